Background: an optimization exercise with open tools, aiming at small area. Do not read the settings as production practice. RTL that was checked went through simulation tests only; none was proved equivalent to the original. The runs stand in the order in which they began. Some may have run side by side, so a run need not build on the results above it, and the first need not be the original design. Not every run is shown, and edits may drop behaviour that the tests do not exercise. No functional check of the RTL was part of runs 5 to 8. In runs 14 and 15 the design's own scripts or RTL, not TritonCTS, make the clock network. The clock input has no modelled driver; a real chip could not lean on it and would need a root buffer or a full tree.

--- config.mk ---
export PLATFORM = sky130hd
export DESIGN_NAME = tripolar_pce
export DESIGN_NICKNAME = tripolar_pce
export VERILOG_FILES = /design/flow/design.v
export SDC_FILE = /design/flow/constraint.sdc
export NUM_CORES = 4
export LEC_CHECK = 0
export CAP_MARGIN = 20
export CORE_MARGIN = 2
export CORE_UTILIZATION = 40
export PLACE_DENSITY = 0.6
export SLEW_MARGIN = 20
--- constraint.sdc ---
create_clock -name core_clock -period 18.0 [get_ports {clk}]
set_input_delay 3.6000 -clock core_clock [delete_from_list [all_inputs] [get_ports {clk}]]
set_output_delay 3.6000 -clock core_clock [all_outputs]
set_load 0.01 [all_outputs]
--- design.v ---
module pce_builder #(
    parameter FULL_SCALE      = 1000,
    parameter CYCLE_LENGTH    = 8000,
    parameter DEAD_TIME       = 32,
    parameter MIN_TIMER_DELTA = 64
) (
    input  wire [15:0]    duty_a,
    input  wire [15:0]    duty_b,
    input  wire [15:0]    duty_c,
    output wire [8*25-1:0] table_out    
);
    localparam integer CLAMP      = CYCLE_LENGTH - 2*DEAD_TIME - 1;
    localparam integer TS_ALLOFF  = CYCLE_LENGTH - DEAD_TIME;
    localparam [15:0]  CLAMP16    = CLAMP;
    localparam [7:0] CMD_START  = 8'd0;
    localparam [7:0] CMD_ALLOFF = 8'd7;
    localparam integer COUNTS_PER_STEP = CYCLE_LENGTH / FULL_SCALE;
    wire [31:0] on_a = duty_a * COUNTS_PER_STEP;
    wire [31:0] on_b = duty_b * COUNTS_PER_STEP;
    wire [31:0] on_c = duty_c * COUNTS_PER_STEP;
    wire [15:0] off_a = (on_a > CLAMP) ? CLAMP16 : on_a[15:0];
    wire [15:0] off_b = (on_b > CLAMP) ? CLAMP16 : on_b[15:0];
    wire [15:0] off_c = (on_c > CLAMP) ? CLAMP16 : on_c[15:0];
    reg [1:0]  ord0, ord1, ord2, t;
    reg [15:0] k0, k1, k2, tk;
    always @* begin
        ord0 = 2'd0; ord1 = 2'd1; ord2 = 2'd2;
        k0 = off_a;  k1 = off_b;  k2 = off_c;
        if (k1 < k0) begin
            t = ord0; ord0 = ord1; ord1 = t;
            tk = k0;  k0 = k1;     k1 = tk;
        end
        if (k2 < k1) begin
            t = ord1; ord1 = ord2; ord2 = t;
            tk = k1;  k1 = k2;     k2 = tk;
            if (k1 < k0) begin
                t = ord0; ord0 = ord1; ord1 = t;
                tk = k0;  k0 = k1;     k1 = tk;
            end
        end
    end
    reg [16:0] acc;
    reg [15:0] d1, d3, d5, d7;
    always @* begin
        d1  = k0;
        acc = {1'b0, k0} + DEAD_TIME;
        d3  = ({1'b0, k1} > acc) ? (k1 - acc[15:0]) : 16'd0;
        acc = acc + d3 + DEAD_TIME;
        d5  = ({1'b0, k2} > acc) ? (k2 - acc[15:0]) : 16'd0;
        acc = acc + d5 + DEAD_TIME;
        d7  = (TS_ALLOFF > acc) ? (TS_ALLOFF - acc[15:0]) : 16'd0;
    end
    wire [15:0] dt = DEAD_TIME;
    wire [15:0] delta [0:7];
    wire [7:0]  cmd   [0:7];
    assign delta[0] = dt;  assign cmd[0] = CMD_START;
    assign delta[1] = d1;  assign cmd[1] = 8'd1 + ord0;
    assign delta[2] = dt;  assign cmd[2] = 8'd4 + ord0;
    assign delta[3] = d3;  assign cmd[3] = 8'd1 + ord1;
    assign delta[4] = dt;  assign cmd[4] = 8'd4 + ord1;
    assign delta[5] = d5;  assign cmd[5] = 8'd1 + ord2;
    assign delta[6] = dt;  assign cmd[6] = 8'd4 + ord2;
    assign delta[7] = d7;  assign cmd[7] = CMD_ALLOFF;
    genvar i;
    generate
        for (i = 0; i < 8; i = i + 1) begin : g_entry
            assign table_out[25*i +: 25] = {(delta[i] < MIN_TIMER_DELTA), cmd[i], delta[i]};
        end
    endgenerate
endmodule
module pce_exec_step (
    input  wire            fire,         
    input  wire [16*25-1:0] tbl,         
    input  wire            act,
    input  wire [2:0]      cursor,
    input  wire            pend,
    input  wire            next_bank,
    input  wire [5:0]      fet,
    input  wire            enabled,
    input  wire            wait_st,      
    input  wire [15:0]     tfire,
    input  wire [15:0]     ocr,
    output reg             act_o,
    output reg  [2:0]      cursor_o,
    output reg             pend_o,
    output reg  [5:0]      fet_o,
    output reg             enabled_o,
    output reg             wait_o,
    output reg  [15:0]     ocr_o
);
    localparam [7:0] CMD_START  = 8'd0;
    localparam [7:0] CMD_ALLOFF = 8'd7;
    wire [24:0] cur  = tbl[25*{act, cursor} +: 25];
    wire [7:0]  cmd  = cur[23:16];
    reg  [24:0] nxt;
    reg         stop;
    always @* begin
        act_o     = act;
        cursor_o  = cursor;
        pend_o    = pend;
        fet_o     = fet;
        enabled_o = enabled;
        wait_o    = wait_st;
        ocr_o     = ocr;
        stop      = 1'b0;
        nxt       = 25'd0;
        if (fire) begin
            if (cmd > CMD_ALLOFF) begin
                stop = 1'b1;                         
            end else if (cmd == CMD_ALLOFF) begin
                fet_o[1] = 1'b0;
                fet_o[3] = 1'b0;
                fet_o[5] = 1'b0;
                if (pend) begin
                    act_o  = next_bank;
                    pend_o = 1'b0;
                end
                cursor_o = 3'd0;
            end else begin
                case (cmd)
                    8'd0: begin fet_o[0] = 1'b1; fet_o[2] = 1'b1; fet_o[4] = 1'b1; end
                    8'd1: fet_o[0] = 1'b0;
                    8'd2: fet_o[2] = 1'b0;
                    8'd3: fet_o[4] = 1'b0;
                    8'd4: fet_o[1] = 1'b1;
                    8'd5: fet_o[3] = 1'b1;
                    default: fet_o[5] = 1'b1;
                endcase
                if (cursor == 3'd7) stop = 1'b1;     
                else cursor_o = cursor + 3'd1;
            end
            if (stop) begin
                enabled_o = 1'b0;
                wait_o    = 1'b0;
            end else begin
                nxt    = tbl[25*{act_o, cursor_o} +: 25];
                ocr_o  = tfire + nxt[15:0];
                wait_o = nxt[24];
            end
        end
    end
endmodule
module tripolar_pce #(
    parameter FULL_SCALE      = 1000,
    parameter CYCLE_LENGTH    = 8000,
    parameter DEAD_TIME       = 32,
    parameter MIN_TIMER_DELTA = 64,
    parameter INIT_DELAY      = 8000
) (
    input  wire        clk,
    input  wire        rst,         
    input  wire        op_valid,
    input  wire [2:0]  op_code,
    input  wire [1:0]  op_ch,
    input  wire [15:0] op_val,
    output wire        op_ready,
    output wire [5:0]  fet,         
    output wire        busy
);
    localparam [2:0] OP_SET_PWM    = 3'd0;
    localparam [2:0] OP_UPDATE     = 3'd1;
    localparam [2:0] OP_TICKLE     = 3'd2;
    localparam [2:0] OP_ISR_ENABLE = 3'd3;
    localparam [2:0] OP_INIT       = 3'd4;
    localparam [15:0] FULL_SCALE16 = FULL_SCALE;
    localparam [15:0] INIT_DELAY16 = INIT_DELAY;
    localparam [24:0] IDLE_ENTRY   = {1'b0, 8'd7, INIT_DELAY16};
    reg [15:0] duty_a, duty_b, duty_c;
    reg        upd;
    reg [16*25-1:0] tbl;                
    reg        act;
    reg [2:0]  cursor;
    reg        next_bank;
    reg        pend;
    reg        enabled;
    reg        wait_st;                 
    reg [15:0] tfire;
    reg [15:0] tcnt;
    reg [15:0] ocr;
    reg        ocf;
    reg [5:0]  fet_r;
    assign fet  = fet_r;
    assign busy = pend;
    wire [15:0] tcnt_n = tcnt + 16'd1;
    wire        ocf_t  = ocf | (tcnt_n == ocr);
    wire [24:0] wait_entry_a = tbl[25*{act, cursor} +: 25];
    wire [15:0] elapsed_a    = tcnt_n - tfire;
    wire        poll_a       = wait_st & (elapsed_a >= wait_entry_a[15:0]);
    wire        enter_a      = ~wait_st & ocf_t;
    wire        fire_a       = poll_a | (enter_a & enabled);
    wire        ocf_a        = (poll_a | enter_a) ? 1'b0 : ocf_t;
    wire [15:0] tfire_a      = fire_a ? ocr : tfire;
    wire        act_a, pend_a, enabled_a, wait_a;
    wire [2:0]  cursor_a;
    wire [5:0]  fet_a;
    wire [15:0] ocr_a;
    pce_exec_step u_step_a (
        .fire(fire_a), .tbl(tbl), .act(act), .cursor(cursor), .pend(pend),
        .next_bank(next_bank), .fet(fet_r), .enabled(enabled), .wait_st(wait_st),
        .tfire(tfire_a), .ocr(ocr),
        .act_o(act_a), .cursor_o(cursor_a), .pend_o(pend_a), .fet_o(fet_a),
        .enabled_o(enabled_a), .wait_o(wait_a), .ocr_o(ocr_a)
    );
    wire [24:0] wait_entry_b = tbl[25*{act_a, cursor_a} +: 25];
    wire [15:0] elapsed_b    = tcnt_n - tfire_a;
    wire        fire_b       = wait_a & (elapsed_b >= wait_entry_b[15:0]);
    wire        ocf_b        = fire_b ? 1'b0 : ocf_a;
    wire [15:0] tfire_b      = fire_b ? ocr_a : tfire_a;
    wire        act_b, pend_b, enabled_b, wait_b;
    wire [2:0]  cursor_b;
    wire [5:0]  fet_b;
    wire [15:0] ocr_b;
    pce_exec_step u_step_b (
        .fire(fire_b), .tbl(tbl), .act(act_a), .cursor(cursor_a), .pend(pend_a),
        .next_bank(next_bank), .fet(fet_a), .enabled(enabled_a), .wait_st(wait_a),
        .tfire(tfire_b), .ocr(ocr_a),
        .act_o(act_b), .cursor_o(cursor_b), .pend_o(pend_b), .fet_o(fet_b),
        .enabled_o(enabled_b), .wait_o(wait_b), .ocr_o(ocr_b)
    );
    assign op_ready = ~wait_b;
    wire   host_op  = op_valid & ~wait_b;
    wire [8*25-1:0] built;
    pce_builder #(
        .FULL_SCALE(FULL_SCALE), .CYCLE_LENGTH(CYCLE_LENGTH),
        .DEAD_TIME(DEAD_TIME), .MIN_TIMER_DELTA(MIN_TIMER_DELTA)
    ) u_builder (
        .duty_a(duty_a), .duty_b(duty_b), .duty_c(duty_c), .table_out(built)
    );
    wire [15:0] sat_val = (op_val > FULL_SCALE16) ? FULL_SCALE16 : op_val;
    wire upd_req = host_op & (op_code == OP_UPDATE);
    wire do_build = host_op & ((op_code == OP_UPDATE) | (op_code == OP_TICKLE))
                    & (upd | upd_req) & ~pend_b;
    wire do_init  = host_op & (op_code == OP_INIT);
    always @(posedge clk) begin
        if (rst || do_init) begin
            duty_a    <= 16'd0;
            duty_b    <= 16'd0;
            duty_c    <= 16'd0;
            upd       <= 1'b0;
            tbl       <= {16{IDLE_ENTRY}};
            act       <= 1'b0;
            cursor    <= 3'd0;
            next_bank <= 1'b0;
            pend      <= 1'b0;
            enabled   <= 1'b0;
            wait_st   <= 1'b0;
            ocf       <= 1'b0;
            fet_r     <= 6'd0;
            if (rst) begin
                tcnt  <= 16'd0;
                tfire <= 16'd0;
                ocr   <= INIT_DELAY16;
            end else begin
                tcnt  <= tcnt_n;
                tfire <= tcnt_n;
                ocr   <= tcnt_n + INIT_DELAY16;
            end
        end else begin
            tcnt    <= tcnt_n;
            ocf     <= ocf_b;
            tfire   <= tfire_b;
            ocr     <= ocr_b;
            act     <= act_b;
            cursor  <= cursor_b;
            fet_r   <= fet_b;
            wait_st <= wait_b;
            enabled <= enabled_b;
            pend    <= pend_b;
            if (host_op && op_code == OP_SET_PWM) begin
                case (op_ch)
                    2'd0: duty_a <= sat_val;
                    2'd1: duty_b <= sat_val;
                    2'd2: duty_c <= sat_val;
                    default: ;
                endcase
            end
            if (host_op && op_code == OP_ISR_ENABLE)
                enabled <= op_val[0];
            if (upd_req)
                upd <= 1'b1;
            if (do_build) begin
                if (next_bank) tbl[0 +: 8*25]    <= built;    
                else           tbl[8*25 +: 8*25] <= built;    
                next_bank <= ~next_bank;
                pend      <= 1'b1;
                upd       <= 1'b0;
            end
        end
    end
endmodule
--- run.sh ---
#!/bin/bash
# synth_recipe.tcl (not shown) runs the flow's synth.tcl, then flattens the netlist and writes it again
# the make line also repeats each setting of config.mk as NAME=value (left out here)
make -C /OpenROAD-flow-scripts/flow DESIGN_CONFIG=/design/flow/config.mk WORK_HOME=/design/flow/orfs CLKGATE_MAP_FILE= SYNTH_SCRIPT=/design/flow/synth_recipe.tcl finish
==> results of run 1 <==
-- final cells by class --
class / instances / area share
repair buffers: 101 / 0.0289
inverters: 174 / 0.0227
flip-flops and latches: 276 / 0.192
clock inverters: 11 / 0.00422
well taps: 864 / 0.0376
clock buffers: 49 / 0.0359
multi-input cells: 2838 / 0.678
-- cells in the mapped netlist, types with 27 or more instances --
cell type,count
nand4_1,50
buf_2,50
inv_1,170
mux2i_1,170
dfxtp_1,276
and3_1,65
a21oi_1,288
a31oi_1,40
o22ai_1,36
nor3_1,65
mux2_2,29
o21ai_0,279
xnor2_1,102
nor2b_1,34
nor2_1,232
nand3_1,157
ha_1,231
nand2_1,338
a21o_1,62
o211ai_1,50
a211oi_1,43
nand2b_1,27
o21bai_1,32
xor2_1,51
clkbuf_1,131
-- state kept, by name (all words and copies together) (netlist names) --
name / count
ocf: 1
enabled: 1
tcnt: 16
pend: 1
duty_a: 16
fet_r: 6
next_bank: 1
upd: 1
tfire: 16
act: 1
tbl: 164
duty_c: 16
duty_b: 16
cursor: 3
ocr: 16
wait_st: 1
-- metrics by stage --
step / hold WS [ns] / setup slack, ns / cell area (um2)
3_3_place_gp: 0.460 / 0.890 / 27500
2_1_floorplan: 0.443 / 1.49 / 26600
5_1_grt: 0.483 / 0.0104 / 28700
6_report: 0.474 / 1.16 / 28700
3_5_place_dp: 0.460 / 0.628 / 27500
4_1_cts: 0.477 / 0.549 / 28600
-- worst paths after layout --
check / to / startpoint / slack (ns)
min reg2reg: duty_b[13] / duty_b[13] / 0.47
min: duty_b[13] / duty_b[13] / 0.47
max reg2reg: tbl[380] / duty_a[10] / 1.16
max: tbl[380] / duty_a[10] / 1.16
-- what timing repair did --
| action | CTS | global route |
|---|---|---|
| resized for setup | 0 | 21 |
| setup endpoints to repair | 0 | 31 |
| setup buffers | 0 | 5 |
-- cells by family (layout without fill, tap and decap cells) --
family,count (synthesis),after routing,synth area share
compound gates,1087,1087,0.260
xor+xnor,153,153,0.0506
fa+ha+maj,240,240,0.115
buf+inv,410,335,0.0666
flops,276,276,0.209
mux,226,227,0.0982
other cells,2,32,0.000284
simple gates,1099,1099,0.200
-- worst max-delay path, delay by kind of cell, from the launching register on --
kind | cells | cell delay (ns)
buffers and inverters | 8 | 1.28
DFF | 1 | 0.30
xor gates and xnor gates | 2 | 0.32
AOI/OAI and AO/OA | 42 | 8.50
adders and majority gates | 8 | 2.20
muxes | 1 | 0.31
and+or+nand+nor | 17 | 3.82
-- routing by layer --
metal / wire length (um) / share of wire
met3: 7970 / 0.083
met2: 43500 / 0.45
met4: 4080 / 0.042
met5: 0 / 0
met1: 40900 / 0.42
==> notes.md, run 1 <==
Critical-path top delay cell or4_1; predominant post-synthesis flop cell dfxtp_1; kind of critical path flop to flop; ANT cells 0; GRT Resource Usage Total 0.277; first-pass GRT wire length 149000 um; Sequential Area 0.00553 mm2; Avg Vias per Cell 6.18; most frequent cells in the layout nand2_1 (337), a21oi_1 (284), dfxtp_1 (275); filler cell count in the final layout 6744; grt met2 use 0.447; Ports 32; worst-case headroom to the max-slew limit 0.272; Final Max Tran Viols 0; CTS Sinks 276; RSZ-0062 raised after global routing false; largest net degree at the start of global routing 97; first drt pass iteration count 6; area leader, netlist dfxtp_1; crit path launch type flop; CTS tree done; period utilisation layout 0.936; share of cells above drive strength 1 0.0821; sequential cell area fraction in the yosys report 0.209; Synth Register Bits 276; worst stage delay on the critical path 0.59 ns; CTS H-tree lvls 2; area of the multi-input gates 0.0195 mm2; outcome timing/DRC/antenna clean; synth top area cells dfxtp_1 (21%), ha_1 (11%), mux2i_1 (6.4%), a21oi_1 (5.4%), o21ai_0 (5.3%); CTS Buffer Depth 3; Max Cap Viol 0; worst path required time 18.46 ns; commonest non-fill, non-tap cell in the layout nand2_1; Mean Syn Cell Area 7.58 um2; Die X 261 um; CTS root buffer clkbuf_16; Post-Synthesis Cell Area 0.0265 mm2; Clk Latency, worst-skew pair 0.57 ns; final cell count without fillers 4313; Area Growth Syn to Fin 8.45%; asr flop ratio synth 0; Rows 94; CP arrival 17.31 ns; die area 0.0683 mm2; GP Congestion 0.935; initial antenna violation count 1; synth unique cells 106; Initial Utilization 0.404; via count 26700; die height 261 um; Routed Wire Length 96400 um; Synth warnings 3; Fmax achieved 59.4 MHz; clk slew on worst S/H paths 0.06 ns; fin util 0.438; GR peak layer met2; Fin. Hold Viols 0; Final setup violation count 0; Hold Crit Depth 1; final net count 3688; Core Area 0.0656 mm2; Iteration-0 DRC Markers 2923; Post-synth EDFFs 0; critical path peak fanout 16; top cell type's share of synthesized area 0.209; DR DRC count 0; clock skew 0.0345 ns; Post-DRT Antenna Nets 0; Worst Setup End Kind flop; DR WL/cell 22.4 um; R2R cell count 78; number of global-route vias before repair 24800; Tightest Pin Transition 1.09 ns; CTS buffer count 35; placed cells 4247; crit path time final 16.84 ns; met3 usage 0.0437; CTS Hold Bufs 0; cells after synthesis 3493; GRT met1 Usage 0.368; Tightest Hold Check Type flop to flop; GR Overflow Total 0; Post-DP HPWL 70600 um; setup_tns 0 ns; Port Buf Inserts 31
Power of run 1 is not shown: the default activity estimate is doubtful for this run.
==> run 2: changes to the inputs <==
==> design.v (replaced) <==
module tripolar_pce #(
    parameter FULL_SCALE      = 1000,
    parameter CYCLE_LENGTH    = 8000,
    parameter DEAD_TIME       = 32,
    parameter MIN_TIMER_DELTA = 64,
    parameter INIT_DELAY      = 8000
) (
    input  wire        clk,
    input  wire        rst,         
    input  wire        op_valid,
    input  wire [2:0]  op_code,
    input  wire [1:0]  op_ch,
    input  wire [15:0] op_val,
    output wire        op_ready,
    output wire [5:0]  fet,         
    output wire        busy
);
    reg [9:0]  da, db, dc;       
    reg [9:0]  pa, pb, pc;       
    reg [9:0]  aa, ab, ac;       
    reg        idle;             
    reg        pend;
    reg        upd;
    reg        enabled;
    reg        wt;               
    reg [2:0]  cur;              
    reg [15:0] p;                
    reg [2:0]  lb;               
    assign busy = pend;
    wire c_ab = ab < aa;         
    wire c_ac = ac < aa;
    wire c_bc = ac < ab;
    wire [1:0] rk_a = {1'b0, c_ab} + {1'b0, c_ac};
    wire [1:0] rk_b = {1'b0, ~c_ab} + {1'b0, c_bc};
    wire [1:0] rk_c = {1'b0, ~c_ac} + {1'b0, ~c_bc};
    wire [3:0] c4 = {1'b0, cur};
    assign fet[0] = (cur != 3'd0) & (c4 < {1'b0, rk_a, 1'b0} + 4'd2);
    assign fet[1] = (cur != 3'd0) & (c4 > {1'b0, rk_a, 1'b0} + 4'd2);
    assign fet[2] = (cur != 3'd0) & (c4 < {1'b0, rk_b, 1'b0} + 4'd2);
    assign fet[3] = (cur != 3'd0) & (c4 > {1'b0, rk_b, 1'b0} + 4'd2);
    assign fet[4] = (cur != 3'd0) & (c4 < {1'b0, rk_c, 1'b0} + 4'd2);
    assign fet[5] = (cur != 3'd0) & (c4 > {1'b0, rk_c, 1'b0} + 4'd2);
    wire [1:0] r    = cur[2:1];
    wire [9:0] ks   = (rk_a == r) ? aa : (rk_b == r) ? ab : ac;
    wire       ke   = &ks[9:5];                  
    wire [12:0] koff = {ks[9:6], ks[5] & ~ke, ks[4:0] | {5{ke}}, {3{ke}}};
    wire        tall = idle | (r == 2'd3);       
    wire [12:0] tgt  = tall ? 13'd7968 : koff;
    wire [15:0] pn  = p + 16'd1;
    wire [13:0] dif = {1'b0, tgt} - {1'b0, pn[12:0]};
    wire        dz  = (dif == 14'd0);
    wire        eqt = dz & (pn[15:13] == 3'd0);
    wire        chn = dif[13] | dz;              
    wire        urg = dif[13] | (dif[12:6] == 7'd0);
    wire        eql = (pn[4:0] == {lb[2], lb[1], {3{lb[0]}}});
    wire evw    = ~idle & ~cur[0];               
    wire fire_a = evw ? eql : (eqt & (wt | enabled));
    wire chain  = fire_a & evw & chn;            
    wire alloff = fire_a & (tall & ~evw | chain & (cur == 3'd6));
    wire swap   = alloff & pend;
    wire pend_b = pend & ~swap;
    wire [2:0] cur_b  = ~fire_a ? cur :
                        alloff  ? 3'd0 :
                        cur + {chain, ~chain};
    wire       wait_b = ~fire_a ? wt :
                        alloff  ? (~idle | pend) :
                        (evw & ~chn) ? urg : 1'b1;
    assign op_ready = ~wait_b;
    wire host   = op_valid & ~wait_b;
    wire op_set = host & (op_code == 3'd0);
    wire op_upd = host & (op_code == 3'd1);
    wire op_tck = host & (op_code == 3'd2);
    wire op_ena = host & (op_code == 3'd3);
    wire op_ini = host & (op_code == 3'd4);
    wire build  = (op_upd | op_tck & upd) & ~pend_b;
    wire       vsat = (|op_val[15:10]) | (&op_val[9:5]);
    wire [9:0] sval = {op_val[9:5] | {5{vsat}}, op_val[4:0] & {5{~vsat}}};
    always @(posedge clk) begin
        if (rst || op_ini) begin
            da      <= 10'd0;
            db      <= 10'd0;
            dc      <= 10'd0;
            upd     <= 1'b0;
            idle    <= 1'b1;
            pend    <= 1'b0;
            enabled <= 1'b0;
            wt      <= 1'b0;
            cur     <= 3'd0;
            p       <= 16'hffe0;
        end else begin
            p    <= alloff ? 16'hffe0 : pn;
            cur  <= cur_b;
            wt   <= wait_b;
            idle <= idle & ~swap;
            pend <= pend_b | build;
            upd  <= ~build & (upd | op_upd);
            if (op_ena) enabled <= op_val[0];
            if (op_set && op_ch == 2'd0) da <= sval;
            if (op_set && op_ch == 2'd1) db <= sval;
            if (op_set && op_ch == 2'd2) dc <= sval;
        end
        if (fire_a) lb <= alloff ? 3'd0 : {pn[4], pn[3], pn[0]};
        if (swap) begin
            aa <= pa;
            ab <= pb;
            ac <= pc;
        end
        if (build) begin
            pa <= da;
            pb <= db;
            pc <= dc;
        end
    end
endmodule
==> notes.md, run 2 <==
CTS tree done; asr flop ratio synth 0 (unchanged); cells after synthesis 694 (-80%); Critical-path top delay cell clkdlybuf4s50_1; Final Max Tran Viols 0 (unchanged); max FFs per register 16 (-90%); CP arrival 8.27 ns (-9.04 ns); CTS buffer count 17 (-51%); Fmax achieved 84.2 MHz (+42%); initial antenna violation count 0 (-1); ANT cells 0 (unchanged); worst path required time 14.40 ns (-4.06 ns); worst stage delay on the critical path 0.62 ns (+0.03 ns); Avg Vias per Cell 5.50 (-11%); predominant post-synthesis flop cell edfxtp_1; Initial Utilization 0.406 (+0.00192); outcome timing/DRC/antenna clean; CTS root buffer clkbuf_16; DR WL/cell 16.5 um (-26%); RSZ-0062 raised after global routing false; area of the multi-input gates 0.00344 mm2 (-82%); hold path start pa[0]; cell mode on critical path ha_1; die height 133 um (-49%); period utilisation layout 0.660 (-0.276); GP Congestion 0.961 (+2.8%); synth unique cells 67 (-37%); most instantiated cells after synthesis a21oi_1 (66), edfxtp_1 (63), o21ai_0 (57); Max Cap Viol 0 (unchanged); clk slew on worst S/H paths 0.06 ns (about the same); Fin. Hold Viols 0 (unchanged); CTS Hold Bufs 0 (unchanged); commonest non-fill, non-tap cell in the layout a21oi_1; Largest Register p; Sequential Area 0.00297 mm2 (-46%); DR DRC count 0 (unchanged); post-CTS sizing 0 (unchanged); Post-DP HPWL 12100 um (-83%); die area 0.0177 mm2 (-74%); Area Growth Syn to Fin 16.4%; Clk Latency, worst-skew pair 0.42 ns (-0.15 ns); largest net degree at the start of global routing 38 (-61%); Post-synth EDFFs 63 (+63); CTS H-tree lvls 4 (+2); Port Buf Inserts 31 (unchanged); Die X 133 um (-49%); CTS Buffer Depth 2 (-1); Post-DRT Antenna Nets 0 (unchanged); crit path time final 11.87 ns (-4.97 ns); kind of critical path flop to output port; GR Overflow Total 0 (unchanged); via count 5258 (-80%); Iteration-0 DRC Markers 277 (-91%); Core Area 0.0165 mm2 (-75%); first-pass GRT wire length 25700 um (-83%); synth top area cells edfxtp_1 (28%), dfxtp_1 (16%), ha_1 (9.6%), a21oi_1 (4.9%), o21ai_0 (4.3%); Worst Setup End Kind output port; top-count cell post-synth a21oi_1; area leader, netlist edfxtp_1; Tightest Pin Transition 0.812 ns (-0.275 ns); top cell type's share of synthesized area 0.283 (+0.0747); Post-Synthesis Cell Area 0.00668 mm2 (-75%); crit path launch type flop; number of global-route vias before repair 5008 (-80%); clock skew 0.0122 ns (-0.0224 ns); Synth warnings 1 (-2); critical path peak fanout 35 (+19); share of cells above drive strength 1 0.101 (+0.0185); Final setup violation count 0 (unchanged); Ports 32 (unchanged); worst r2r src aa[9]; first drt pass iteration count 5 (-1); GRT Resource Usage Total 0.183 (-0.0940); most frequent cells in the layout a21oi_1 (66), edfxtp_1 (63), o21ai_0 (57); final net count 798 (-78%); CTS Sinks 117 (-58%); sequential cell area fraction in the yosys report 0.445 (+0.237); post-CTS setup buffers 0 (unchanged); Synth Register Bits 117 (-58%); Tightest Hold Check Type flop to flop; filler cell count in the final layout 1570 (-77%); worst-case headroom to the max-slew limit 0.458 (+0.186); critical path launch point aa[9]; Mean Syn Cell Area 9.62 um2 (+27%); setup_tns 0 ns (unchanged); Rows 47 (-50%); Routed Wire Length 15800 um (-84%)
[run 2: changes by cell type after synthesis, sizes merged, moves of 57 or more]
cell    change
nor2      -197
mux2i     -164
edfxtp     +63
xnor2      -95
clkbuf    -114
inv       -132
and3       -57
nand2     -286
dfxtp     -222
a21oi     -234
buf        -96
nand3     -122
o21ai     -241
ha        -180
[run 2: path summary, 6_finish.rpt]
path | end | slack (ns) | cells past startpoint
setup / recovery | op_ready | 6.13 | 30
hold / removal | aa[0] | 0.41 | 0
setup reg to reg | p[6] | 9.67 | 29
hold reg to reg | aa[0] | 0.41 | 0
[run 2: final cells by class]
class                   instances  share of cell area
well taps                     220              0.0354
inverters                      41              0.0198
multi-input cells             510               0.443
clock buffers                  17              0.0547
repair buffers                 36              0.0448
clock inverters                15              0.0198
flip-flops and latches        117               0.382
[run 2: cell families after synthesis]
| logic type | share of synthesized area |
|---|---|
| buffers and inverters | 0.0423 |
| DFF | 0.445 |
| muxes | 0.0204 |
| AOI/OAI and AO/OA | 0.174 |
| adders and majority gates | 0.0956 |
| xor gates and xnor gates | 0.0262 |
| and+or+nand+nor | 0.196 |
[run 2: metal layers]
metal / share of wire / GRT usage
met3: 0.046 / 0.0381
met1: 0.48 / 0.253
met2: 0.45 / 0.285
met5: 0 / 0
met4: 0.026 / 0.0686
[run 2: stage by stage]
step,setup slack (ns),hold slack (ns),util,area (um2),instances
2_1_floorplan,8.45,0.400,-,6680,694
3_3_place_gp,6.59,0.405,0.437,7190,924
3_5_place_dp,6.59,0.405,0.437,7190,924
4_1_cts,6.12,0.410,0.472,7770,956
5_1_grt,5.67,0.418,0.472,7770,956
6_report,6.13,0.405,0.472,7770,956
[run 2: critical path, delay by kind of cell, from the launching register on]
| family | cells | cell delay (ns) |
|---|---|---|
| compound gates | 13 | 3.38 |
| buf+inv | 6 | 1.43 |
| fa+ha+maj | 4 | 1.31 |
| flops | 1 | 0.43 |
| simple gates | 7 | 1.29 |
Power of run 2 is not shown: the default activity estimate is doubtful for this run.
==> run 3: changes to the inputs <==
--- a/design.v
+++ b/design.v
@@ -27,31 +27,45 @@
     reg [15:0] p;                
     reg [2:0]  lb;               
     assign busy = pend;
-    wire c_ab = ab < aa;         
-    wire c_ac = ac < aa;
-    wire c_bc = ac < ab;
-    wire [1:0] rk_a = {1'b0, c_ab} + {1'b0, c_ac};
-    wire [1:0] rk_b = {1'b0, ~c_ab} + {1'b0, c_bc};
-    wire [1:0] rk_c = {1'b0, ~c_ac} + {1'b0, ~c_bc};
-    wire [3:0] c4 = {1'b0, cur};
-    assign fet[0] = (cur != 3'd0) & (c4 < {1'b0, rk_a, 1'b0} + 4'd2);
-    assign fet[1] = (cur != 3'd0) & (c4 > {1'b0, rk_a, 1'b0} + 4'd2);
-    assign fet[2] = (cur != 3'd0) & (c4 < {1'b0, rk_b, 1'b0} + 4'd2);
-    assign fet[3] = (cur != 3'd0) & (c4 > {1'b0, rk_b, 1'b0} + 4'd2);
-    assign fet[4] = (cur != 3'd0) & (c4 < {1'b0, rk_c, 1'b0} + 4'd2);
-    assign fet[5] = (cur != 3'd0) & (c4 > {1'b0, rk_c, 1'b0} + 4'd2);
-    wire [1:0] r    = cur[2:1];
-    wire [9:0] ks   = (rk_a == r) ? aa : (rk_b == r) ? ab : ac;
-    wire       ke   = &ks[9:5];                  
-    wire [12:0] koff = {ks[9:6], ks[5] & ~ke, ks[4:0] | {5{ke}}, {3{ke}}};
+    function automatic lt10(input [9:0] x, input [9:0] y);
+        integer i;
+        begin
+            lt10 = 1'b0;
+            for (i = 0; i < 10; i = i + 1)
+                lt10 = (~x[i] & y[i]) | ((~x[i] | y[i]) & lt10);
+        end
+    endfunction
+    wire c_ab = lt10(ab, aa);    
+    wire c_ac = lt10(ac, aa);
+    wire c_bc = lt10(ac, ab);
+    wire a1 = c_ab | c_ac,   a2 = c_ab & c_ac;
+    wire b1 = ~c_ab | c_bc,  b2 = ~c_ab & c_bc;
+    wire c1 = ~c_ac | ~c_bc, c2 = ~c_ac & ~c_bc;
+    wire [1:0] r  = cur[2:1];
+    wire cu1 = (cur == 3'd1);
+    wire ge3 = (cur >= 3'd3), ge5 = (cur >= 3'd5), ge7 = (cur == 3'd7);
+    wire r1  = (r == 2'd1), r2 = (r == 2'd2);
+    assign fet[0] = cu1 | r1 & a1 | r2 & a2;
+    assign fet[1] = ge7 | ge5 & ~a2 | ge3 & ~a1;
+    assign fet[2] = cu1 | r1 & b1 | r2 & b2;
+    assign fet[3] = ge7 | ge5 & ~b2 | ge3 & ~b1;
+    assign fet[4] = cu1 | r1 & c1 | r2 & c2;
+    assign fet[5] = ge7 | ge5 & ~c2 | ge3 & ~c1;
+    wire sa = (r == 2'd0) ? ~a1 : r1 ? a1 & ~a2 : a2;
+    wire sb = (r == 2'd0) ? ~b1 : r1 ? b1 & ~b2 : b2;
+    wire sc = (r == 2'd0) ? ~c1 : r1 ? c1 & ~c2 : c2;
+    wire [9:0]  ks   = ({10{sa}} & aa) | ({10{sb}} & ab) | ({10{sc}} & ac);
+    wire        ke   = &ks[9:5];                  
+    wire [10:0] kc   = {ks[9:6], ks[5] & ~ke, ks[4:0] | {5{ke}}, ke};
     wire        tall = idle | (r == 2'd3);       
-    wire [12:0] tgt  = tall ? 13'd7968 : koff;
+    wire [10:0] tc   = tall ? {10'd996, 1'b0} : kc;
     wire [15:0] pn  = p + 16'd1;
-    wire [13:0] dif = {1'b0, tgt} - {1'b0, pn[12:0]};
-    wire        dz  = (dif == 14'd0);
-    wire        eqt = dz & (pn[15:13] == 3'd0);
-    wire        chn = dif[13] | dz;              
-    wire        urg = dif[13] | (dif[12:6] == 7'd0);
+    wire [10:0] pcm = {pn[12:3], pn[0]};
+    wire [11:0] dx  = {1'b0, tc} - {1'b0, pcm};
+    wire        dz  = (dx == 12'd0);
+    wire        eqt = dz & (pn[15:13] == 3'd0) & (pn[2] == pn[0]) & (pn[1] == pn[0]);
+    wire        chn = dx[11] | dz;               
+    wire        urg = dx[11] | (dx[10:4] == 7'd0);
     wire        eql = (pn[4:0] == {lb[2], lb[1], {3{lb[0]}}});
     wire evw    = ~idle & ~cur[0];               
     wire fire_a = evw ? eql : (eqt & (wt | enabled));
@@ -75,11 +89,13 @@
     wire build  = (op_upd | op_tck & upd) & ~pend_b;
     wire       vsat = (|op_val[15:10]) | (&op_val[9:5]);
     wire [9:0] sval = {op_val[9:5] | {5{vsat}}, op_val[4:0] & {5{~vsat}}};
+    wire       clr  = rst | op_ini;
+    wire [9:0] dval = sval & {10{~clr}};
+    wire       we_a = clr | op_set & (op_ch == 2'd0);
+    wire       we_b = clr | op_set & (op_ch == 2'd1);
+    wire       we_c = clr | op_set & (op_ch == 2'd2);
     always @(posedge clk) begin
         if (rst || op_ini) begin
-            da      <= 10'd0;
-            db      <= 10'd0;
-            dc      <= 10'd0;
             upd     <= 1'b0;
             idle    <= 1'b1;
             pend    <= 1'b0;
@@ -95,10 +111,10 @@
             pend <= pend_b | build;
             upd  <= ~build & (upd | op_upd);
             if (op_ena) enabled <= op_val[0];
-            if (op_set && op_ch == 2'd0) da <= sval;
-            if (op_set && op_ch == 2'd1) db <= sval;
-            if (op_set && op_ch == 2'd2) dc <= sval;
         end
+        if (we_a) da <= dval;
+        if (we_b) db <= dval;
+        if (we_c) dc <= dval;
         if (fire_a) lb <= alloff ? 3'd0 : {pn[4], pn[3], pn[0]};
         if (swap) begin
             aa <= pa;
==> notes.md, run 3 <==
Post-DRT Antenna Nets 0 (unchanged); Max Cap Viol 0 (unchanged); largest net degree at the start of global routing 32 (-16%); predominant post-synthesis flop cell edfxtp_1; setup_tns 0 ns (unchanged); top cell type's share of synthesized area 0.478 (+0.195); worst setup margin 7.19 ns (+1.06 ns); CTS tree done; worst-case headroom to the max-slew limit 0.264 (-0.194); CTS Buffer Depth 2 (unchanged); Fmax achieved 92.5 MHz (+9.8%); GP Congestion 0.912 (-5.1%); post-CTS setup buffers 0 (unchanged); post-CTS sizing 0 (unchanged); top-count cell post-synth edfxtp_1; Core Area 0.0144 mm2 (-12%); most frequent cells in the layout edfxtp_1 (93), nand2_1 (47), nor2_1 (44); Largest Register p; DR WL/cell 15.7 um (-4.6%); Mean Syn Cell Area 11.3 um2 (+18%); Final setup violation count 0 (unchanged); asr flop ratio synth 0 (unchanged); Post-DP HPWL 9060 um (-25%); outcome timing/DRC/antenna clean; synth unique cells 71 (+6.0%); CP cell instances nor2b_1, maj3_2, maj3_2, a211o_1, o21ai_1, nor2_1, a221o_1, a222oi_1, or4_1, or2_1, ha_1, inv_1, fa_1, a211o_1, a311oi_1, nor3_1, a2111oi_0, o2111ai_1, o311a_1, a31oi_2, clkdlybuf4s50_1; Post-synth EDFFs 93 (+48%); Synth warnings 1 (unchanged); Area Growth Syn to Fin 20.3%; Clk Latency, worst-skew pair 0.42 ns (about the same); max FFs per register 16 (unchanged); commonest non-fill, non-tap cell in the layout edfxtp_1; hold_ws 0.410 ns (+0.00493 ns); CTS H-tree lvls 4 (unchanged); filler cell count in the final layout 1327 (-15%); period utilisation layout 0.601 (-0.0588); cells after synthesis 516 (-26%); Final Max Tran Viols 0 (unchanged); GRT Resource Usage Total 0.162 (-0.0208); CP arrival 7.21 ns (-1.06 ns); area leader, netlist edfxtp_1; Initial Utilization 0.405 (-0.000533); CTS buffer count 17 (unchanged); Post-Synthesis Cell Area 0.00584 mm2 (-13%); die height 125 um (-6.3%); ANT cells 0 (unchanged); first-pass GRT wire length 19900 um (-23%); Rows 44 (-6.4%); Tightest Hold Check Type flop to flop; Critical-path top delay cell clkdlybuf4s50_1; worst path required time 14.40 ns (about the same); synth top area cells edfxtp_1 (48%), dfxtp_1 (8.2%), nand2_1 (3.0%), nor2_1 (3.0%), ha_1 (2.8%); clk slew on worst S/H paths 0.06 ns (about the same); DR DRC count 0 (unchanged); Avg Vias per Cell 5.49 (-0.16%); sequential cell area fraction in the yosys report 0.560 (+0.115); Port Buf Inserts 31 (unchanged); Ports 32 (unchanged); fin util 0.487 (+0.0154); worst stage delay on the critical path 0.63 ns (about the same); RSZ-0062 raised after global routing false; kind of critical path flop to output port; crit path launch type flop; via count 4146 (-21%); final net count 597 (-25%); CTS Sinks 117 (unchanged); Place WS 7.64 ns (+1.05 ns); Synth Register Bits 117 (unchanged); CTS root buffer clkbuf_16; initial antenna violation count 0 (unchanged); CTS Hold Bufs 0 (unchanged); GR Overflow Total 0 (unchanged); number of global-route vias before repair 3999 (-20%); Iteration-0 DRC Markers 392 (+42%); die area 0.0156 mm2 (-12%); clock skew 0.0100 ns (-0.00213 ns); Tightest Pin Transition 1.10 ns (+0.289 ns); share of cells above drive strength 1 0.0946 (-0.00597); Fin. Hold Viols 0 (unchanged); critical path peak fanout 10 (-71%); most instantiated cells after synthesis edfxtp_1 (93), nand2_1 (47), nor2_1 (46); crit path time final 10.81 ns (-1.06 ns); Die X 125 um (-6.3%); Routed Wire Length 11900 um (-25%); first drt pass iteration count 6 (+1); Worst Setup End Kind output port
## run 3: logic make-up after synthesis
| logic type | Yosys count | share of synthesized area |
|---|---|---|
| AOI/OAI and AO/OA | 130 | 0.169 |
| muxes | 3 | 0.00535 |
| DFF | 117 | 0.560 |
| xor gates and xnor gates | 21 | 0.0315 |
| buffers and inverters | 42 | 0.0289 |
| and+or+nand+nor | 174 | 0.146 |
| adders and majority gates | 29 | 0.0598 |
## run 3: stage by stage
stage	instance area [um2]	instances
floorplan	5840	516
global placement	6350	723
detailed placement	6350	723
CTS	7030	755
global route	7030	755
finish	7030	755
## run 3: critical path, delay by kind of cell, from the launching register on
| family | cells | cell delay, ns |
|---|---|---|
| adder cells (fa/ha/maj) | 4 | 1.23 |
| flip-flops | 1 | 0.40 |
| buffers and inverters | 2 | 0.69 |
| AO/OA/AOI/OAI | 10 | 3.69 |
| AND/OR/NAND/NOR | 5 | 0.80 |
## run 3: layout make-up
type | instances | area, um2 | share of cell area
Inverter | 32 | 120 | 0.0171
Multi-Input combinational cell | 357 | 2400 | 0.342
Sequential cell | 117 | 3270 | 0.466
Clock inverter | 15 | 251 | 0.0358
Clock buffer | 17 | 425 | 0.0605
Tap cell | 184 | 230 | 0.0327
Timing Repair Buffer | 33 | 325 | 0.0463
## run 3: metal layers
layer	share of wire	vias up	global-route usage
li1	-	2045	-
met1	0.45	1968	0.200
met2	0.49	115	0.263
met3	0.043	18	0.0490
met4	0.018	0	0.0758
met5	0	-	0
## run 3: final timing paths
check	start	end	slack, ns	cells after the start
max reg2reg	ab[7]	dc[6]	10.32	22
max	ab[7]	op_ready	7.19	21
min	pb[4]	ab[4]	0.41	0
min reg2reg	pb[4]	ab[4]	0.41	0
Power of run 3 is not shown: the default activity estimate is doubtful for this run.
==> run 4: changes to the inputs <==
--- a/config.mk
+++ b/config.mk
@@ -8,5 +8,8 @@
 export CAP_MARGIN = 20
 export CORE_MARGIN = 2
 export CORE_UTILIZATION = 40
+export CTS_BUF_LIST = sky130_fd_sc_hd__clkbuf_8
+export CTS_CLUSTER_DIAMETER = 500
+export CTS_CLUSTER_SIZE = 100
 export PLACE_DENSITY = 0.6
 export SLEW_MARGIN = 20
==> notes.md, run 4 <==
outcome timing/DRC/antenna clean; max FFs per register 16 (unchanged); CTS H-tree lvls 4 (unchanged); ANT cells 0 (unchanged); CTS Buffer Depth 2 (unchanged); synth unique cells 71 (unchanged); Tightest Pin Transition 1.11 ns (+0.0112 ns); Avg Vias per Cell 5.48 (-0.12%); Hold Crit Depth 0 (unchanged); die height 125 um (unchanged); Fmax achieved 92.2 MHz (-0.24%); sequential cell area fraction in the yosys report 0.560 (unchanged); largest net degree at the start of global routing 32 (unchanged); Largest Register p; Synth warnings 1 (unchanged); Ports 32 (unchanged); Rows 44 (unchanged); CTS buffer count 17 (unchanged); critical path peak fanout 10 (unchanged); first-pass GRT wire length 19600 um (-1.4%); initial antenna violation count 0 (unchanged); top cell type's share of synthesized area 0.478 (unchanged); Post-synth EDFFs 93 (unchanged); GRT Resource Usage Total 0.159 (-0.00299); final net count 597 (unchanged); DR DRC count 0 (unchanged); top-count cell post-synth edfxtp_1; GP Congestion 0.912 (unchanged); setup_tns 0 ns (unchanged); Initial Utilization 0.405 (unchanged); CTS root buffer clkbuf_8; number of global-route vias before repair 3997 (-0.050%); Final setup violation count 0 (unchanged); crit path launch type flop; fin util 0.474 (-0.0133); Mean Syn Cell Area 11.3 um2 (unchanged); asr flop ratio synth 0 (unchanged); Core Area 0.0144 mm2 (unchanged); Port Buf Inserts 31 (unchanged); most frequent cells in the layout edfxtp_1 (93), nand2_1 (47), nor2_1 (44); post-CTS setup buffers 0 (unchanged); area leader, netlist edfxtp_1; Final Max Tran Viols 0 (unchanged); clock skew 0.0160 ns (+0.00594 ns); GR Overflow Total 0 (unchanged); most instantiated cells after synthesis edfxtp_1 (93), nand2_1 (47), nor2_1 (46); commonest non-fill, non-tap cell in the layout edfxtp_1; CTS tree done; period utilisation layout 0.602 (+0.00145); Post-DRT Antenna Nets 0 (unchanged); via count 4141 (-0.12%); clk slew on worst S/H paths 0.08 ns (+0.02 ns); cells after synthesis 516 (unchanged); kind of critical path flop to output port; R2R cell count 22 (unchanged); Fin. Hold Viols 0 (unchanged); crit path time final 10.84 ns (+0.0261 ns); Max Cap Viol 0 (unchanged); Clk Latency, worst-skew pair 0.44 ns (+0.02 ns); Area Growth Syn to Fin 17.1%; DR WL/cell 15.7 um (-0.58%); die area 0.0156 mm2 (unchanged); Iteration-0 DRC Markers 340 (-13%); Synth Register Bits 117 (unchanged); RSZ-0062 raised after global routing false; Post-Synthesis Cell Area 0.00584 mm2 (unchanged); CTS Sinks 117 (unchanged); first drt pass iteration count 8 (+2); share of cells above drive strength 1 0.0946 (unchanged); Post-DP HPWL 9060 um (unchanged); Routed Wire Length 11800 um (-0.58%); worst path required time 14.40 ns (about the same); worst-case headroom to the max-slew limit 0.257 (-0.00749); Tightest Hold Check Type flop to flop; synth top area cells edfxtp_1 (48%), dfxtp_1 (8.2%), nand2_1 (3.0%), nor2_1 (3.0%), ha_1 (2.8%); post-CTS sizing 0 (unchanged); CP arrival 7.24 ns (+0.03 ns); Die X 125 um (unchanged); predominant post-synthesis flop cell edfxtp_1; Worst Setup End Kind output port; CTS Hold Bufs 0 (unchanged)
[run 4: cell counts after synthesis]
No cell type changed its count.
[run 4: path summary, 6_finish.rpt]
| path | endpoint | start | slack, ns |
|---|---|---|---|
| setup reg to reg | db[6] | ab[7] | 10.30 |
| setup / recovery | op_ready | ab[7] | 7.16 |
| hold reg to reg | aa[4] | pa[4] | 0.41 |
| hold / removal | aa[4] | pa[4] | 0.41 |
[run 4: cell type report]
cell class	count	area, um2
fillers	1350	7580
flip-flops and latches	117	3270
multi-input cells	357	2400
repair buffers	33	325
clock inverters	15	251
clock buffers	17	234
well taps	184	230
inverters	32	120
[run 4: worst max-delay path, stage by stage (launching register included)]
cell and delay, ns:
edfxtp_1 0.41, nor2b_1 0.16, maj3_2 0.32, maj3_2 0.32, a211o_1 0.29, o21ai_1 0.28, nor2_1 0.12, a221o_1 0.55
a222oi_1 0.51, or4_1 0.28, or2_1 0.14, ha_1 0.17, inv_1 0.06, fa_1 0.42, a211o_1 0.33, a311oi_1 0.32
nor3_1 0.10, a2111oi_0 0.35, o2111ai_1 0.27, o311a_1 0.36, a31oi_2 0.42, clkdlybuf4s50_1 0.63
[run 4: routing by layer]
layer / routed length, um / up-vias / track usage
li1: - / 2046 / -
met1: 5260 / 1970 / 0.195
met2: 5690 / 96 / 0.259
met3: 536 / 29 / 0.0460
met4: 334 / 0 / 0.0784
met5: 0 / - / 0
[run 4: logic make-up (layout without fill, tap and decap cells)]
group,after synthesis,after routing,synth area share
muxes,3,3,0.00535
xor gates and xnor gates,21,21,0.0315
buffers and inverters,42,97,0.0289
DFF,117,117,0.560
and+or+nand+nor,174,174,0.146
adders and majority gates,29,29,0.0598
AOI/OAI and AO/OA,130,130,0.169
[run 4: through the flow]
| step | cell area (um2) | std cells | setup slack [ns] | hold WS (ns) |
|---|---|---|---|---|
| 2_1_floorplan | 5840 | 516 | 8.86 | 0.400 |
| 3_3_place_gp | 6350 | 723 | 7.88 | 0.402 |
| 3_5_place_dp | 6350 | 723 | 7.64 | 0.405 |
| 4_1_cts | 6840 | 755 | 7.16 | 0.411 |
| 5_1_grt | 6840 | 755 | 6.64 | 0.426 |
| 6_report | 6840 | 755 | 7.16 | 0.408 |
Power of run 4 is not shown: the default activity estimate is doubtful for this run.
==> run 5: changes to the inputs <==
--- a/design.v
+++ b/design.v
@@ -59,9 +59,25 @@
     wire [10:0] kc   = {ks[9:6], ks[5] & ~ke, ks[4:0] | {5{ke}}, ke};
     wire        tall = idle | (r == 2'd3);       
     wire [10:0] tc   = tall ? {10'd996, 1'b0} : kc;
-    wire [15:0] pn  = p + 16'd1;
+    reg  [15:0] pcy;
+    integer ci;
+    always @* begin
+        pcy[0] = 1'b1;
+        for (ci = 1; ci < 16; ci = ci + 1) pcy[ci] = pcy[ci-1] & p[ci-1];
+    end
+    wire [15:0] pn  = p ^ pcy;
     wire [10:0] pcm = {pn[12:3], pn[0]};
-    wire [11:0] dx  = {1'b0, tc} - {1'b0, pcm};
+    reg  [11:0] dx;
+    reg  [11:0] dcy;
+    integer di;
+    always @* begin
+        dcy[0] = 1'b1;
+        for (di = 0; di < 11; di = di + 1) begin
+            dx[di]    = tc[di] ^ ~pcm[di] ^ dcy[di];
+            dcy[di+1] = (tc[di] & ~pcm[di]) | (tc[di] & dcy[di]) | (~pcm[di] & dcy[di]);
+        end
+        dx[11] = ~dcy[11];
+    end
     wire        dz  = (dx == 12'd0);
     wire        eqt = dz & (pn[15:13] == 3'd0) & (pn[2] == pn[0]) & (pn[1] == pn[0]);
     wire        chn = dx[11] | dz;               
==> flow/run.sh (new file) <==
#!/bin/bash
# Layout flow: the standard ORFS flow, with two changes in how the layout
# is made:
#  * Yosys's ABC step maps the logic with an area-oriented script
#    (flow/abc_area.script) instead of the delay-oriented one; the registers
#    are mapped before ABC runs, so they are the standard synthesis's;
#  * CTS runs without dummy loads.
# Each tool's full output goes to the ORFS logs and to flow_make.log here.
set -euo pipefail
W=$(pwd)
mkdir -p "$W/scripts_local"
cp -r "$FLOW_HOME/scripts/." "$W/scripts_local/"
cp "$W/flow/abc_area.script" "$W/scripts_local/abc_speed.script"
export SCRIPTS_DIR="$W/scripts_local"
if [[ -f "$W/flow/cts_args" ]]; then
  CTS_ARGS=$(cat "$W/flow/cts_args")
  export CTS_ARGS
fi
bash "$W/standard.sh" > "$W/flow_make.log" 2>&1
==> flow/abc_area.script (new file) <==
&get -n
&st
&syn2
&dch -f
&nf -a -R 1000
&put
topo
dnsize
==> flow/cts_args (new file) <==
-sink_clustering_enable -repair_clock_nets -dont_use_dummy_load
==> standard.sh (new file) <==
#!/bin/bash
# synth_recipe.tcl (not shown) runs the flow's synth.tcl, then flattens the netlist and writes it again
# the make line also repeats each setting of config.mk as NAME=value (left out here)
make -C /OpenROAD-flow-scripts/flow DESIGN_CONFIG=/design/flow/config.mk WORK_HOME=/design/flow/orfs CLKGATE_MAP_FILE= SYNTH_SCRIPT=/design/flow/synth_recipe.tcl "${@:-finish}"
--- a/config.mk
+++ b/config.mk
@@ -8,8 +8,5 @@
 export CAP_MARGIN = 20
 export CORE_MARGIN = 2
 export CORE_UTILIZATION = 40
-export CTS_BUF_LIST = sky130_fd_sc_hd__clkbuf_8
-export CTS_CLUSTER_DIAMETER = 500
-export CTS_CLUSTER_SIZE = 100
 export PLACE_DENSITY = 0.6
 export SLEW_MARGIN = 20
removed: run.sh
==> notes.md, run 5 <==
period utilisation layout 0.857 (+0.255); number of global-route vias before repair 3117 (-22%); post-CTS setup buffers 0 (unchanged); worst r2r src ab[0]; Core Area 0.0125 mm2 (-14%); placed cell area 0.00562 mm2 (-11%); kind of critical path flop to output port; CTS buffer count 17 (unchanged); GP Congestion 0.839 (-8.1%); cell mode on critical path fa_1; Final Max Tran Viols 0 (unchanged); Area Growth Syn to Fin 19.5%; CTS root buffer clkbuf_16; Post-DP HPWL 6670 um (-26%); sequential cell area fraction in the yosys report 0.647 (+0.0863); CTS Sinks 117 (unchanged); Post-Synthesis Cell Area 0.00506 mm2 (-13%); ANT cells 0 (unchanged); top-count cell post-synth edfxtp_1; via count 3059 (-26%); top cell type's share of synthesized area 0.552 (+0.0736); critical path peak fanout 10 (unchanged); Port Buf Inserts 31 (unchanged); R2R cell count 43 (+95%); Routed Wire Length 9060 um (-23%); initial antenna violation count 0 (unchanged); RSZ-0062 raised after global routing false; GR Overflow Total 0 (unchanged); clk slew on worst S/H paths 0.05 ns (-0.03 ns); hold path start dc[4]; DR WL/cell 14.7 um (-5.9%); Synth warnings 1 (unchanged); GRT Resource Usage Total 0.152 (-0.00705); Ports 32 (unchanged); Largest Register p; cells after synthesis 391 (-24%); Synth Register Bits 117 (unchanged); Worst Hold Endpoint pc[4]; largest net degree at the start of global routing 31 (-3.1%); Final setup violation count 0 (unchanged); max FFs per register 16 (unchanged); synth unique cells 37 (-48%); CP arrival 11.83 ns (+4.59 ns); Die X 117 um (-6.7%); share of cells above drive strength 1 0.0519 (-0.0427); CTS Buffer Depth 2 (unchanged); Rows 41 (-6.8%); Clk Latency, worst-skew pair 0.41 ns (-0.03 ns); Tightest Pin Transition 0.902 ns (-0.211 ns); most instantiated cells after synthesis edfxtp_1 (93), nand2_1 (39), nor2_1 (37); Fmax achieved 64.8 MHz (-30%); Critical-path top delay cell a21oi_1; final instance area 0.00605 mm2 (-12%); worst stage delay on the critical path 0.68 ns (+0.05 ns); Worst Setup End Kind output port; clock skew 0.0240 ns (+0.00802 ns); DR DRC count 0 (unchanged); CTS Hold Bufs 0 (unchanged); Hold Crit Depth 0 (unchanged); reg2reg setup slack 5.73 ns (-4.57 ns); most frequent cells in the layout edfxtp_1 (93), nand2_1 (39), nor2_1 (36); Initial Utilization 0.406 (+0.00109); synth top area cells edfxtp_1 (55%), dfxtp_1 (9.5%), ha_1 (4.2%), fa_1 (4.0%), maj3_1 (3.4%); Mean Syn Cell Area 12.9 um2 (+14%); outcome timing/DRC/antenna clean; first-pass GRT wire length 15200 um (-23%); die area 0.0136 mm2 (-13%); crit path time final 15.43 ns (+4.59 ns); Fin. Hold Viols 0 (unchanged); Iteration-0 DRC Markers 169 (-50%); die height 117 um (-6.7%); Post-DRT Antenna Nets 0 (unchanged); first drt pass iteration count 4 (-4); setup_tns 0 ns (unchanged); final net count 496 (-17%); commonest non-fill, non-tap cell in the layout edfxtp_1; Avg Vias per Cell 4.97 (-9.3%); worst-case headroom to the max-slew limit 0.391 (+0.134); asr flop ratio synth 0 (unchanged); post-CTS sizing 0 (unchanged); CTS tree done; crit path launch type flop; Tightest Hold Check Type flop to flop; worst path required time 14.40 ns (about the same); Post-synth EDFFs 93 (unchanged); predominant post-synthesis flop cell edfxtp_1; RR Endpoint dc[0]; area leader, netlist edfxtp_1; CTS H-tree lvls 4 (unchanged); Max Cap Viol 0 (unchanged)
==> run 5: changes by cell type after synthesis, moves of 9 or more <==
cell	delta
and2_0	+10
nor2_1	-9
inv_1	-31
xor2_1	-12
clkinv_1	+24
and3_1	-9
==> run 5: worst max-delay path by stage <==
stage	start	endpoint	slack (ns)
3_3_place_gp	ab[0]	op_ready	3.41
6_report	ab[0]	op_ready	2.57
5_1_grt	aa[1]	op_ready	1.68
4_1_cts	ab[0]	op_ready	2.61
2_1_floorplan	ab[0]	op_ready	4.62
3_5_place_dp	ab[0]	op_ready	3.05
==> run 5: final cells by class <==
cell class | instances | area [um2]
inverter | 24 | 90.1
sequential | 117 | 3270
clock buffer | 17 | 425
multi-input combinational | 250 | 1710
fill | 1103 | 6420
tap | 172 | 215
timing repair buffer | 35 | 340
==> run 5: logic make-up after synthesis <==
kind of cell,synth area share
compound gates,0.0947
xor+xnor,0.00865
fa+ha+maj,0.115
buf+inv,0.0178
flops,0.647
simple gates,0.117
==> run 5: stage by stage <==
| stage | utilization | std cells | hold WS [ns] | setup WS (ns) |
|---|---|---|---|---|
| 5_1_grt | 0.485 | 615 | 0.419 | 1.68 |
| 3_3_place_gp | 0.451 | 598 | 0.402 | 3.41 |
| 6_report | 0.485 | 615 | 0.414 | 2.57 |
| 3_5_place_dp | 0.451 | 598 | 0.405 | 3.05 |
| 4_1_cts | 0.485 | 615 | 0.413 | 2.61 |
| 2_1_floorplan | - | 391 | 0.400 | 4.62 |
==> run 5: critical path: cells and delay by family, from the launching register on <==
kind	cells	cell delay, ns
adder cells (fa/ha/maj)	18	6.51
AO/OA/AOI/OAI	12	2.73
AND/OR/NAND/NOR	8	0.95
buffers and inverters	3	0.79
flip-flops	1	0.43
==> run 5: metal layers <==
metal  vias to the layer above  routed length, um  GRT usage
li1                       1539                  -          -
met1                      1450               3930      0.182
met2                        56               4590      0.254
met3                        14                352     0.0451
met4                         0                182     0.0738
met5                         -                  0          0
Power of run 5 is not shown: the default activity estimate is doubtful for this run.
==> run 6: changes to the inputs <==
==> flow/cts_args (replaced) <==
-sink_clustering_enable -repair_clock_nets -dont_use_dummy_load -buf_list sky130_fd_sc_hd__clkbuf_4 -sink_clustering_size 40 -sink_clustering_max_diameter 200
==> notes.md, run 6 <==
outcome timing/DRC/antenna clean; number of global-route vias before repair 3083 (-1.1%); Post-DP HPWL 6670 um (unchanged); period utilisation layout 0.862 (+0.00490); worst-case headroom to the max-slew limit 0.406 (+0.0154); fin util 0.462 (-0.0237); Post-synth EDFFs 93 (unchanged); final net count 496 (unchanged); post-CTS setup buffers 0 (unchanged); clk slew on worst S/H paths 0.08 ns (+0.03 ns); Fmax achieved 64.5 MHz (-0.57%); CP arrival 11.92 ns (+0.09 ns); commonest non-fill, non-tap cell in the layout edfxtp_1; GRT met1 Usage 0.178 (-0.00325); Max Cap Viol 0 (unchanged); CTS Hold Bufs 0 (unchanged); share of cells above drive strength 1 0.0519 (unchanged); CTS H-tree lvls 4 (unchanged); Initial Utilization 0.406 (unchanged); asr flop ratio synth 0 (unchanged); Final Max Tran Viols 0 (unchanged); via count 3036 (-0.75%); met3 usage 0.0420 (-0.00311); final instance area 0.00575 mm2 (-4.9%); Post-Synthesis Cell Area 0.00506 mm2 (unchanged); die area 0.0136 mm2 (unchanged); synth unique cells 37 (unchanged); cells after synthesis 391 (unchanged); DR WL/cell 14.5 um (-1.8%); Final setup violation count 0 (unchanged); largest net degree at the start of global routing 31 (unchanged); CTS Sinks 117 (unchanged); GR peak layer met2; RSZ-0062 raised after global routing false; top cell type's share of synthesized area 0.552 (unchanged); CTS Buffer Depth 2 (unchanged); Post-DRT Antenna Nets 0 (unchanged); Tightest Pin Transition 0.879 ns (-0.0228 ns); Core Area 0.0125 mm2 (unchanged); Tightest Hold Check Type flop to flop; first drt pass iteration count 4 (unchanged); Worst Setup End Kind output port; Clk Latency, worst-skew pair 0.50 ns (+0.09 ns); worst path required time 14.40 ns (about the same); predominant post-synthesis flop cell edfxtp_1; first-pass GRT wire length 14900 um (-1.9%); Die X 117 um (unchanged); Iteration-0 DRC Markers 162 (-4.1%); crit path time final 15.52 ns (+0.0882 ns); final cell count without fillers 616 (+0.16%); Avg Vias per Cell 4.93 (-0.91%); Port Buf Inserts 31 (unchanged); CTS root buffer clkbuf_4; reg2reg setup slack 5.72 ns (about the same); most frequent cells in the layout edfxtp_1 (93), nand2_1 (39), nor2_1 (36); Ports 32 (unchanged); kind of critical path flop to output port; CTS tree done; Critical-path top delay cell a21oi_1; Fin. Hold Viols 0 (unchanged); clock skew 0.0393 ns (+0.0153 ns); placed cells 598 (unchanged); Synth warnings 1 (unchanged); GRT Resource Usage Total 0.149 (-0.00362); Synth Register Bits 117 (unchanged); GP Congestion 0.839 (unchanged); initial antenna violation count 1 (+1); cell mode on critical path fa_1; Mean Syn Cell Area 12.9 um2 (unchanged); Area Growth Syn to Fin 13.7%; area leader, netlist edfxtp_1; placed cell area 0.00562 mm2 (unchanged); CTS buffer count 17 (unchanged); top-count cell post-synth edfxtp_1; Largest Register p; max FFs per register 16 (unchanged); worst stage delay on the critical path 0.65 ns (-0.03 ns); Routed Wire Length 8920 um (-1.6%); setup_tns 0 ns (unchanged); GR Overflow Total 0 (unchanged); most instantiated cells after synthesis edfxtp_1 (93), nand2_1 (39), nor2_1 (37); grt met2 use 0.250 (-0.00426); crit path launch type flop; die height 117 um (unchanged); DR DRC count 0 (unchanged); sequential cell area fraction in the yosys report 0.647 (unchanged); Rows 41 (unchanged); critical path peak fanout 10 (unchanged); synth top area cells edfxtp_1 (55%), dfxtp_1 (9.5%), ha_1 (4.2%), fa_1 (4.0%), maj3_1 (3.4%); post-CTS sizing 0 (unchanged)
-- run 6: cell types whose count changed in the layout (fill, tap and decap cells not counted) --
cell,delta
clkbuf_4,+17
diode_2,+1
clkbuf_16,-17
-- run 6: metal layers --
layer  share of wire  vias to the layer above
li1                -                     1542
met3           0.036                        2
met1            0.44                     1438
met2            0.52                       54
met4          0.0064                        0
met5               0                        -
-- run 6: stage by stage --
step | setup slack [ns] | hold WS (ns)
2_1_floorplan | 4.62 | 0.400
3_3_place_gp | 3.41 | 0.402
3_5_place_dp | 3.05 | 0.405
4_1_cts | 2.47 | 0.419
5_1_grt | 1.56 | 0.425
6_report | 2.48 | 0.420
-- run 6: area by class of cell --
class	instances	area, um2
Antenna cell	1	2.50
Clock buffer	17	128
Fill cell	1131	6710
Inverter	24	90.1
Multi-Input combinational cell	250	1710
Sequential cell	117	3270
Tap cell	172	215
Timing Repair Buffer	35	340
-- run 6: logic make-up after synthesis --
| group | synth area share |
|---|---|
| compound gates | 0.0947 |
| flops | 0.647 |
| xor+xnor | 0.00865 |
| fa+ha+maj | 0.115 |
| buf+inv | 0.0178 |
| simple gates | 0.117 |
-- run 6: worst paths after layout --
| kind | start | endpoint | cells after the start |
|---|---|---|---|
| max reg2reg | ab[0] | db[0] | 42 |
| max | ab[0] | op_ready | 41 |
| min reg2reg | pc[7] | ac[7] | 0 |
| min | pc[7] | ac[7] | 0 |
-- run 6: critical path, delay by kind of cell, from the launching register on --
family | cells | cell delay [ns]
compound gates | 12 | 2.70
fa+ha+maj | 18 | 6.51
simple gates | 8 | 0.96
buf+inv | 3 | 0.79
flops | 1 | 0.44
Power of run 6 is not shown: the default activity estimate is doubtful for this run.
==> run 7: changes to the inputs <==
--- a/design.v
+++ b/design.v
@@ -25,7 +25,6 @@
     reg        wt;               
     reg [2:0]  cur;              
     reg [15:0] p;                
-    reg [2:0]  lb;               
     assign busy = pend;
     function automatic lt10(input [9:0] x, input [9:0] y);
         integer i;
@@ -82,19 +81,21 @@
     wire        eqt = dz & (pn[15:13] == 3'd0) & (pn[2] == pn[0]) & (pn[1] == pn[0]);
     wire        chn = dx[11] | dz;               
     wire        urg = dx[11] | (dx[10:4] == 7'd0);
-    wire        eql = (pn[4:0] == {lb[2], lb[1], {3{lb[0]}}});
+    wire        eql = (pn[4:0] == {~p[15], ~p[14], {3{~p[13]}}});
     wire evw    = ~idle & ~cur[0];               
     wire fire_a = evw ? eql : (eqt & (wt | enabled));
     wire chain  = fire_a & evw & chn;            
     wire alloff = fire_a & (tall & ~evw | chain & (cur == 3'd6));
     wire swap   = alloff & pend;
     wire pend_b = pend & ~swap;
+    wire lowin  = fire_a & ~alloff & (cur[0] | chain);    
+    wire oddin  = fire_a & evw & ~chain;                  
     wire [2:0] cur_b  = ~fire_a ? cur :
                         alloff  ? 3'd0 :
                         cur + {chain, ~chain};
     wire       wait_b = ~fire_a ? wt :
                         alloff  ? (~idle | pend) :
-                        (evw & ~chn) ? urg : 1'b1;
+                        oddin   ? urg : 1'b1;
     assign op_ready = ~wait_b;
     wire host   = op_valid & ~wait_b;
     wire op_set = host & (op_code == 3'd0);
@@ -111,7 +112,7 @@
     wire       we_b = clr | op_set & (op_ch == 2'd1);
     wire       we_c = clr | op_set & (op_ch == 2'd2);
     always @(posedge clk) begin
-        if (rst || op_ini) begin
+        if (clr) begin
             upd     <= 1'b0;
             idle    <= 1'b1;
             pend    <= 1'b0;
@@ -120,7 +121,10 @@
             cur     <= 3'd0;
             p       <= 16'hffe0;
         end else begin
-            p    <= alloff ? 16'hffe0 : pn;
+            if (alloff)     p <= 16'hffe0;
+            else if (lowin) p <= {~pn[4], ~pn[3], ~pn[0], pn[12:0]};
+            else if (oddin) p <= {3'b000, pn[12:0]};
+            else            p <= pn;
             cur  <= cur_b;
             wt   <= wait_b;
             idle <= idle & ~swap;
@@ -131,7 +135,6 @@
         if (we_a) da <= dval;
         if (we_b) db <= dval;
         if (we_c) dc <= dval;
-        if (fire_a) lb <= alloff ? 3'd0 : {pn[4], pn[3], pn[0]};
         if (swap) begin
             aa <= pa;
             ab <= pb;
==> flow/run.sh (replaced) <==
#!/bin/bash
# Layout flow: the standard ORFS flow (standard.sh), with these changes in
# how the layout is made:
#  * Yosys's ABC step maps the logic with an area-oriented script
#    (flow/abc_area.script) instead of the delay-oriented one; the registers
#    are mapped before ABC runs, so they are the standard synthesis's;
#  * CTS takes the arguments in flow/cts_args (no dummy loads, small buffers);
#  * the port buffers are the cell named in flow/port_buffer.
# make's full output goes to flow_make.log here; each ORFS step also keeps its
# own log under orfs/logs.
set -euo pipefail
W=$(pwd)
mkdir -p "$W/scripts_local"
cp -r "$FLOW_HOME/scripts/." "$W/scripts_local/"
cp "$W/flow/abc_area.script" "$W/scripts_local/abc_speed.script"
export SCRIPTS_DIR="$W/scripts_local"
if [[ -f "$W/flow/cts_args" ]]; then
  CTS_ARGS=$(cat "$W/flow/cts_args")
  export CTS_ARGS
fi
if [[ -f "$W/flow/port_buffer" ]]; then
  BUFFER_PORTS_ARGS="-buffer_cell $(cat "$W/flow/port_buffer")"
  export BUFFER_PORTS_ARGS
fi
bash "$W/standard.sh" > "$W/flow_make.log" 2>&1
==> flow/cts_args (replaced) <==
-sink_clustering_enable -repair_clock_nets -dont_use_dummy_load -buf_list sky130_fd_sc_hd__clkbuf_4
==> flow/port_buffer (new file) <==
sky130_fd_sc_hd__buf_1
==> notes.md, run 7 <==
outcome timing/DRC/antenna clean; asr flop ratio synth 0 (unchanged); CTS tree done; share of cells above drive strength 1 0.0575 (+0.00560); area leader, netlist edfxtp_1; CP arrival 11.61 ns (-0.31 ns); Die X 116 um (-0.39%); Tightest Hold Check Type flop to flop; largest net degree at the start of global routing 32 (+3.2%); Fin. Hold Viols 0 (unchanged); Avg Vias per Cell 5.10 (+3.5%); Final setup violation count 0 (unchanged); Largest Register p; via count 3168 (+4.3%); reg2reg setup slack 5.70 ns (-0.02 ns); Post-Synthesis Cell Area 0.00502 mm2 (-0.79%); first-pass GRT wire length 15800 um (+6.2%); area of the multi-input gates 0.00175 mm2 (+2.6%); DR DRC count 0 (unchanged); RSZ-0062 raised after global routing false; initial antenna violation count 1 (unchanged); Post-synth EDFFs 90 (-3.2%); kind of critical path flop to output port; worst stage delay on the critical path 0.62 ns (-0.03 ns); max FFs per register 16 (unchanged); CTS root buffer clkbuf_4; worst-case headroom to the max-slew limit 0.459 (+0.0533); clock skew 0.0404 ns (+0.00104 ns); post-CTS sizing 0 (unchanged); synth unique cells 42 (+14%); Clk Latency, worst-skew pair 0.51 ns (about the same); CTS Sinks 114 (-2.6%); worst r2r src ab[0]; Critical-path top delay cell a21oi_1; sequential cell area fraction in the yosys report 0.634 (-0.0128); post-CTS setup buffers 0 (unchanged); fin util 0.457 (-0.00417); Synth Register Bits 114 (-2.6%); Area Growth Syn to Fin 10.3%; die height 116 um (-0.39%); Post-DP HPWL 7120 um (+6.7%); crit path launch type flop; CTS H-tree lvls 4 (unchanged); final instance area 0.00554 mm2 (-3.7%); Worst Hold Endpoint pb[6]; filler cell count in the final layout 1146 (+1.3%); worst path required time 14.40 ns (about the same); Max Cap Viol 0 (unchanged); crit path time final 15.21 ns (-0.309 ns); first drt pass iteration count 5 (+1); Tightest Pin Transition 0.811 ns (-0.0683 ns); RR Endpoint da[0]; CTS buffer count 17 (unchanged); number of global-route vias before repair 3163 (+2.6%); CTS Hold Bufs 0 (unchanged); Hold Crit Depth 0 (unchanged); most frequent cells in the layout edfxtp_1 (90), nand2_1 (41), nor2_1 (38); CTS Buffer Depth 2 (unchanged); Ports 32 (unchanged); clk slew on worst S/H paths 0.10 ns (+0.02 ns); GRT Resource Usage Total 0.161 (+0.0121); Place WS 3.34 ns (+0.286 ns); Routed Wire Length 9580 um (+7.5%); DR WL/cell 15.4 um (+6.6%); worst setup margin 2.79 ns (+0.309 ns); top-count cell post-synth edfxtp_1; critical path peak fanout 10 (unchanged); cells after synthesis 397 (+1.5%); synth top area cells edfxtp_1 (54%), dfxtp_1 (9.6%), ha_1 (4.5%), fa_1 (4.0%), maj3_1 (3.4%); Rows 40 (-2.4%); final net count 506 (+2.0%); Worst Setup End Kind output port; Fmax achieved 65.8 MHz (+2.0%); GR Overflow Total 0 (unchanged); top cell type's share of synthesized area 0.538 (-0.0135); Port Buf Inserts 31 (unchanged); commonest non-fill, non-tap cell in the layout edfxtp_1; die area 0.0135 mm2 (-0.77%); Post-DRT Antenna Nets 0 (unchanged); cell mode on critical path fa_1; most instantiated cells after synthesis edfxtp_1 (90), nand2_1 (41), nor2_1 (39); period utilisation layout 0.845 (-0.0172); setup_tns 0 ns (unchanged); hold path start db[6]; R2R cell count 43 (+2.4%); predominant post-synthesis flop cell edfxtp_1; Core Area 0.0121 mm2 (-2.8%); GP Congestion 0.879 (+4.8%); Initial Utilization 0.415 (+0.00857); placed cell area 0.00541 mm2 (-3.8%); Mean Syn Cell Area 12.7 um2 (-2.3%); Synth warnings 1 (unchanged); Iteration-0 DRC Markers 208 (+28%); Final Max Tran Viols 0 (unchanged); Sequential Area 0.00318 mm2 (-2.8%)
==> run 7: stage by stage <==
stage / hold slack [ns] / instances
after floorplan: 0.400 / 397
after global placement: 0.403 / 603
after detailed placement: 0.405 / 603
after CTS: 0.400 / 620
after global routing: 0.398 / 621
final: 0.402 / 621
==> run 7: how the worst max path moves through the flow <==
stage	start	to	slack [ns]	cells past startpoint
detailed placement	aa[1]	op_ready	3.34	40
floorplan	ab[0]	op_ready	4.52	38
global placement	ab[0]	op_ready	3.78	40
global route	ab[0]	op_ready	1.98	40
finish	ab[0]	op_ready	2.79	39
CTS	ab[0]	op_ready	2.78	40
==> run 7: final cells by class <==
type	count	area share
inverter	26	0.0176
multi-input combinational	257	0.316
tap	168	0.0379
timing repair buffer	38	0.0305
clock buffer	17	0.0230
sequential	114	0.575
antenna	1	0.000452
==> run 7: metal layers <==
| layer | GRT usage | part of all wire | vias to the layer above |
|---|---|---|---|
| li1 | - | - | 1579 |
| met1 | 0.197 | 0.45 | 1495 |
| met2 | 0.264 | 0.50 | 83 |
| met3 | 0.0497 | 0.038 | 11 |
| met4 | 0.0706 | 0.011 | 0 |
| met5 | 0 | 0 | - |
==> run 7: critical path: cells and delay by family (launching register included) <==
kind | cells | cell delay (ns)
simple gates | 8 | 1.40
fa+ha+maj | 18 | 6.54
compound gates | 10 | 2.40
buf+inv | 3 | 0.33
flops | 1 | 0.43
==> run 7: logic make-up after synthesis <==
family	share of synthesized area
flops	0.634
fa+ha+maj	0.119
simple gates	0.115
compound gates	0.104
xor+xnor	0.00872
buf+inv	0.0194
Power of run 7 is not shown: the default activity estimate is doubtful for this run.
==> run 8: changes to the inputs <==
--- a/config.mk
+++ b/config.mk
@@ -7,6 +7,6 @@
 export LEC_CHECK = 0
 export CAP_MARGIN = 20
 export CORE_MARGIN = 2
-export CORE_UTILIZATION = 40
-export PLACE_DENSITY = 0.6
+export CORE_UTILIZATION = 65
+export PLACE_DENSITY = 0.8
 export SLEW_MARGIN = 20
==> notes.md, run 8 <==
critical path launch point ab[0]; crit path time final 15.25 ns (+0.0473 ns); RSZ-0062 raised after global routing false; sequential cell area fraction in the yosys report 0.634 (unchanged); max FFs per register 16 (unchanged); CTS Buffer Depth 2 (unchanged); kind of critical path flop to output port; Initial Utilization 0.660 (+0.246); Tightest Pin Transition 0.791 ns (-0.0197 ns); Fin. Hold Viols 0 (unchanged); hold path start pb[6]; post-CTS setup buffers 0 (unchanged); crit path launch type flop; Routed Wire Length 9120 um (-4.8%); CP arrival 11.65 ns (+0.04 ns); DR DRC count 0 (unchanged); Critical-path top delay cell a21oi_1; final net count 505 (-0.20%); CTS Hold Bufs 0 (unchanged); synth unique cells 42 (unchanged); Synth Register Bits 114 (unchanged); critical path peak fanout 10 (unchanged); Post-DP HPWL 6800 um (-4.5%); number of global-route vias before repair 3211 (+1.5%); share of cells above drive strength 1 0.0554 (-0.00209); GRT Resource Usage Total 0.239 (+0.0782); most instantiated cells after synthesis edfxtp_1 (90), nand2_1 (41), nor2_1 (39); GP Congestion 0.946 (+7.6%); via count 3313 (+4.6%); area leader, netlist edfxtp_1; worst r2r src ab[0]; first-pass GRT wire length 15200 um (-3.9%); Clk Latency, worst-skew pair 0.48 ns (-0.03 ns); worst stage delay on the critical path 0.62 ns (about the same); CTS tree done; Core Area 0.00761 mm2 (-37%); Port Buf Inserts 31 (unchanged); Worst Setup End Kind output port; Max Cap Viol 0 (unchanged); Synth warnings 1 (unchanged); clock skew 0.0464 ns (+0.00600 ns); synth top area cells edfxtp_1 (54%), dfxtp_1 (9.6%), ha_1 (4.5%), fa_1 (4.0%), maj3_1 (3.4%); Largest Register p; Iteration-0 DRC Markers 149 (-28%); Fmax achieved 65.6 MHz (-0.31%); setup_tns 0 ns (unchanged); filler cell count in the final layout 534 (-53%); initial antenna violation count 0 (-1); top-count cell post-synth edfxtp_1; Final setup violation count 0 (unchanged); DR WL/cell 16.5 um (+6.9%); CTS root buffer clkbuf_4; CTS Sinks 114 (unchanged); delay-heaviest family, CP adder cells; Final Max Tran Viols 0 (unchanged); Avg Vias per Cell 5.99 (+17%); CTS H-tree lvls 4 (unchanged); Tightest Hold Check Type flop to flop; worst path required time 14.40 ns (about the same); cell mode on critical path fa_1; most frequent cells in the layout edfxtp_1 (90), nand2_1 (41), nor2_1 (38); Area Growth Syn to Fin 8.47%; Ports 32 (unchanged); GR Overflow Total 0 (unchanged); placed cell area 0.00532 mm2 (-1.7%); top cell type's share of synthesized area 0.538 (unchanged); commonest non-fill, non-tap cell in the layout edfxtp_1; clk slew on worst S/H paths 0.06 ns (-0.04 ns); asr flop ratio synth 0 (unchanged); Post-synth EDFFs 90 (unchanged); largest net degree at the start of global routing 32 (unchanged); CTS buffer count 17 (unchanged); buffers and inverters on the worst path 3 (unchanged); Post-DRT Antenna Nets 0 (unchanged); Die X 91.9 um (-21%); post-CTS sizing 0 (unchanged); ANT cells 0 (-1); worst-case headroom to the max-slew limit 0.470 (+0.0107); die height 91.9 um (-21%); hold_ws 0.423 ns (+0.0210 ns); first drt pass iteration count 9 (+4); Rows 32 (-20%); Mean Syn Cell Area 12.7 um2 (unchanged); cells after synthesis 397 (unchanged); final instance area 0.00545 mm2 (-1.7%); period utilisation layout 0.847 (+0.00263); outcome timing/DRC/antenna clean; Post-Synthesis Cell Area 0.00502 mm2 (unchanged); predominant post-synthesis flop cell edfxtp_1; die area 0.00845 mm2 (-37%)
## run 8: cell count changes in the layout (fill, tap and decap cells not counted), sizes merged
cell,delta
diode,-1
buf,-1
## run 8: final timing paths
path / end / slack, ns / depth (start not counted)
setup / recovery: op_ready / 2.75 / 40
hold / removal: ab[6] / 0.42 / 0
setup reg to reg: dc[6] / 5.41 / 40
hold reg to reg: ab[6] / 0.42 / 0
## run 8: cells by family (layout without fill, tap and decap cells)
group                    after synthesis  count (layout)  synth area share
AO/OA/AOI/OAI                         81              81             0.104
XOR/XNOR                               5               5           0.00872
adder cells (fa/ha/maj)               45              45             0.119
buffers and inverters                 26              80            0.0194
flip-flops                           114             114             0.634
AND/OR/NAND/NOR                      126             126             0.115
## run 8: worst reg2reg max path: cells and delay by family, from the launching register on
kind / cells / cell delay (ns)
flip-flops: 1 / 0.42
adder cells (fa/ha/maj): 18 / 6.57
AO/OA/AOI/OAI: 12 / 3.64
AND/OR/NAND/NOR: 8 / 1.42
buffers and inverters: 2 / 0.15
## run 8: metrics by stage
step                worst slack [ns]  utilization  std cells
global route                    1.96        0.716        553
detailed placement              3.37        0.699        536
finish                          2.75        0.716        553
CTS                             2.82        0.716        553
global placement                3.79        0.699        536
floorplan                       4.52            -        397
## run 8: layout make-up
cell class	instances	area, um2	area share
clock buffer	17	128	0.0234
inverter	26	97.6	0.0179
multi-input combinational	257	1750	0.321
sequential	114	3180	0.584
tap	102	128	0.0234
timing repair buffer	37	161	0.0296
## run 8: metal layers
metal  track usage  share of wire
met3        0.0641          0.058
met2         0.380           0.49
met1         0.326           0.44
met4        0.0771          0.013
met5             0              0
Power of run 8 is not shown: the default activity estimate is doubtful for this run.
==> run 9: changes to the inputs <==
--- a/design.v
+++ b/design.v
@@ -66,21 +66,22 @@
     end
     wire [15:0] pn  = p ^ pcy;
     wire [10:0] pcm = {pn[12:3], pn[0]};
-    reg  [11:0] dx;
-    reg  [11:0] dcy;
+    wire [10:0] ntc = ~tc;
+    reg  [10:0] sm;
+    reg  [11:0] scy;
     integer di;
     always @* begin
-        dcy[0] = 1'b1;
+        scy[0] = 1'b0;
         for (di = 0; di < 11; di = di + 1) begin
-            dx[di]    = tc[di] ^ ~pcm[di] ^ dcy[di];
-            dcy[di+1] = (tc[di] & ~pcm[di]) | (tc[di] & dcy[di]) | (~pcm[di] & dcy[di]);
+            sm[di]    = ntc[di] ^ pcm[di] ^ scy[di];
+            scy[di+1] = (ntc[di] & pcm[di]) | (ntc[di] & scy[di]) | (pcm[di] & scy[di]);
         end
-        dx[11] = ~dcy[11];
     end
-    wire        dz  = (dx == 12'd0);
+    wire        neg = scy[11];                   
+    wire        dz  = ~neg & (&sm);              
     wire        eqt = dz & (pn[15:13] == 3'd0) & (pn[2] == pn[0]) & (pn[1] == pn[0]);
-    wire        chn = dx[11] | dz;               
-    wire        urg = dx[11] | (dx[10:4] == 7'd0);
+    wire        chn = neg | dz;                  
+    wire        urg = neg | (&sm[10:4]);
     wire        eql = (pn[4:0] == {~p[15], ~p[14], {3{~p[13]}}});
     wire evw    = ~idle & ~cur[0];               
     wire fire_a = evw ? eql : (eqt & (wt | enabled));
--- a/config.mk
+++ b/config.mk
@@ -7,6 +7,6 @@
 export LEC_CHECK = 0
 export CAP_MARGIN = 20
 export CORE_MARGIN = 2
-export CORE_UTILIZATION = 65
-export PLACE_DENSITY = 0.8
+export CORE_UTILIZATION = 40
+export PLACE_DENSITY = 0.6
 export SLEW_MARGIN = 20
==> notes.md, run 9 <==
worst path required time 14.40 ns (about the same); top cell type's share of synthesized area 0.539 (+0.000940); die height 116 um (+26%); number of global-route vias before repair 3026 (-5.8%); Final setup violation count 0 (unchanged); most instantiated cells after synthesis edfxtp_1 (90), nand2_1 (36), nor2_1 (33); Avg Vias per Cell 5.16 (-14%); top-count cell post-synth edfxtp_1; Post-DRT Antenna Nets 0 (unchanged); Tightest Hold Check Type flop to flop; R2R cell count 41 (+2.5%); via count 3149 (-5.0%); first-pass GRT wire length 15100 um (-0.86%); RR Endpoint da[2]; die area 0.0134 mm2 (+59%); GP Congestion 0.838 (-11%); GR Overflow Total 0 (unchanged); Mean Syn Cell Area 12.9 um2 (+1.9%); Largest Register p; CTS root buffer clkbuf_4; kind of critical path flop to output port; Initial Utilization 0.414 (-0.246); Clk Latency, worst-skew pair 0.50 ns (+0.02 ns); clk slew on worst S/H paths 0.09 ns (+0.03 ns); area leader, netlist edfxtp_1; multiplexer area fraction after synthesis 0.00200 (+0.00200); period utilisation layout 0.852 (+0.00431); Adder-Cell Fraction of Synth Area 0.113 (-0.00578); worst stage delay on the critical path 0.59 ns (-0.03 ns); Port Buf Inserts 31 (unchanged); fin util 0.455 (-0.261); synth unique cells 46 (+9.5%); Final Max Tran Viols 0 (unchanged); critical path peak fanout 10 (unchanged); Ports 32 (unchanged); ANT cells 0 (unchanged); commonest non-fill, non-tap cell in the layout edfxtp_1; outcome timing/DRC/antenna clean; sequential cell area fraction in the yosys report 0.635 (+0.00111); Routed Wire Length 8980 um (-1.5%); main combinational cell family by area after synthesis simple AND/OR/NAND/NOR gates; crit path launch type flop; Synth warnings 1 (unchanged); Fmax achieved 65.2 MHz (-0.51%); DR WL/cell 14.7 um (-11%); worst r2r src ac[1]; predominant post-synthesis flop cell edfxtp_1; asr flop ratio synth 0 (unchanged); GRT Resource Usage Total 0.152 (-0.0868); Die X 116 um (+26%); final net count 496 (-1.8%); buffers and inverters on the worst path 3 (unchanged); worst setup margin 2.67 ns (-0.0777 ns); cell depth of the worst setup path 39 (-2.5%); CTS Hold Bufs 0 (unchanged); most frequent cells in the layout edfxtp_1 (90), nand2_1 (36), nor2_1 (32); first drt pass iteration count 5 (-4); clock skew 0.0254 ns (-0.0209 ns); CTS Sinks 114 (unchanged); filler cell count in the final layout 1162 (+120%); Area Growth Syn to Fin 9.86%; fraction of the mapped netlist area in simple logic gates 0.116 (+0.000202); share of cells above drive strength 1 0.0520 (-0.00340); CP arrival 11.73 ns (+0.08 ns); RSZ-0062 raised after global routing false; Max Cap Viol 0 (unchanged); Iteration-0 DRC Markers 272 (+83%); Post-synth EDFFs 90 (unchanged); worst-case headroom to the max-slew limit 0.484 (+0.0142); max FFs per register 16 (unchanged); largest net degree at the start of global routing 32 (unchanged); initial antenna violation count 0 (unchanged); Sequential Area 0.00318 mm2 (unchanged); delay-heaviest family, CP adder cells; Post-DP HPWL 6640 um (-2.3%); CTS H-tree lvls 4 (unchanged); Critical Path Sink op_ready; Post-Synthesis Cell Area 0.00501 mm2 (-0.17%); setup_tns 0 ns (unchanged); reg2reg setup slack 5.51 ns (+0.10 ns); post-CTS sizing 0 (unchanged); cells after synthesis 389 (-2.0%); Critical-path top delay cell a21oi_1; Core Area 0.0121 mm2 (+59%); crit path time final 15.33 ns (+0.0777 ns); CTS buffer count 17 (unchanged); Place WS 3.22 ns (-0.149 ns); Tightest Pin Transition 0.773 ns (-0.0176 ns); XOR/XNOR Fraction of Synth Area 0.00524 (-0.00348); post-CTS setup buffers 0 (unchanged); CTS Buffer Depth 2 (unchanged); CTS tree done; cell mode on critical path fa_1; area of the multi-input gates 0.00174 mm2 (-0.43%); critical path launch point ac[1]; post-synthesis compound-gate area fraction 0.112 (+0.00742); Rows 40 (+25%); Worst Setup End Kind output port; synth top area cells edfxtp_1 (54%), dfxtp_1 (9.6%), ha_1 (4.5%), fa_1 (4.0%), maj3_1 (2.8%); DR DRC count 0 (unchanged); Synth Register Bits 114 (unchanged); Fin. Hold Viols 0 (unchanged)
-- run 9: kinds of logic (layout without fill, tap and decap cells) --
family | after synthesis | in the layout
simple gates | 122 | 122
flops | 114 | 114
compound gates | 83 | 83
fa+ha+maj | 42 | 42
buf+inv | 24 | 77
xor+xnor | 3 | 3
mux | 1 | 1
-- run 9: how the worst min path moves through the flow --
stage | slack (ns) | cells past startpoint | startpoint | endpoint
finish | 0.40 | 0 | pc[0] | ac[0]
global route | 0.42 | 0 | pc[7] | ac[7]
CTS | 0.40 | 0 | dc[1] | pc[1]
detailed placement | 0.40 | 0 | pb[7] | ab[7]
global placement | 0.40 | 0 | pc[0] | ac[0]
floorplan | 0.40 | 0 | pa[0] | aa[0]
-- run 9: per-layer routing --
layer	vias to the layer above	track usage	share of wire
li1	1573	-	-
met1	1492	0.199	0.47
met2	75	0.235	0.47
met3	9	0.0523	0.049
met4	0	0.0595	0.013
met5	-	0	0
-- run 9: metrics by stage --
stage	instances	hold WS [ns]	instance area [um2]
final	610	0.404	5510
after global routing	610	0.419	5510
after CTS	610	0.403	5510
after detailed placement	593	0.405	5380
after global placement	593	0.402	5380
after floorplan	389	0.400	5010
-- run 9: cell type report --
| cell class | instances | area share |
|---|---|---|
| clock buffers | 17 | 0.0232 |
| multi-input cells | 251 | 0.316 |
| flip-flops and latches | 114 | 0.578 |
| well taps | 168 | 0.0382 |
| repair buffers | 36 | 0.0279 |
| inverters | 24 | 0.0164 |
Power of run 9 is not shown: the default activity estimate is doubtful for this run.
==> run 10: changes to the inputs <==
--- a/design.v
+++ b/design.v
@@ -50,14 +50,13 @@
     assign fet[3] = ge7 | ge5 & ~b2 | ge3 & ~b1;
     assign fet[4] = cu1 | r1 & c1 | r2 & c2;
     assign fet[5] = ge7 | ge5 & ~c2 | ge3 & ~c1;
-    wire sa = (r == 2'd0) ? ~a1 : r1 ? a1 & ~a2 : a2;
-    wire sb = (r == 2'd0) ? ~b1 : r1 ? b1 & ~b2 : b2;
-    wire sc = (r == 2'd0) ? ~c1 : r1 ? c1 & ~c2 : c2;
+    wire        tall = idle | (r == 2'd3);       
+    wire sa = ~tall & ((r == 2'd0) ? ~a1 : r1 ? a1 & ~a2 : a2);
+    wire sb = ~tall & ((r == 2'd0) ? ~b1 : r1 ? b1 & ~b2 : b2);
+    wire sc = ~tall & ((r == 2'd0) ? ~c1 : r1 ? c1 & ~c2 : c2);
     wire [9:0]  ks   = ({10{sa}} & aa) | ({10{sb}} & ab) | ({10{sc}} & ac);
     wire        ke   = &ks[9:5];                  
-    wire [10:0] kc   = {ks[9:6], ks[5] & ~ke, ks[4:0] | {5{ke}}, ke};
-    wire        tall = idle | (r == 2'd3);       
-    wire [10:0] tc   = tall ? {10'd996, 1'b0} : kc;
+    wire [10:0] tc   = {ks[9:6], ks[5] & ~ke, ks[4:0] | {5{ke}}, ke} | ({11{tall}} & {10'd996, 1'b0});
     reg  [15:0] pcy;
     integer ci;
     always @* begin
@@ -82,7 +81,7 @@
     wire        eqt = dz & (pn[15:13] == 3'd0) & (pn[2] == pn[0]) & (pn[1] == pn[0]);
     wire        chn = neg | dz;                  
     wire        urg = neg | (&sm[10:4]);
-    wire        eql = (pn[4:0] == {~p[15], ~p[14], {3{~p[13]}}});
+    wire        eql = (p[4:0] == {p[15], p[14], 2'b11, p[13]});
     wire evw    = ~idle & ~cur[0];               
     wire fire_a = evw ? eql : (eqt & (wt | enabled));
     wire chain  = fire_a & evw & chn;            
@@ -123,7 +122,7 @@
             p       <= 16'hffe0;
         end else begin
             if (alloff)     p <= 16'hffe0;
-            else if (lowin) p <= {~pn[4], ~pn[3], ~pn[0], pn[12:0]};
+            else if (lowin) p <= {p[4], p[3], p[0], pn[12:0]};
             else if (oddin) p <= {3'b000, pn[12:0]};
             else            p <= pn;
             cur  <= cur_b;
--- a/config.mk
+++ b/config.mk
@@ -8,5 +8,5 @@
 export CAP_MARGIN = 20
 export CORE_MARGIN = 2
 export CORE_UTILIZATION = 40
-export PLACE_DENSITY = 0.6
+export PLACE_DENSITY = 0.5
 export SLEW_MARGIN = 20
==> notes.md, run 10 <==
outcome timing/DRC/antenna clean; area leader, netlist edfxtp_1; final cell count without fillers 610 (unchanged); Max Cap Viol 0 (unchanged); commonest non-fill, non-tap cell in the layout edfxtp_1; max FFs per register 16 (unchanged); via count 3000 (-4.7%); first-pass GRT wire length 15400 um (+1.9%); Fmax achieved 62.8 MHz (-3.7%); Post-synth EDFFs 90 (unchanged); Tightest Hold Check Type flop to flop; GR Overflow Total 0 (unchanged); CTS Buffer Depth 2 (unchanged); Ports 32 (unchanged); CTS tree done; final net count 496 (unchanged); Avg Vias per Cell 4.92 (-4.7%); CTS Sinks 114 (unchanged); post-CTS setup buffers 0 (unchanged); asr flop ratio synth 0 (unchanged); sequential cell area fraction in the yosys report 0.636 (+0.00159); clock skew 0.0349 ns (+0.00948 ns); most instantiated cells after synthesis edfxtp_1 (90), nand2_1 (39), nor2_1 (35); GP Congestion 0.826 (-1.5%); DR WL/cell 15.0 um (+2.1%); Synth Register Bits 114 (unchanged); most frequent cells in the layout edfxtp_1 (90), nand2_1 (39), nor2_1 (34); Rows 40 (unchanged); Hold Crit Depth 0 (unchanged); Post-DRT Antenna Nets 0 (unchanged); CTS buffer count 17 (unchanged); Largest Register p; Critical-path top delay cell a21oi_1; Die X 116 um (-0.12%); largest net degree at the start of global routing 32 (unchanged); Port Buf Inserts 31 (unchanged); RSZ-0062 raised after global routing false; Routed Wire Length 9170 um (+2.1%); share of cells above drive strength 1 0.0543 (+0.00226); Fin. Hold Viols 0 (unchanged); ANT cells 0 (unchanged); fin util 0.454 (-0.000620); crit path time final 15.91 ns (+0.583 ns); Tightest Pin Transition 0.897 ns (+0.123 ns); cells after synthesis 389 (unchanged); first drt pass iteration count 4 (-1); predominant post-synthesis flop cell edfxtp_1; synth unique cells 40 (-13%); placed cells 593 (unchanged); Clk Latency, worst-skew pair 0.50 ns (about the same); final instance area 0.00550 mm2 (-0.14%); clk slew on worst S/H paths 0.07 ns (-0.02 ns); R2R cell count 42 (+2.4%); top-count cell post-synth edfxtp_1; Core Area 0.0121 mm2 (unchanged); worst-case headroom to the max-slew limit 0.402 (-0.0820); placed cell area 0.00537 mm2 (-0.14%); worst stage delay on the critical path 0.69 ns (+0.10 ns); Synth warnings 1 (unchanged); kind of critical path flop to output port; number of global-route vias before repair 3075 (+1.6%); Initial Utilization 0.413 (-0.00103); top cell type's share of synthesized area 0.540 (+0.00135); die area 0.0134 mm2 (-0.24%); crit path launch type flop; Iteration-0 DRC Markers 152 (-44%); Final setup violation count 0 (unchanged); synth top area cells edfxtp_1 (54%), dfxtp_1 (9.6%), ha_1 (4.5%), maj3_1 (4.4%), fa_1 (4.0%); Area Growth Syn to Fin 9.98%; initial antenna violation count 0 (unchanged); setup_tns 0 ns (unchanged); worst path required time 14.40 ns (about the same); CTS H-tree lvls 4 (unchanged); post-CTS sizing 0 (unchanged); Post-Synthesis Cell Area 0.00500 mm2 (-0.25%); Final Max Tran Viols 0 (unchanged); die height 116 um (-0.12%); DR DRC count 0 (unchanged); CP arrival 12.31 ns (+0.58 ns); Worst Setup End Kind output port; Mean Syn Cell Area 12.9 um2 (-0.25%); CTS root buffer clkbuf_4; CTS Hold Bufs 0 (unchanged); period utilisation layout 0.884 (+0.0324); critical path peak fanout 10 (unchanged); GRT Resource Usage Total 0.159 (+0.00627); Post-DP HPWL 6850 um (+3.1%); cell mode on critical path fa_1
run 10: cell count changes after synthesis, moves of 6 or more:
cell / change
a21oi_1: +9
maj3_1: +8
o21ai_0: -8
a222oi_1: -7
clkinv_1: +6
run 10: per-stage QoR:
stage | worst slack [ns] | hold slack, ns
after floorplan | 3.77 | 0.400
after global routing | 1.23 | 0.431
after detailed placement | 2.65 | 0.405
final | 2.09 | 0.411
after CTS | 2.03 | 0.414
after global placement | 2.84 | 0.403
run 10: layout make-up:
cell class              count  area [um2]
clock buffers              17         128
fillers                  1135        6610
inverters                  30         113
multi-input cells         245        1710
flip-flops and latches    114        3180
well taps                 168         210
repair buffers             36         154
run 10: path summary, 6_finish.rpt:
kind          from        to  slack, ns
min          pa[1]     aa[1]       0.41
min reg2reg  pa[1]     aa[1]       0.41
max          ac[0]  op_ready       2.09
max reg2reg  ac[0]     dc[3]       4.61
run 10: kinds of logic after synthesis:
family,share of synthesized area
AND/OR/NAND/NOR,0.112
AO/OA/AOI/OAI,0.0871
flip-flops,0.636
multiplexers,0.00200
XOR/XNOR,0.0105
adder cells (fa/ha/maj),0.129
buffers and inverters,0.0225
run 10: critical path: cells and delay by family (launching register included):
kind	cells	cell delay, ns
adder cells (fa/ha/maj)	20	7.23
AND/OR/NAND/NOR	9	1.92
AO/OA/AOI/OAI	5	1.44
buffers and inverters	3	0.45
flip-flops	1	0.42
multiplexers	1	0.35
run 10: routing by layer:
metal | track usage | wire [um]
met1 | 0.189 | 4160
met2 | 0.268 | 4640
met4 | 0.0548 | 101
met5 | 0 | 0
met3 | 0.0565 | 272
Power of run 10 is not shown: the default activity estimate is doubtful for this run.
==> run 11: changes to the inputs <==
==> config.mk (replaced) <==
export PLATFORM = sky130hd
export DESIGN_NAME = tripolar_pce
export DESIGN_NICKNAME = tripolar_pce
export VERILOG_FILES = /design/flow/design.v
export SDC_FILE = /design/flow/constraint.sdc
export NUM_CORES = 4
export LEC_CHECK = 0
export CAP_MARGIN = 0
export CORE_MARGIN = 2
export CORE_UTILIZATION = 35
export GPL_TIMING_DRIVEN = 0
export PLACE_DENSITY = 0.6
export SLEW_MARGIN = 0
==> notes.md, run 11 <==
setup_tns 0 ns (unchanged); Fin. Hold Viols 0 (unchanged); GR Overflow Total 0 (unchanged); CTS H-tree lvls 4 (unchanged); hold path start pa[0]; Core Area 0.0139 mm2 (+15%); die height 124 um (+6.7%); CTS root buffer clkbuf_4; R2R cell count 42 (unchanged); CP arrival 12.82 ns (+0.51 ns); top-count cell post-synth edfxtp_1; Tightest Hold Check Type flop to flop; sequential cell area fraction in the yosys report 0.636 (unchanged); final net count 495 (-0.20%); crit path time final 16.42 ns (+0.506 ns); most instantiated cells after synthesis edfxtp_1 (90), nand2_1 (39), nor2_1 (35); Synth Register Bits 114 (unchanged); Iteration-0 DRC Markers 189 (+24%); GP Congestion 0.796 (-3.6%); share of cells above drive strength 1 0.0522 (-0.00214); predominant post-synthesis flop cell edfxtp_1; ANT cells 0 (unchanged); area of the multi-input gates 0.00171 mm2 (unchanged); CTS Sinks 114 (unchanged); clock skew 0.0352 ns (+0.000267 ns); Final setup violation count 0 (unchanged); Fmax achieved 60.9 MHz (-3.1%); critical path peak fanout 10 (unchanged); CTS tree done; Post-DP HPWL 6620 um (-3.3%); worst r2r src ac[0]; Mean Syn Cell Area 12.9 um2 (unchanged); reg2reg setup slack 4.27 ns (-0.34 ns); Largest Register p; via count 3076 (+2.5%); Port Buf Inserts 31 (unchanged); synth top area cells edfxtp_1 (54%), dfxtp_1 (9.6%), ha_1 (4.5%), maj3_1 (4.4%), fa_1 (4.0%); cells after synthesis 389 (unchanged); Max Cap Viol 0 (unchanged); DR WL/cell 14.1 um (-6.0%); worst stage delay on the critical path 0.80 ns (+0.11 ns); DR DRC count 0 (unchanged); fraction of the mapped netlist area in simple logic gates 0.112 (unchanged); area leader, netlist edfxtp_1; top cell type's share of synthesized area 0.540 (unchanged); period utilisation layout 0.912 (+0.0281); crit path launch type flop; largest net degree at the start of global routing 25 (-22%); Sequential Area 0.00318 mm2 (unchanged); filler cell count in the final layout 1316 (+16%); Hold Crit Depth 0 (unchanged); post-synthesis compound-gate area fraction 0.0871 (unchanged); XOR/XNOR Fraction of Synth Area 0.0105 (unchanged); Final Max Tran Viols 0 (unchanged); post-CTS sizing 0 (unchanged); clk slew on worst S/H paths 0.08 ns (about the same); Worst Hold Endpoint aa[0]; RR Endpoint pb[7]; commonest non-fill, non-tap cell in the layout edfxtp_1; Post-Synthesis Cell Area 0.00500 mm2 (unchanged); cell mode on critical path fa_1; Post-DRT Antenna Nets 0 (unchanged); number of global-route vias before repair 3065 (-0.33%); GRT Resource Usage Total 0.130 (-0.0291); Critical-path top delay cell a21oi_1; RSZ-0062 raised after global routing false; Tightest Pin Transition 1.02 ns (+0.124 ns); initial antenna violation count 0 (unchanged); CTS Buffer Depth 2 (unchanged); asr flop ratio synth 0 (unchanged); Synth warnings 1 (unchanged); worst-case headroom to the max-slew limit 0.319 (-0.0829); Adder-Cell Fraction of Synth Area 0.129 (unchanged); Die X 124 um (+6.7%); Ports 32 (unchanged); CTS Hold Bufs 0 (unchanged); synth unique cells 40 (unchanged); max FFs per register 16 (unchanged); post-CTS setup buffers 0 (unchanged); Worst Setup End Kind output port; most frequent cells in the layout edfxtp_1 (90), nand2_1 (39), nor2_1 (34); Routed Wire Length 8780 um (-4.3%); multiplexer area fraction after synthesis 0.00200 (unchanged); die area 0.0153 mm2 (+14%); main combinational cell family by area after synthesis adder cells; CTS buffer count 17 (unchanged); Clk Latency, worst-skew pair 0.49 ns (about the same); Avg Vias per Cell 4.95 (+0.72%); Area Growth Syn to Fin 10.7%; outcome timing/DRC/antenna clean; worst path required time 14.40 ns (about the same); kind of critical path flop to output port; first drt pass iteration count 4 (unchanged); Rows 43 (+7.5%); Initial Utilization 0.359 (-0.0540); Post-synth EDFFs 90 (unchanged); first-pass GRT wire length 14600 um (-5.1%)
[run 11: worst max path at each step]
stage               start       end  slack [ns]  cells past startpoint
floorplan           ac[0]  op_ready        3.77                     37
global route        ac[0]  op_ready        0.88                     38
finish              ac[0]  op_ready        1.58                     38
detailed placement  ac[0]  op_ready        2.17                     38
CTS                 ac[0]  op_ready        1.55                     38
global placement    ac[0]  op_ready        2.30                     38
[run 11: worst max-delay path, delay by kind of cell, from the launching register on]
kind / cells / cell delay, ns
adders and majority gates: 20 / 7.43
AOI/OAI and AO/OA: 5 / 1.58
and+or+nand+nor: 9 / 2.06
muxes: 1 / 0.35
buffers and inverters: 3 / 0.49
DFF: 1 / 0.43
[run 11: area by class of cell]
cell class	instances	share of cell area
clock buffer	17	0.0231
inverter	30	0.0203
multi-input combinational	245	0.309
timing repair buffer	35	0.0314
tap	180	0.0407
sequential	114	0.575
[run 11: kinds of logic after synthesis]
family	count (synthesis)
buf+inv	30
flops	114
simple gates	120
xor+xnor	6
fa+ha+maj	50
compound gates	68
mux	1
[run 11: through the flow]
step                      setup WS [ns]  hold slack [ns]  utilization  area, um2  std cells
final                              1.58            0.404        0.397       5540        621
after global routing              0.883            0.404        0.397       5540        621
after CTS                          1.55            0.400        0.397       5540        621
after detailed placement           2.17            0.405        0.388       5410        604
after global placement             2.30            0.404        0.383       5340        600
after floorplan                    3.77            0.400            -       5000        389
[run 11: metal layers]
metal  vias up  wire [um]  GRT usage
li1       1537          -          -
met1      1500       3770      0.151
met2        35       4720      0.225
met3         4        234     0.0364
met4         0         53     0.0511
met5         -          0          0
Power of run 11 is not shown: the default activity estimate is doubtful for this run.
==> run 12: changes to the inputs <==
--- a/config.mk
+++ b/config.mk
@@ -7,7 +7,7 @@
 export LEC_CHECK = 0
 export CAP_MARGIN = 0
 export CORE_MARGIN = 2
-export CORE_UTILIZATION = 35
+export CORE_UTILIZATION = 40
 export GPL_TIMING_DRIVEN = 0
-export PLACE_DENSITY = 0.6
+export PLACE_DENSITY = 0.5
 export SLEW_MARGIN = 0
==> notes.md, run 12 <==
CTS tree done; worst stage delay on the critical path 0.80 ns (about the same); critical path peak fanout 10 (unchanged); first drt pass iteration count 4 (unchanged); reg2reg setup slack 4.26 ns (about the same); CTS Buffer Depth 2 (unchanged); worst r2r src ac[0]; Worst Setup End Kind output port; area leader, netlist edfxtp_1; most instantiated cells after synthesis edfxtp_1 (90), nand2_1 (39), nor2_1 (35); GRT Resource Usage Total 0.153 (+0.0235); Die X 116 um (-6.2%); Mean Syn Cell Area 12.9 um2 (unchanged); Post-DRT Antenna Nets 0 (unchanged); Final Max Tran Viols 0 (unchanged); cells after synthesis 389 (unchanged); die height 116 um (-6.2%); predominant post-synthesis flop cell edfxtp_1; Tightest Hold Check Type flop to flop; CP arrival 12.81 ns (about the same); cell mode on critical path fa_1; Iteration-0 DRC Markers 149 (-21%); RSZ-0062 raised after global routing false; Post-DP HPWL 6670 um (+0.76%); sequential cell area fraction in the yosys report 0.636 (unchanged); DR DRC count 0 (unchanged); share of cells above drive strength 1 0.0500 (-0.00215); CTS buffer count 17 (unchanged); filler cell count in the final layout 1168 (-11%); worst path required time 14.40 ns (about the same); outcome timing/DRC/antenna clean; max FFs per register 16 (unchanged); Post-Synthesis Cell Area 0.00500 mm2 (unchanged); GP Congestion 0.824 (+3.5%); Critical-path top delay cell a21oi_1; Rows 40 (-7.0%); crit path launch type flop; Core Area 0.0121 mm2 (-13%); via count 2994 (-2.7%); R2R cell count 40 (-4.8%); Avg Vias per Cell 4.91 (-0.91%); most frequent cells in the layout edfxtp_1 (90), nand2_1 (39), nor2_1 (34); number of global-route vias before repair 3018 (-1.5%); final net count 494 (-0.20%); Ports 32 (unchanged); synth top area cells edfxtp_1 (54%), dfxtp_1 (9.6%), ha_1 (4.5%), maj3_1 (4.4%), fa_1 (4.0%); CTS root buffer clkbuf_4; Final setup violation count 0 (unchanged); Largest Register p; first-pass GRT wire length 14700 um (+1.0%); Synth warnings 1 (unchanged); CTS Hold Bufs 0 (unchanged); asr flop ratio synth 0 (unchanged); worst-case headroom to the max-slew limit 0.327 (+0.00797); Area Growth Syn to Fin 10.3%; top-count cell post-synth edfxtp_1; post-CTS setup buffers 0 (unchanged); synth unique cells 40 (unchanged); Fmax achieved 60.9 MHz (about the same); crit path time final 16.41 ns (-0.00989 ns); clk slew on worst S/H paths 0.08 ns (about the same); Synth Register Bits 114 (unchanged); placed cell area 0.00538 mm2 (-0.46%); critical path launch point ac[0]; Routed Wire Length 8900 um (+1.4%); Critical Path Sink op_ready; Max Cap Viol 0 (unchanged); kind of critical path flop to output port; area of the multi-input gates 0.00172 mm2 (+0.29%); fin util 0.455 (+0.0581); clock skew 0.0390 ns (+0.00384 ns); Clk Latency, worst-skew pair 0.51 ns (+0.02 ns); largest net degree at the start of global routing 31 (+24%); Sequential Area 0.00318 mm2 (unchanged); DR WL/cell 14.6 um (+3.2%); Fin. Hold Viols 0 (unchanged); Tightest Pin Transition 1.01 ns (-0.0120 ns); setup_tns 0 ns (unchanged); Port Buf Inserts 31 (unchanged); GR Overflow Total 0 (unchanged); Post-synth EDFFs 90 (unchanged); CTS Sinks 114 (unchanged); commonest non-fill, non-tap cell in the layout edfxtp_1; period utilisation layout 0.912 (about the same); post-CTS sizing 0 (unchanged); RR Endpoint dc[0]; top cell type's share of synthesized area 0.540 (unchanged); die area 0.0134 mm2 (-12%); initial antenna violation count 1 (+1); Initial Utilization 0.413 (+0.0540); final instance area 0.00552 mm2 (-0.36%); CTS H-tree lvls 4 (unchanged)
==> run 12: final cells by class <==
type,count,share of cell area
Multi-Input combinational cell,245,0.311
Timing Repair Buffer,34,0.0288
Tap cell,168,0.0381
Clock buffer,17,0.0231
Inverter,30,0.0204
Sequential cell,114,0.577
Antenna cell,2,0.000907
==> run 12: how the worst min path moves through the flow <==
stage	from	to	slack [ns]	cells past startpoint
detailed placement	pa[4]	aa[4]	0.40	0
global placement	dc[0]	pc[0]	0.40	0
finish	pb[0]	ab[0]	0.40	0
global route	pb[0]	ab[0]	0.41	0
CTS	pb[0]	ab[0]	0.40	0
floorplan	pa[0]	aa[0]	0.40	0
==> run 12: per-stage QoR <==
step | hold slack, ns | instances | setup WS [ns]
6_report | 0.401 | 610 | 1.59
5_1_grt | 0.410 | 610 | 0.745
4_1_cts | 0.404 | 608 | 1.44
3_5_place_dp | 0.405 | 591 | 2.05
3_3_place_gp | 0.402 | 588 | 2.10
2_1_floorplan | 0.400 | 389 | 3.77
==> run 12: worst max-delay path: cells and delay by family (launching register included) <==
family / cells / cell delay (ns)
simple gates: 11 / 2.45
fa+ha+maj: 20 / 7.47
buf+inv: 3 / 0.48
compound gates: 3 / 1.17
flops: 1 / 0.43
mux: 1 / 0.35
==> run 12: cells by family after synthesis <==
group           share of synthesized area
mux                               0.00200
xor+xnor                           0.0105
fa+ha+maj                           0.129
flops                               0.636
simple gates                        0.112
buf+inv                            0.0225
compound gates                     0.0871
==> run 12: per-layer routing <==
layer / GRT usage / vias to the layer above / share of wire
li1: - / 1532 / -
met1: 0.188 / 1396 / 0.44
met2: 0.250 / 57 / 0.50
met3: 0.0486 / 9 / 0.049
met4: 0.0667 / 0 / 0.013
met5: 0 / - / 0
Power of run 12 is not shown: the default activity estimate is doubtful for this run.
==> run 13: changes to the inputs <==
--- a/config.mk
+++ b/config.mk
@@ -7,7 +7,6 @@
 export LEC_CHECK = 0
 export CAP_MARGIN = 0
 export CORE_MARGIN = 2
-export CORE_UTILIZATION = 40
-export GPL_TIMING_DRIVEN = 0
-export PLACE_DENSITY = 0.5
+export CORE_UTILIZATION = 35
+export PLACE_DENSITY = 0.6
 export SLEW_MARGIN = 0
==> notes.md, run 13 <==
cell mode on critical path fa_1; CTS Buffer Depth 2 (unchanged); area leader, netlist edfxtp_1; Clk Latency, worst-skew pair 0.51 ns (about the same); Post-Synthesis Cell Area 0.00500 mm2 (unchanged); Fmax achieved 62.6 MHz (+2.7%); Avg Vias per Cell 4.96 (+0.98%); Place WS 2.62 ns (+0.576 ns); CTS H-tree lvls 4 (unchanged); final net count 495 (+0.20%); DR DRC count 0 (unchanged); die height 124 um (+6.7%); Hold Crit Depth 0 (unchanged); GRT Resource Usage Total 0.138 (-0.0155); Synth warnings 1 (unchanged); top cell type's share of synthesized area 0.540 (unchanged); top-count cell post-synth edfxtp_1; ANT cells 0 (-2); Post-DP HPWL 6830 um (+2.3%); Mean Syn Cell Area 12.9 um2 (unchanged); met2 wire length 4540 um (+2.2%); first drt pass iteration count 4 (unchanged); worst stage delay on the critical path 0.70 ns (-0.10 ns); crit path time final 15.98 ns (-0.432 ns); worst setup margin 2.02 ns (+0.432 ns); hold path start pc[4]; initial antenna violation count 0 (-1); CTS root buffer clkbuf_4; die area 0.0153 mm2 (+14%); Post-synth EDFFs 90 (unchanged); clock skew 0.0299 ns (-0.00909 ns); Port Buf Inserts 31 (unchanged); Die X 124 um (+6.7%); metal3 WL 384 um (-12%); Final setup violation count 0 (unchanged); Rows 43 (+7.5%); post-CTS sizing 0 (unchanged); max FFs per register 16 (unchanged); crit path launch type flop; Iteration-0 DRC Markers 197 (+32%); asr flop ratio synth 0 (unchanged); predominant post-synthesis flop cell edfxtp_1; kind of critical path flop to output port; outcome timing/DRC/antenna clean; Tightest Hold Check Type flop to flop; period utilisation layout 0.888 (-0.0240); synth top area cells edfxtp_1 (54%), dfxtp_1 (9.6%), ha_1 (4.5%), maj3_1 (4.4%), fa_1 (4.0%); DR top layer met4; critical path peak fanout 10 (unchanged); reg2reg setup slack 4.81 ns (+0.55 ns); worst r2r src ac[0]; Max Cap Viol 0 (unchanged); worst path required time 14.40 ns (about the same); buffers and inverters on the worst path 3 (unchanged); Area Growth Syn to Fin 10.0%; GP Congestion 0.870 (+5.6%); CP arrival 12.38 ns (-0.43 ns); Final Max Tran Viols 0 (unchanged); clk slew on worst S/H paths 0.10 ns (+0.02 ns); first-pass GRT wire length 15600 um (+5.7%); CTS buffer count 17 (unchanged); via count 3078 (+2.8%); CTS tree done; post-CTS setup buffers 0 (unchanged); Fin. Hold Viols 0 (unchanged); Post-DRT Antenna Nets 0 (unchanged); wire length on met1 4290 um (+10%); DR WL/cell 15.1 um (+3.3%); Core Area 0.0139 mm2 (+15%); largest net degree at the start of global routing 32 (+3.2%); cell depth of the worst setup path 38 (unchanged); synth unique cells 40 (unchanged); R2R cell count 40 (unchanged); RR Endpoint dc[3]; Routed Wire Length 9350 um (+5.1%); Critical-path top delay cell a21oi_1; commonest non-fill, non-tap cell in the layout edfxtp_1; most frequent cells in the layout edfxtp_1 (90), nand2_1 (39), nor2_1 (34); delay-heaviest family, CP adder cells; number of global-route vias before repair 3174 (+5.2%); most instantiated cells after synthesis edfxtp_1 (90), nand2_1 (39), nor2_1 (35); Largest Register p; Tightest Pin Transition 0.867 ns (-0.142 ns); GR Overflow Total 0 (unchanged); sequential cell area fraction in the yosys report 0.636 (unchanged); share of cells above drive strength 1 0.0499 (-0.000113); Worst Setup End Kind output port; Worst Hold Endpoint ac[4]; setup_tns 0 ns (unchanged); CTS Hold Bufs 0 (unchanged); fin util 0.395 (-0.0605); Ports 32 (unchanged); Synth Register Bits 114 (unchanged); cells after synthesis 389 (unchanged); hold_ws 0.403 ns (+0.00131 ns); CTS Sinks 114 (unchanged); Initial Utilization 0.359 (-0.0540); worst-case headroom to the max-slew limit 0.417 (+0.0895); RSZ-0062 raised after global routing false
-- run 13: cell count changes in the layout (fill, tap and decap cells not counted), sizes merged --
| cell | change |
|---|---|
| buf | +1 |
| diode | -2 |
-- run 13: metal layers --
layer / track usage / vias to the layer above
li1: - / 1538
met1: 0.173 / 1453
met2: 0.216 / 71
met3: 0.0461 / 16
met4: 0.0604 / 0
met5: 0 / -
-- run 13: how the worst max path moves through the flow --
stage	startpoint	endpoint	slack, ns
2_1_floorplan	ac[0]	op_ready	3.77
3_3_place_gp	ac[0]	op_ready	2.90
3_5_place_dp	ac[0]	op_ready	2.62
4_1_cts	ac[0]	op_ready	2.05
5_1_grt	ac[0]	op_ready	1.11
6_report	ac[0]	op_ready	2.02
-- run 13: layout make-up --
class                           count  area (um2)
Clock buffer                       17         128
Fill cell                        1298        8430
Inverter                           30         113
Multi-Input combinational cell    245        1710
Sequential cell                   114        3180
Tap cell                          180         225
Timing Repair Buffer               35         146
-- run 13: kinds of logic after synthesis --
kind of cell / Yosys count / share of synthesized area
AO/OA/AOI/OAI: 68 / 0.0871
XOR/XNOR: 6 / 0.0105
adder cells (fa/ha/maj): 50 / 0.129
buffers and inverters: 30 / 0.0225
flip-flops: 114 / 0.636
multiplexers: 1 / 0.00200
AND/OR/NAND/NOR: 120 / 0.112
-- run 13: stage by stage --
stage               instance area [um2]  cells
detailed placement                 5380    604
floorplan                          5000    389
global route                       5500    621
CTS                                5500    621
finish                             5500    621
global placement                   5380    604
-- run 13: worst register-to-register path: cells and delay by family (launching register included) --
kind | cells | cell delay, ns
adders and majority gates | 20 | 7.29
and+or+nand+nor | 11 | 2.48
AOI/OAI and AO/OA | 6 | 2.17
DFF | 1 | 0.42
muxes | 1 | 0.35
buffers and inverters | 2 | 0.24
Power of run 13 is not shown: the default activity estimate is doubtful for this run.
==> run 14: changes to the inputs <==
==> flow/run.sh (replaced) <==
#!/bin/bash
# Layout flow: the standard ORFS flow (standard.sh), with these changes in
# how the layout is made:
#  * Yosys's ABC step maps the logic with an area-oriented script
#    (flow/abc_area.script) instead of the delay-oriented one; the registers
#    are mapped before ABC runs, so they are the standard synthesis's;
#  * the clock tree is built by flow/mcts.tcl in place of TritonCTS: the clock
#    port drives one root buffer, which drives one leaf buffer per balanced
#    group of registers (MCTS_LEVELS halvings of the register area);
#  * the port buffers are the cell named in flow/port_buffer.
# make's full output goes to flow_make.log here; each ORFS step also keeps its
# own log under orfs/logs.
set -euo pipefail
W=$(pwd)
mkdir -p "$W/scripts_local"
cp -r "$FLOW_HOME/scripts/." "$W/scripts_local/"
cp "$W/flow/abc_area.script" "$W/scripts_local/abc_speed.script"
sed -i 's|^log_cmd clock_tree_synthesis {\*}\$cts_args$|source $::env(MCTS_TCL)\nmanual_cts|' "$W/scripts_local/cts.tcl"
grep -q '^manual_cts$' "$W/scripts_local/cts.tcl"
export SCRIPTS_DIR="$W/scripts_local"
export MCTS_TCL="$W/flow/mcts.tcl"
export MCTS_ROOT=sky130_fd_sc_hd__clkbuf_4
export MCTS_LEAF=sky130_fd_sc_hd__clkbuf_16
export MCTS_LEVELS=2
if [[ -f "$W/flow/port_buffer" ]]; then
  BUFFER_PORTS_ARGS="-buffer_cell $(cat "$W/flow/port_buffer")"
  export BUFFER_PORTS_ARGS
fi
bash "$W/standard.sh" > "$W/flow_make.log" 2>&1
==> flow/mcts.tcl (new file) <==
# Manual clock tree: the clock port drives one root buffer, which drives one
# leaf buffer per group of registers; the groups split the registers' area
# into balanced halves, alternately by x and by y, MCTS_LEVELS times.
proc mcts_split {items level} {
  # items: list of {iterm x y}; returns list of groups
  if {$level == 0 || [llength $items] < 2} { return [list $items] }
  set axis [expr {$level % 2 == 0 ? 1 : 2}]
  set s [lsort -real -index $axis $items]
  set h [expr {[llength $s] / 2}]
  return [concat [mcts_split [lrange $s 0 [expr {$h - 1}]] [expr {$level - 1}]] \
                 [mcts_split [lrange $s $h end] [expr {$level - 1}]]]
}
proc manual_cts {} {
  set block [ord::get_db_block]
  set db [ord::get_db]
  set leafm [$db findMaster $::env(MCTS_LEAF)]
  set rootm [$db findMaster $::env(MCTS_ROOT)]
  set clkport [$block findBTerm clk]
  set clknet [$clkport getNet]
  set items {}
  foreach it [$clknet getITerms] {
    set bb [[$it getInst] getBBox]
    lappend items [list $it [expr {([$bb xMin] + [$bb xMax]) / 2}] [expr {([$bb yMin] + [$bb yMax]) / 2}]]
  }
  set groups [mcts_split $items $::env(MCTS_LEVELS)]
  set rootnet [odb::dbNet_create $block "clk_root"]
  $rootnet setSigType CLOCK
  set root [odb::dbInst_create $block $rootm "clk_root_buf"]
  [$root findITerm A] connect $clknet
  [$root findITerm X] connect $rootnet
  set n 0; set rx 0; set ry 0
  foreach g $groups {
    set net [odb::dbNet_create $block "clk_leaf_$n"]
    $net setSigType CLOCK
    set buf [odb::dbInst_create $block $leafm "clk_leaf_buf_$n"]
    set sx 0; set sy 0
    foreach item $g {
      set it [lindex $item 0]
      $it disconnect
      $it connect $net
      incr sx [lindex $item 1]; incr sy [lindex $item 2]
    }
    set cx [expr {$sx / [llength $g]}]; set cy [expr {$sy / [llength $g]}]
    [$buf findITerm A] connect $rootnet
    [$buf findITerm X] connect $net
    $buf setLocation $cx $cy
    $buf setPlacementStatus PLACED
    incr rx $cx; incr ry $cy; incr n
    puts "manual_cts: leaf $n drives [llength $g] registers at $cx $cy"
  }
  $root setLocation [expr {$rx / $n}] [expr {$ry / $n}]
  $root setPlacementStatus PLACED
  $clknet setSigType CLOCK
}
removed: flow/cts_args
==> notes.md, run 14 <==
outcome timing/DRC/antenna clean; sequential cell area fraction in the yosys report 0.636 (unchanged); RR Endpoint da[4]; delay-heaviest family, CP adder cells; Post-Synthesis Cell Area 0.00500 mm2 (unchanged); share of cells above drive strength 1 0.0233 (-0.0266); clock skew 0.0193 ns (-0.0106 ns); hold path start pb[8]; most frequent cells in the layout edfxtp_1 (90), nand2_1 (39), nor2_1 (34); Fmax achieved 62.7 MHz (+0.25%); Fin. Hold Viols 0 (unchanged); Area Growth Syn to Fin 9.63%; buffers and inverters on the worst path 3 (unchanged); Tightest Pin Transition 0.917 ns (+0.0504 ns); synth top area cells edfxtp_1 (54%), dfxtp_1 (9.6%), ha_1 (4.5%), maj3_1 (4.4%), fa_1 (4.0%); Mean Syn Cell Area 12.9 um2 (unchanged); clk slew on worst S/H paths 0.11 ns (about the same); number of global-route vias before repair 3053 (-3.8%); reg2reg setup slack 4.78 ns (-0.03 ns); Rows 43 (unchanged); Final setup violation count 0 (unchanged); Port Buf Inserts 31 (unchanged); worst-case headroom to the max-slew limit 0.383 (-0.0339); Tightest Hold Check Type flop to flop; Synth warnings 1 (unchanged); Post-synth EDFFs 90 (unchanged); Initial Utilization 0.359 (unchanged); CTS Hold Bufs 0 (unchanged); crit path time final 15.94 ns (-0.0391 ns); Clk Latency, worst-skew pair 0.44 ns (-0.07 ns); GRT Resource Usage Total 0.125 (-0.0129); GP Congestion 0.870 (unchanged); Post-DRT Antenna Nets 0 (unchanged); predominant post-synthesis flop cell edfxtp_1; most instantiated cells after synthesis edfxtp_1 (90), nand2_1 (39), nor2_1 (35); kind of critical path flop to output port; via count 3026 (-1.7%); DR WL/cell 15.2 um (+0.84%); first-pass GRT wire length 15200 um (-2.1%); period utilisation layout 0.885 (-0.00217); Worst Hold Endpoint ab[8]; post-CTS sizing 0 (unchanged); top cell type's share of synthesized area 0.540 (unchanged); DR DRC count 0 (unchanged); Max Cap Viol 0 (unchanged); Routed Wire Length 9250 um (-1.1%); Avg Vias per Cell 4.97 (+0.25%); worst stage delay on the critical path 0.68 ns (-0.02 ns); Final Max Tran Viols 0 (unchanged); first drt pass iteration count 4 (unchanged); worst r2r src ac[0]; Hold Crit Depth 0 (unchanged); commonest non-fill, non-tap cell in the layout edfxtp_1; die area 0.0153 mm2 (unchanged); final net count 483 (-2.4%); CP arrival 12.34 ns (-0.04 ns); Ports 32 (unchanged); GR Overflow Total 0 (unchanged); ANT cells 0 (unchanged); die height 124 um (unchanged); top-count cell post-synth edfxtp_1; synth unique cells 40 (unchanged); max FFs per register 16 (unchanged); initial antenna violation count 0 (unchanged); Synth Register Bits 114 (unchanged); asr flop ratio synth 0 (unchanged); cell mode on critical path fa_1; post-CTS setup buffers 0 (unchanged); Critical-path top delay cell a21oi_1; crit path launch type flop; Core Area 0.0139 mm2 (unchanged); worst path required time 14.40 ns (about the same); area leader, netlist edfxtp_1; R2R cell count 40 (unchanged); cells after synthesis 389 (unchanged); Die X 124 um (unchanged); largest net degree at the start of global routing 32 (unchanged); setup_tns 0 ns (unchanged); RSZ-0062 raised after global routing false; Worst Setup End Kind output port; Iteration-0 DRC Markers 166 (-16%); Post-DP HPWL 6830 um (unchanged); critical path peak fanout 10 (unchanged); Largest Register p
[run 14: worst max-delay path by stage]
stage                     to  cells after the start   from
floorplan           op_ready                     37  ac[0]
global placement    op_ready                     38  ac[0]
detailed placement  op_ready                     38  ac[0]
CTS                 op_ready                     38  ac[0]
global route        op_ready                     38  ac[0]
finish              op_ready                     38  ac[0]
[run 14: routing by layer]
metal	share of wire	vias up	GRT usage
met4	0.011	0	0.0206
li1	-	1512	-
met3	0.032	11	0.0106
met2	0.50	50	0.220
met1	0.46	1453	0.170
met5	0	-	0
[run 14: logic make-up after synthesis]
kind of cell	Yosys count	share of synthesized area
xor gates and xnor gates	6	0.0105
muxes	1	0.00200
buffers and inverters	30	0.0225
adders and majority gates	50	0.129
AOI/OAI and AO/OA	68	0.0871
and+or+nand+nor	120	0.112
DFF	114	0.636
[run 14: area by class of cell]
class	count	area, um2
multi-input cells	245	1710
inverters	30	113
flip-flops and latches	114	3180
repair buffers	35	146
plain buffers	5	108
well taps	180	225
fillers	1292	8450
[run 14: metrics by stage]
stage	instance area (um2)	hold slack [ns]	std cells	setup WS (ns)	util
6_report	5480	0.411	609	2.06	0.393
5_1_grt	5480	0.427	609	1.20	0.393
4_1_cts	5480	0.405	609	2.61	0.393
3_5_place_dp	5380	0.405	604	2.62	0.386
3_3_place_gp	5380	0.403	604	2.90	0.386
2_1_floorplan	5000	0.400	389	3.77	-
Power of run 14 is not shown: the default activity estimate is doubtful for this run.
==> run 15: changes to the inputs <==
--- a/flow/run.sh
+++ b/flow/run.sh
@@ -2,7 +2,8 @@
 # Layout flow: the standard ORFS flow (standard.sh), with these changes in
 # how the layout is made:
 #  * Yosys's ABC step maps the logic with an area-oriented script
-#    (flow/abc_area.script) instead of the delay-oriented one; the registers
+#    (flow/abc_area.script: a 30-second &deepsyn search, then area mapping)
+#    instead of the delay-oriented one; the registers
 #    are mapped before ABC runs, so they are the standard synthesis's;
 #  * the clock tree is built by flow/mcts.tcl in place of TritonCTS: the clock
 #    port drives one root buffer, which drives one leaf buffer per balanced
==> flow/abc_area.script (replaced) <==
&get -n
&st
&deepsyn -T 30
&dch -f
&nf -a -R 1000
&put
topo
dnsize
==> notes.md, run 15 <==
Initial Utilization 0.357 (-0.00218); die area 0.0151 mm2 (-1.3%); Critical Path Sink op_ready; synth unique cells 37 (-7.5%); via count 2956 (-2.3%); number of global-route vias before repair 2772 (-9.2%); hold path start pa[0]; largest net degree at the start of global routing 32 (unchanged); Final setup violation count 0 (unchanged); Avg Vias per Cell 4.92 (-1.0%); DR DRC count 0 (unchanged); predominant post-synthesis flop cell edfxtp_1; critical path peak fanout 10 (unchanged); Synth warnings 1 (unchanged); ANT cells 0 (unchanged); GRT Resource Usage Total 0.110 (-0.0152); clk slew on worst S/H paths 0.11 ns (about the same); Synth Register Bits 114 (unchanged); Tightest Pin Transition 0.912 ns (-0.00505 ns); GR Overflow Total 0 (unchanged); RR Endpoint pc[6]; top-count cell post-synth edfxtp_1; CP arrival 10.61 ns (-1.73 ns); first drt pass iteration count 4 (unchanged); outcome timing/DRC/antenna clean; Rows 43 (unchanged); first-pass GRT wire length 13600 um (-11%); Mean Syn Cell Area 12.9 um2 (+0.69%); Fin. Hold Viols 0 (unchanged); setup_tns 0 ns (unchanged); Iteration-0 DRC Markers 175 (+5.4%); Area Growth Syn to Fin 9.77%; Post-Synthesis Cell Area 0.00493 mm2 (-1.4%); RSZ-0062 raised after global routing false; clock skew 0.0194 ns (+0.000112 ns); worst-case headroom to the max-slew limit 0.386 (+0.00258); worst stage delay on the critical path 0.46 ns (-0.22 ns); most instantiated cells after synthesis edfxtp_1 (90), a21oi_1 (40), clkinv_1 (33); top cell type's share of synthesized area 0.548 (+0.00754); Place WS 4.32 ns (+1.69 ns); Core Area 0.0138 mm2 (-0.77%); worst setup margin 3.79 ns (+1.73 ns); commonest non-fill, non-tap cell in the layout edfxtp_1; synth top area cells edfxtp_1 (55%), dfxtp_1 (9.7%), ha_1 (4.6%), a21oi_1 (4.1%), fa_1 (4.1%); reg2reg setup slack 6.51 ns (+1.73 ns); Worst Setup End Kind output port; Critical-path top delay cell maj3_1; Largest Register p; worst path required time 14.40 ns (about the same); post-CTS sizing 0 (unchanged); R2R cell count 42 (+5.0%); GP Congestion 0.860 (-1.1%); Post-synth EDFFs 90 (unchanged); critical path launch point ab[0]; Die X 123 um (-0.67%); Fmax achieved 70.4 MHz (+12%); Ports 32 (unchanged); DR WL/cell 13.2 um (-13%); Port Buf Inserts 31 (unchanged); cells after synthesis 381 (-2.1%); final net count 475 (-1.7%); Clk Latency, worst-skew pair 0.44 ns (about the same); die height 123 um (-0.67%); max FFs per register 16 (unchanged); Post-DRT Antenna Nets 0 (unchanged); asr flop ratio synth 0 (unchanged); cell mode on critical path fa_1; sequential cell area fraction in the yosys report 0.645 (+0.00888); crit path launch type flop; worst r2r src ab[0]; post-CTS setup buffers 0 (unchanged); hold_ws 0.408 ns (-0.00373 ns); initial antenna violation count 0 (unchanged); Max Cap Viol 0 (unchanged); most frequent cells in the layout edfxtp_1 (90), a21oi_1 (40), clkinv_1 (33); period utilisation layout 0.789 (-0.0962); Post-DP HPWL 6200 um (-9.2%); area leader, netlist edfxtp_1; crit path time final 14.21 ns (-1.73 ns); Final Max Tran Viols 0 (unchanged); CTS Hold Bufs 0 (unchanged); kind of critical path flop to output port; share of cells above drive strength 1 0.0238 (+0.000443); Tightest Hold Check Type flop to flop; Routed Wire Length 7920 um (-14%)
run 15: changes by cell type in the layout (fill, tap and decap cells not counted), sizes merged, moves of 7 or more:
cell,previous run,this run
a21oi,23,40
maj3,22,10
nor2,35,26
or3,8,1
and3,0,7
o22ai,1,14
nand2,39,29
run 15: layout make-up:
type | instances | area, um2
fill | 1299 | 8410
sequential | 114 | 3180
multi-input combinational | 234 | 1630
tap | 180 | 225
timing repair buffer | 35 | 146
inverter | 33 | 124
buffer | 5 | 108
run 15: metrics by stage:
| step | std cells | cell area, um2 | util |
|---|---|---|---|
| 2_1_floorplan | 381 | 4930 | - |
| 3_3_place_gp | 596 | 5310 | 0.384 |
| 3_5_place_dp | 596 | 5310 | 0.384 |
| 4_1_cts | 601 | 5410 | 0.392 |
| 5_1_grt | 601 | 5410 | 0.392 |
| 6_report | 601 | 5410 | 0.392 |
run 15: logic make-up after synthesis:
kind of cell,count (synthesis),synth area share
DFF,114,0.645
and+or+nand+nor,98,0.0972
AOI/OAI and AO/OA,89,0.110
adders and majority gates,38,0.107
buffers and inverters,33,0.0251
xor gates and xnor gates,9,0.0160
run 15: worst min path at each step:
stage / endpoint / slack, ns / cells past startpoint
after floorplan: aa[0] / 0.40 / 0
after global placement: pb[0] / 0.41 / 0
after detailed placement: ab[4] / 0.40 / 0
after CTS: ab[4] / 0.40 / 0
after global routing: aa[1] / 0.42 / 0
final: aa[0] / 0.41 / 0
run 15: routing by layer:
| metal | routed length (um) | global-route usage | up-vias |
|---|---|---|---|
| met5 | 0 | 0 | - |
| met4 | 89 | 0.0136 | 0 |
| met3 | 377 | 0.00976 | 7 |
| met2 | 3820 | 0.187 | 60 |
| met1 | 3630 | 0.157 | 1394 |
| li1 | - | - | 1495 |
run 15: critical path, delay by kind of cell (launching register included):
family | cells | cell delay, ns
fa+ha+maj | 16 | 6.12
simple gates | 10 | 1.61
compound gates | 10 | 1.48
flops | 1 | 0.42
xor+xnor | 1 | 0.27
buf+inv | 2 | 0.25
Power of run 15 is not shown: the default activity estimate is doubtful for this run.

## static timing again, ports no longer ideal
The flow's constraints put no driver on any port. The routed layouts listed below were extracted and timed again, unchanged, in two steps.
Step 1 sets driving cells, clkbuf_16 on the clock port and buf_2 on the other inputs (assumed; they add their load-dependent delay and slew).
Step 2 also shifts input and output timing later by t, the mid clock arrival at the registers, as if the neighbouring blocks saw the same clock.
a / b / c = ideal ports / drivers / drivers and shift; a / b = the first two.
| run | t, ns | slack for setup (ns) | worst data-port slew with drivers (ns) |
|---|---|---|---|
| run 1 | 0.605 | 1.157 / 1.157 / 1.157 | 0.04 |
| run 2 | 0.450 | 6.127 / 6.087 / 6.537 | 0.03 |
| run 3 | 0.453 | 7.186 / 7.145 / 7.598 | 0.03 |
| run 4 | 0.471 | 7.160 / 7.124 / 7.595 | 0.03 |
| run 5 | 0.440 | 2.573 / 2.532 / 2.972 | 0.04 |
| run 6 | 0.520 | 2.485 / 2.450 / 2.970 | 0.04 |
| run 7 | 0.516 | 2.794 / 2.763 / 3.280 | 0.03 |
| run 8 | 0.484 | 2.747 / 2.716 / 3.200 | 0.03 |
| run 9 | 0.522 | 2.669 / 2.636 / 3.158 | 0.04 |
| run 10 | 0.522 | 2.087 / 2.052 / 2.573 | 0.04 |
| run 11 | 0.502 | 1.581 / 1.548 / 2.050 | 0.03 |
| run 12 | 0.528 | 1.591 / 1.558 / 2.086 | 0.03 |
| run 13 | 0.529 | 2.022 / 1.992 / 2.521 | 0.03 |
| run 14 | 0.457 | 2.062 / 2.035 / 2.492 | 0.03 |
| run 15 | 0.452 | 3.794 / 3.769 / 4.221 | 0.03 |
After both steps setup and hold are still met in every run listed.
